What follows belongs to an exercise in optimizing a design on an open flow for small area, a short achievable clock period and few clock cycles; a production flow would make more cautious choices.
Function was checked by simulation only, so behaviour that the tests miss may differ from the original.
Runs are listed by start time; runs that overlapped did not see each other's results, and the first one shown may already differ from the original design.
Some runs may be left out. An edit can pass the tests and still lose a function that they never use.

## design/flow/run.sh

```bash
#!/bin/bash
# synth_recipe.tcl (not shown) runs the flow's synth.tcl, then flattens the netlist and writes it again
# the make line also repeats each setting of config.mk as NAME=value (left out here)
make -C /OpenROAD-flow-scripts/flow DESIGN_CONFIG=/design/flow/config.mk WORK_HOME=/design/flow/orfs CLKGATE_MAP_FILE= SYNTH_SCRIPT=/design/flow/synth_recipe.tcl finish
```

## design/flow/config.mk

```make
export PLATFORM = sky130hd
export DESIGN_NAME = blind_chunk_rx
export DESIGN_NICKNAME = blind_chunk_rx
export VERILOG_FILES = /design/flow/design.v
export SDC_FILE = /design/flow/constraint.sdc
export NUM_CORES = 4
export LEC_CHECK = 0
export CAP_MARGIN = 20
export CORE_MARGIN = 2
export CORE_UTILIZATION = 30
export SLEW_MARGIN = 20
```

## design/flow/constraint.sdc

```tcl
create_clock -name core_clock -period 9.0 [get_ports {clk}]
set_input_delay 1.8000 -clock core_clock [delete_from_list [all_inputs] [get_ports {clk}]]
set_output_delay 1.8000 -clock core_clock [all_outputs]
set_load 0.01 [all_outputs]
```

## design/flow/design.v

```verilog
module blind_chunk_rx (
    input  wire        clk,
    input  wire        rst,         
    input  wire        cmd_valid,
    input  wire [1:0]  cmd_op,
    input  wire [7:0]  cmd_data,
    output wire        cmd_ready,
    output reg         tok_valid,
    output reg  [7:0]  tok_data,
    output reg         evt_valid,
    output reg  [3:0]  evt_code,
    output reg  [15:0] evt_a,
    output reg  [15:0] evt_b,
    output wire        dst_valid,
    output wire [7:0]  dst_data,
    input  wire        dst_ready
);
    localparam integer CHUNK_MAX = 256;
    localparam integer IMG_CAP   = 16384;
    localparam [1:0] OP_BYTE = 2'd0, OP_START = 2'd1, OP_TIMEOUT = 2'd2, OP_ABORT = 2'd3;
    localparam [2:0] PH_IDLE = 3'd0, PH_HDR = 3'd1, PH_PAY = 3'd2, PH_CHK = 3'd3,
                     PH_DONE = 3'd4, PH_FAIL = 3'd5;
    localparam [3:0] EV_STARTED  = 4'd0, EV_SIZE_ERR = 4'd1, EV_CHK_ERR  = 4'd2,
                     EV_IDX_ERR  = 4'd3, EV_CAP_ERR  = 4'd4, EV_CHUNK_OK = 4'd5,
                     EV_COMPLETE = 4'd6, EV_TIMEOUT  = 4'd7, EV_ABORTED  = 4'd8,
                     EV_IGNORED  = 4'd9;
    localparam [7:0] ACK = 8'h06, NACK = 8'h15;
    function [7:0] crc8_step;
        input [7:0] a;
        input [7:0] b;
        integer i;
        reg [7:0] c;
        begin
            c = a ^ b;
            for (i = 0; i < 8; i = i + 1)
                c = c[7] ? ((c << 1) ^ 8'h07) : (c << 1);
            crc8_step = c;
        end
    endfunction
    reg [2:0]  phase;
    reg [8:0]  cnt;             
    reg [16:0] expected;        
    reg [14:0] dlen;            
    reg [7:0]  chdr [0:6];      
    reg [7:0]  cstage [0:255];  
    reg [7:0]  chk_acc;         
    reg        draining;
    reg [8:0]  rd_ptr;
    reg [8:0]  rd_len;
    reg        complete_pend;   
    wire [15:0] hdr_idx   = {chdr[1], chdr[2]};
    wire [15:0] hdr_total = {chdr[3], chdr[4]};
    wire [15:0] hdr_size  = {chdr[5], chdr[6]};
    wire [15:0] new_size  = {chdr[5], cmd_data};
    wire [16:0] idx_plus1 = {1'b0, hdr_idx} + 17'd1;
    wire [16:0] dlen_new  = {2'b00, dlen} + {1'b0, hdr_size};
    assign cmd_ready = !draining && !complete_pend;
    wire   fire      = cmd_valid && cmd_ready;
    wire   active    = (phase == PH_HDR) || (phase == PH_PAY) || (phase == PH_CHK);
    assign dst_valid = draining;
    assign dst_data  = cstage[rd_ptr[7:0]];
    always @(posedge clk) begin
        if (fire && cmd_op == OP_BYTE && phase == PH_HDR)
            chdr[cnt[2:0]] <= cmd_data;
        if (fire && cmd_op == OP_BYTE && phase == PH_PAY)
            cstage[cnt[7:0]] <= cmd_data;
    end
    task show_event;
        input [3:0]  code;
        input [15:0] a;
        input [15:0] b;
        begin
            evt_valid <= 1'b1;
            evt_code  <= code;
            evt_a     <= a;
            evt_b     <= b;
        end
    endtask
    task send_token;
        input [7:0] t;
        begin
            tok_valid <= 1'b1;
            tok_data  <= t;
        end
    endtask
    always @(posedge clk) begin
        if (rst) begin
            phase         <= PH_IDLE;
            cnt           <= 9'd0;
            expected      <= 17'd0;
            dlen          <= 15'd0;
            chk_acc       <= 8'h00;
            draining      <= 1'b0;
            rd_ptr        <= 9'd0;
            rd_len        <= 9'd0;
            complete_pend <= 1'b0;
            tok_valid     <= 1'b0;
            tok_data      <= 8'h00;
            evt_valid     <= 1'b0;
            evt_code      <= 4'd0;
            evt_a         <= 16'd0;
            evt_b         <= 16'd0;
        end else begin
            tok_valid <= 1'b0;
            evt_valid <= 1'b0;
            if (draining && dst_ready) begin
                rd_ptr <= rd_ptr + 9'd1;
                if (rd_ptr + 9'd1 == rd_len)
                    draining <= 1'b0;
            end
            if (complete_pend) begin
                complete_pend <= 1'b0;
                show_event(EV_COMPLETE, {1'b0, dlen}, 16'd0);
            end
            if (fire) begin
                case (cmd_op)
                    OP_START: begin
                        phase    <= PH_HDR;
                        cnt      <= 9'd0;
                        expected <= 17'd0;
                        dlen     <= 15'd0;
                        show_event(EV_STARTED, 16'd0, 16'd0);
                    end
                    OP_TIMEOUT: begin
                        if (active) begin
                            send_token(NACK);
                            show_event(EV_TIMEOUT, {13'd0, phase}, {7'd0, cnt});
                            phase <= PH_HDR;
                            cnt   <= 9'd0;
                        end
                    end
                    OP_ABORT: begin
                        if (active) begin
                            phase <= PH_FAIL;
                            show_event(EV_ABORTED, 16'd0, 16'd0);
                        end
                    end
                    default: begin  
                        case (phase)
                            PH_HDR: begin
                                if (cnt == 9'd0)
                                    chk_acc <= crc8_step(8'h00, cmd_data);
                                else
                                    chk_acc <= crc8_step(chk_acc, cmd_data);
                                if (cnt == 9'd6) begin
                                    cnt <= 9'd0;
                                    if (new_size > CHUNK_MAX) begin
                                        send_token(NACK);
                                        show_event(EV_SIZE_ERR, new_size, 16'd0);
                                    end else if (new_size == 16'd0) begin
                                        phase <= PH_CHK;
                                    end else begin
                                        phase <= PH_PAY;
                                    end
                                end else begin
                                    cnt <= cnt + 9'd1;
                                end
                            end
                            PH_PAY: begin
                                chk_acc <= chk_acc ^ cmd_data;
                                if (cnt + 9'd1 == hdr_size[8:0]) begin
                                    phase <= PH_CHK;
                                    cnt   <= 9'd0;
                                end else begin
                                    cnt <= cnt + 9'd1;
                                end
                            end
                            PH_CHK: begin
                                cnt <= 9'd0;
                                if (chk_acc != cmd_data) begin
                                    send_token(NACK);
                                    show_event(EV_CHK_ERR, {8'd0, chk_acc}, {8'd0, cmd_data});
                                    phase <= PH_HDR;
                                end else if ({1'b0, hdr_idx} != expected) begin
                                    send_token(NACK);
                                    show_event(EV_IDX_ERR, hdr_idx, expected[15:0]);
                                    phase <= PH_HDR;
                                end else if (dlen_new > IMG_CAP) begin
                                    show_event(EV_CAP_ERR, {1'b0, dlen}, hdr_size);
                                    phase <= PH_FAIL;
                                end else begin
                                    dlen     <= dlen_new[14:0];
                                    expected <= expected + 17'd1;
                                    send_token(ACK);
                                    show_event(EV_CHUNK_OK, hdr_idx, hdr_size);
                                    if (hdr_size != 16'd0) begin
                                        draining <= 1'b1;
                                        rd_ptr   <= 9'd0;
                                        rd_len   <= hdr_size[8:0];
                                    end
                                    if (idx_plus1 == {1'b0, hdr_total}) begin
                                        phase         <= PH_DONE;
                                        complete_pend <= 1'b1;
                                    end else begin
                                        phase <= PH_HDR;
                                    end
                                end
                            end
                            default: begin  
                                show_event(EV_IGNORED, {8'd0, cmd_data}, 16'd0);
                            end
                        endcase
                    end
                endcase
            end
        end
    end
endmodule
```

==> results of run 1 <==
-- registers in the layout (all words and copies together) (netlist names) --
signal	flops
tok_data	3
evt_valid	1
evt_code	4
tok_valid	1
evt_a	16
chdr	48
evt_b	16
cnt	9
rd_len	9
complete_pend	1
expected	17
draining	1
chk_acc	8
rd_ptr	9
cstage	2048
phase	3
dlen	15
-- metal layers --
metal  track usage  share of wire  vias up
met3        0.0266          0.070      387
li1              -              -    18518
met2         0.241           0.48     1873
met1         0.202           0.42    23675
met4        0.0469          0.032        2
met5             0       0.000057        -
-- final cells by class --
| class | instances | share of cell area |
|---|---|---|
| inverters | 34 | 0.00125 |
| flip-flops and latches | 2209 | 0.641 |
| well taps | 3919 | 0.0482 |
| diodes | 5 | 0.000123 |
| clock buffers | 275 | 0.0578 |
| multi-input cells | 1927 | 0.223 |
| repair buffers | 143 | 0.0148 |
| clock inverters | 137 | 0.0136 |
-- kinds of logic (layout without fill, tap and decap cells) --
logic type	after synthesis	in the layout	synth area share
flops	2209	2209	0.733
mux	736	736	0.179
simple gates	714	714	0.0355
compound gates	328	328	0.0238
buf+inv	314	589	0.0137
xor+xnor	111	111	0.0109
fa+ha+maj	34	34	0.00486
other cells	1	9	0.0000421
-- path summary, 6_finish.rpt --
| path | startpoint | end | cells past startpoint |
|---|---|---|---|
| worst max-delay path | rd_ptr[1] | dst_data[7] | 6 |
| worst min-delay path | expected[16] | expected[16] | 1 |
| worst max register to register | chdr[6][0] | expected[12] | 14 |
| worst min register to register | expected[16] | expected[16] | 1 |
-- worst max-delay path, stage by stage (launching register included) --
cell and delay, ns:
dfxtp_4 0.98, buf_4 0.67, mux4_2 0.43, mux4_2 0.52, mux4_2 0.65, mux4_2 0.59
clkdlybuf4s50_1 0.53
-- synth_stat cells, types with 8 or more instances --
cell       number  area share
o21ai_1        22      0.0012
xor2_1         29      0.0029
o22ai_1        10     0.00070
nor4_1         11     0.00077
a221oi_1        8     0.00079
xnor2_1        82      0.0081
buf_1          52      0.0022
o211ai_1       14      0.0012
nand4_1        19      0.0013
nand3_1        62      0.0035
a21o_1         16      0.0013
mux4_2        680        0.17
mux2i_1        44      0.0049
o31ai_1        13      0.0011
o21ai_0        52      0.0029
and3_1         14     0.00098
or4_1          10     0.00084
a2bb2oi_1       9     0.00089
nor2_1        395       0.017
or3_1          21      0.0015
buf_2           8     0.00045
clkbuf_1      213      0.0090
a31oi_1        18      0.0013
edfxtp_1     2096        0.71
a211oi_1       14      0.0012
dfxtp_1       113       0.025
inv_1          34      0.0014
nand2b_1       12     0.00084
nand2_1       106      0.0045
ha_1           33      0.0046
a22oi_1        10     0.00084
a21oi_1        90      0.0051
mux2_2         12      0.0015
nor3_1         22      0.0012
nor2b_1         9     0.00063
-- metrics by stage --
step                setup slack [ns]  cell area, µm²  utilization  cells  hold slack, ns
CTS                             1.62          102000        0.345   8639           0.488
global route                    1.53          102000        0.345   8646           0.498
finish                          1.80          102000        0.345   8649           0.485
floorplan                       3.70           89000            -   4450           0.441
global placement                2.56           94300        0.320   8226           0.461
detailed placement              2.58           94300        0.320   8227           0.473
==> metrics.md, run 1 <==
| Metric | Value |
|---|---|
| Status | timing/DRC/antenna clean |
| Seq cells post-synth | around 2200 |
| Initial antenna violation count | 6 |
| Drt first pass iters | 5 |
| CTS root buf | clkbuf_16 |
| Clk slew on worst S/H paths | 0.06 ns |
| CTS buffer count | 226 |
| Area delta synth->final | 14.3% |
| Clk sink count | 2209 |
| Avg WL per Cell | 26.2 µm |
| FF+latch area | 65200 µm² |
| R2R Setup Slk | 3.89 ns |
| CTS Hold Buffers Added | 0 |
| Primary FF master, synth | edfxtp_1 |
| Ys async rst share | 0 |
| Area of the mapped netlist | roughly 90000 µm² |
| Post-synth EDFFs | roughly 2100 |
| YS warnings | 1 |
| Via-per-instance ratio | 5.14 |
| Sequential element share of the synthesized area | 0.733 |
| Post-CTS Setup Inserts | 0 |
| Final nets | between 4000 and 5000 |
| Hold WC Path Type | reg2reg |
| Vias post-DR | 44455 |
| Initial DRC count | about 5200 |
| Crit share post-route | 0.800 |
| Post-synthesis average cell area | 20.0 µm² |
| CTS tree | built |
| Die width | 549 µm |
| Final hold violations | 0 |
| Max-Cap Viols | 0 |
| Placer Congestion | 0.854 |
| Grt ovf | 0 |
| Clock Latency Late Sink | 0.91 ns |
| Setup Crit Path Kind | reg2out |
| PortBufs | 65 |
| PostCTS Resize Cnt | 0 |
| CP Max Fanout | 49 |
| Rows | 199 |
| Final ANT Viol Nets | 0 |
| WL final | between 200000 and 250000 µm |
| Layout Skew | 0.0580 ns |
| Setup TNS | 0 ns |
| Setup violators final | 0 |
| Max Clock Freq | roughly 140 MHz |
| Filler Cell Count | 27188 |
| Initial core utilization | 0.302 |
| Gr usage total | 0.148 |
| I/O pins | 70 |
| Final Max Slew Viols | 0 |
| Global-route wire length before repair | 327000 µm |
| Setup crit end kind | output pin |
| Worst slew pin tran | around 1.2 ns |
| Post-route DRC | 0 |
| Post-Synthesis Cells | 4447 |
| Core Footprint | 295000 µm² |
| Die area | 301000 µm² |
| RSZ-0062 raised after global routing | false |
| Die height | around 550 µm |
| Commonest non-fill, non-tap cell in the layout | edfxtp_1 |
| Worst EP required | 7.20 ns |
| Max_slew headroom | 0.221 |
| Yosys cell types | 69 |
| Largest net degree at the start of global routing | 161 |
| Share of layout cells above drive strength 1 | 0.240 |
| Nature of the critical path startpoint | flip-flop |
| Multi-input gate area | 22700 µm² |
| Max clock buf depth | 3 |
| Number of global-route vias before repair | about 45000 |
| Tmin final | 7.20 ns |
| Hpwl dp | between 100000 and 150000 µm |
| Most frequent cells in the layout | edfxtp_1, mux4_2, nor2_1 |
| H-tree depth | 4 |
| Arrival time worst endpoint | around 5.4 ns |
Testbench counts, summed over its fixed seeds: cycles 105,660.
Power of run 1 is not shown: the default activity estimate is doubtful for this run.
==> run 2, diff against run 1 <==
==> design/flow/design.v (replaced) <==
module blind_chunk_rx (
    input  wire        clk,
    input  wire        rst,         
    input  wire        cmd_valid,
    input  wire [1:0]  cmd_op,
    input  wire [7:0]  cmd_data,
    output wire        cmd_ready,
    output reg         tok_valid,
    output wire [7:0]  tok_data,
    output reg         evt_valid,
    output reg  [3:0]  evt_code,
    output reg  [15:0] evt_a,
    output reg  [15:0] evt_b,
    output reg         dst_valid,
    output reg  [7:0]  dst_data,
    input  wire        dst_ready
);
    localparam integer CHUNK_MAX = 256;
    localparam integer IMG_CAP   = 16384;
    localparam [1:0] OP_BYTE = 2'd0, OP_START = 2'd1, OP_TIMEOUT = 2'd2, OP_ABORT = 2'd3;
    localparam [1:0] PH_OFF = 2'd0, PH_HDR = 2'd1, PH_PAY = 2'd2, PH_CHK = 2'd3;
    localparam [3:0] EV_STARTED  = 4'd0, EV_SIZE_ERR = 4'd1, EV_CHK_ERR  = 4'd2,
                     EV_IDX_ERR  = 4'd3, EV_CAP_ERR  = 4'd4, EV_CHUNK_OK = 4'd5,
                     EV_COMPLETE = 4'd6, EV_TIMEOUT  = 4'd7, EV_ABORTED  = 4'd8,
                     EV_IGNORED  = 4'd9;
    function [7:0] crc8_step;
        input [7:0] a;
        input [7:0] b;
        integer i;
        reg [7:0] c;
        begin
            c = a ^ b;
            for (i = 0; i < 8; i = i + 1)
                c = c[7] ? ((c << 1) ^ 8'h07) : (c << 1);
            crc8_step = c;
        end
    endfunction
    reg        s_full;
    reg [1:0]  s_op;
    reg [7:0]  s_dat;
    reg        m_full;
    reg [1:0]  m_op;
    reg [7:0]  m_dat;
    wire       go;                        
    wire       m_take = !m_full || go;
    assign cmd_ready = !s_full;
    wire   fire      = cmd_valid && !s_full;
    always @(posedge clk) begin
        if (rst) begin
            s_full <= 1'b0;
            m_full <= 1'b0;
        end else if (m_take) begin
            m_full <= s_full || fire;
            s_full <= 1'b0;
        end else if (fire) begin
            s_full <= 1'b1;
        end
    end
    always @(posedge clk) begin
        if (!s_full) begin
            s_op  <= cmd_op;
            s_dat <= cmd_data;
        end
        if (m_take) begin
            m_op  <= s_full ? s_op  : cmd_op;
            m_dat <= s_full ? s_dat : cmd_data;
        end
    end
    reg [1:0]  phase;
    reg [7:0]  cnt;             
    reg [16:0] expected;        
    reg [14:0] dlen;            
    reg [7:0]  chk_acc;         
    reg [15:0] idx;             
    reg [7:0]  tot_hi;
    reg [7:0]  size_hi;
    reg [8:0]  size;            
    reg [7:0]  size_m1;         
    reg        last;            
    reg        idx_ok;          
    reg        cap_ok;          
    reg        cpend;           
    reg        tok_nack;        
    assign tok_data = tok_nack ? 8'h15 : 8'h06;
    reg [7:0]  ring [0:255];
    reg [8:0]  rd;              
    reg [8:0]  wbase;           
    reg [8:0]  wptr;            
    reg        w_en;
    reg [7:0]  w_addr;
    reg [7:0]  w_dat;
    wire full    = (wptr[7:0] == rd[7:0]) && (wptr[8] != rd[8]);
    wire is_byte = (m_op == OP_BYTE);
    assign go    = m_full && !cpend && !(is_byte && phase == PH_PAY && full);
    wire act     = go;
    wire [15:0] size16   = {size_hi, m_dat};
    wire        sz_big   = (size_hi > 8'd1) || (size_hi == 8'd1 && m_dat != 8'd0);
    wire        sz_zero  = (size_hi == 8'd0) && (m_dat == 8'd0);
    wire [8:0]  size9    = {size_hi[0], m_dat};
    wire [15:0] dlen_cap = {1'b0, dlen} + {7'd0, size9};
    wire        chk_ok   = (chk_acc == m_dat);
    always @(posedge clk) begin
        if (w_en)
            ring[w_addr] <= w_dat;
    end
    always @(posedge clk) begin
        if (rst) begin
            phase     <= PH_OFF;
            cnt       <= 8'd0;
            expected  <= 17'd0;
            dlen      <= 15'd0;
            cpend     <= 1'b0;
            rd        <= 9'd0;
            wbase     <= 9'd0;
            wptr      <= 9'd0;
            w_en      <= 1'b0;
            dst_valid <= 1'b0;
            tok_valid <= 1'b0;
            evt_valid <= 1'b0;
        end else begin
            tok_valid <= 1'b0;
            evt_valid <= 1'b0;
            w_en      <= 1'b0;
            if (!dst_valid || dst_ready) begin
                dst_valid <= (rd != wbase);
                if (rd != wbase) begin
                    dst_data <= ring[rd[7:0]];
                    rd       <= rd + 9'd1;
                end
            end
            if (cpend) begin
                cpend     <= 1'b0;
                evt_valid <= 1'b1;
                evt_code  <= EV_COMPLETE;
                evt_a     <= {1'b0, dlen};
                evt_b     <= 16'd0;
            end
            if (act) begin
                case (m_op)
                    OP_START: begin
                        phase     <= PH_HDR;
                        cnt       <= 8'd0;
                        expected  <= 17'd0;
                        dlen      <= 15'd0;
                        evt_valid <= 1'b1;
                        evt_code  <= EV_STARTED;
                        evt_a     <= 16'd0;
                        evt_b     <= 16'd0;
                    end
                    OP_TIMEOUT: begin
                        if (phase != PH_OFF) begin
                            tok_valid <= 1'b1;
                            tok_nack  <= 1'b1;
                            evt_valid <= 1'b1;
                            evt_code  <= EV_TIMEOUT;
                            evt_a     <= {14'd0, phase};
                            evt_b     <= {8'd0, cnt};
                            phase     <= PH_HDR;
                            cnt       <= 8'd0;
                        end
                    end
                    OP_ABORT: begin
                        if (phase != PH_OFF) begin
                            phase     <= PH_OFF;
                            evt_valid <= 1'b1;
                            evt_code  <= EV_ABORTED;
                            evt_a     <= 16'd0;
                            evt_b     <= 16'd0;
                        end
                    end
                    default: begin  
                        case (phase)
                            PH_HDR: begin
                                chk_acc <= crc8_step((cnt == 8'd0) ? 8'h00 : chk_acc, m_dat);
                                if (cnt == 8'd1) idx[15:8] <= m_dat;
                                if (cnt == 8'd2) idx[7:0]  <= m_dat;
                                if (cnt == 8'd3) tot_hi    <= m_dat;
                                if (cnt == 8'd4) last      <= ({1'b0, idx} + 17'd1 == {1'b0, tot_hi, m_dat});
                                if (cnt == 8'd5) size_hi   <= m_dat;
                                if (cnt == 8'd6) begin
                                    cnt     <= 8'd0;
                                    size    <= size9;
                                    size_m1 <= m_dat - 8'd1;
                                    idx_ok  <= ({1'b0, idx} == expected);
                                    cap_ok  <= (dlen_cap <= IMG_CAP);
                                    wptr    <= wbase;
                                    if (sz_big) begin
                                        tok_valid <= 1'b1;
                                        tok_nack  <= 1'b1;
                                        evt_valid <= 1'b1;
                                        evt_code  <= EV_SIZE_ERR;
                                        evt_a     <= size16;
                                        evt_b     <= 16'd0;
                                    end else if (sz_zero) begin
                                        phase <= PH_CHK;
                                    end else begin
                                        phase <= PH_PAY;
                                    end
                                end else begin
                                    cnt <= cnt + 8'd1;
                                end
                            end
                            PH_PAY: begin
                                chk_acc <= chk_acc ^ m_dat;
                                w_en    <= 1'b1;
                                w_addr  <= wptr[7:0];
                                w_dat   <= m_dat;
                                wptr    <= wptr + 9'd1;
                                if (cnt == size_m1) begin
                                    phase <= PH_CHK;
                                    cnt   <= 8'd0;
                                end else begin
                                    cnt <= cnt + 8'd1;
                                end
                            end
                            PH_CHK: begin
                                cnt <= 8'd0;
                                if (!chk_ok) begin
                                    tok_valid <= 1'b1;
                                    tok_nack  <= 1'b1;
                                    evt_valid <= 1'b1;
                                    evt_code  <= EV_CHK_ERR;
                                    evt_a     <= {8'd0, chk_acc};
                                    evt_b     <= {8'd0, m_dat};
                                    phase     <= PH_HDR;
                                end else if (!idx_ok) begin
                                    tok_valid <= 1'b1;
                                    tok_nack  <= 1'b1;
                                    evt_valid <= 1'b1;
                                    evt_code  <= EV_IDX_ERR;
                                    evt_a     <= idx;
                                    evt_b     <= expected[15:0];
                                    phase     <= PH_HDR;
                                end else if (!cap_ok) begin
                                    evt_valid <= 1'b1;
                                    evt_code  <= EV_CAP_ERR;
                                    evt_a     <= {1'b0, dlen};
                                    evt_b     <= {7'd0, size};
                                    phase     <= PH_OFF;
                                end else begin
                                    dlen      <= dlen + {6'd0, size};
                                    expected  <= expected + 17'd1;
                                    wbase     <= wptr;
                                    tok_valid <= 1'b1;
                                    tok_nack  <= 1'b0;
                                    evt_valid <= 1'b1;
                                    evt_code  <= EV_CHUNK_OK;
                                    evt_a     <= idx;
                                    evt_b     <= {7'd0, size};
                                    if (last) begin
                                        phase <= PH_OFF;
                                        cpend <= 1'b1;
                                    end else begin
                                        phase <= PH_HDR;
                                    end
                                end
                            end
                            default: begin  
                                evt_valid <= 1'b1;
                                evt_code  <= EV_IGNORED;
                                evt_a     <= {8'd0, m_dat};
                                evt_b     <= 16'd0;
                            end
                        endcase
                    end
                endcase
            end
        end
    end
endmodule
==> metrics.md, run 2 <==
| Metric | Value |
|---|---|
| Setup Crit Path Kind | reg2reg |
| Crit share post-route | 0.530 |
| Largest net degree at the start of global routing | 222 |
| Area delta synth->final | 13.6% |
| CTS root buf | clkbuf_16 |
| Yosys cell types | between 80 and 90 |
| Clk sink count | roughly 2300 |
| PortBufs | 64 |
| Multi-input gate area | around 22000 µm² |
| Clk slew on worst S/H paths | around 0.060 ns |
| Core Footprint | 300000 µm² |
| Post-synthesis average cell area | 19.1 µm² |
| CP Depth | 8 |
| Die height | roughly 550 µm |
| Clock Latency Late Sink | between 0.8 and 0.9 ns |
| Final core occ | 0.343 |
| CTS tree | built |
| Arrival time worst endpoint | 5.31 ns |
| Primary FF master, synth | edfxtp_1 |
| Crit path cell chain | buf_4 -> buf_4 -> mux4_2 -> a22o_1 -> a221oi_1 -> o22ai_1 -> nor3_1 -> o221ai_1 |
| Post-route DRC | 0 |
| Status | timing/DRC/antenna clean |
| Most frequent cells in the layout | edfxtp_1, mux4_2, nor2_1 |
| FF+latch area | 67200 µm² |
| Gr usage total | 0.147 |
| Critical Path Max Stage Delay | around 0.94 ns |
| CP Max Fanout | 40 |
| CTS Hold Buffers Added | 0 |
| Setup TNS | 0 ns |
| Setup violators final | 0 |
| Vias post-DR | approximately 47000 |
| Max clock buf depth | 3 |
| I/O pins | 70 |
| Placed insts | roughly 8600 |
| Max_slew headroom | 0.234 |
| R2R depth | 8 |
| Max Clock Freq | about 210 MHz |
| Post-synth EDFFs | 2179 |
| Worst EP required | 9.55 ns |
| Final ANT Viol Nets | 0 |
| Ranking of synthesized cells by area | edfxtp_1, mux4_2, dfxtp_1 |
| Grt ovf | 0 |
| Placer Congestion | roughly 0.84 |
| Final hold violations | 0 |
| WL final | 232000 µm |
| Non-filler cells, final | 8976 |
| Delay-heaviest family, CP | buffers and inverters |
| Filler Cell Count | 28086 |
| Post-synth top area share | 0.721 |
| Ys async rst share | 0 |
| Max reg flops | approximately 2000 |
| Layout Skew | approximately 0.030 ns |
| Post-Synthesis Cells | 4760 |
| Initial DRC count | 5646 |
| Global-route wire length before repair | between 300000 and 400000 µm |
| Hold WC Path Type | reg2reg |
| PostCTS Resize Cnt | 0 |
| Commonest non-fill, non-tap cell in the layout | edfxtp_1 |
| H-tree depth | 4 |
| Most frequent cell after synthesis | edfxtp_1 |
| Synth top cells by count | edfxtp_1, mux4_2, nor2_1 |
| RSZ-0062 raised after global routing | false |
| Die width | roughly 550 µm |
| Via-per-instance ratio | 5.25 |
| YS warnings | 1 |
| Tmin final | 4.77 ns |
| CP dominant cell by count | buf_4 |
| Initial core utilization | 0.302 |
| Final nets | about 4900 |
| CP max-delay cell | dfxtp_4 |
| Post-CTS Setup Inserts | 0 |
| Initial antenna violation count | 4 |
| Drt first pass iters | 6 |
| Hpwl dp | 137000 µm |
| Hold depth | 1 |
| Rows | approximately 200 |
| Setup crit end kind | flip-flop |
| Max-Cap Viols | 0 |
| Buf/Inv on CP | 2 |
| Worst slew pin tran | between 1 and 1.5 ns |
| Share of layout cells above drive strength 1 | 0.197 |
| Nature of the critical path startpoint | flip-flop |
| Cell taking the most area after synthesis | edfxtp_1 |
| Sequential element share of the synthesized area | 0.740 |
| Die area | 307000 µm² |
| Number of global-route vias before repair | 46909 |
| Area of the mapped netlist | between 90000 and 100000 µm² |
| Seq cells post-synth | 2265 |
| Final Max Slew Viols | 0 |
| CTS buffer count | 218 |
| Avg WL per Cell | 25.9 µm |
## run 2: changes by cell type after synthesis, moves of 28 or more
cell	change
mux4_2	-157
a22oi_1	+104
edfxtp_1	+83
a22o_1	+63
buf_2	+60
a221oi_1	+50
nor3_1	+44
xor2_1	+37
buf_1	-33
clkbuf_1	-31
a21oi_1	+28
buf_4	+28
## run 2: per-layer routing
layer,track usage,vias to the layer above,wire [µm]
li1,-,19650,-
met2,0.232,2057,109000
met1,0.206,25061,98500
met3,0.0322,323,19300
met5,0,-,17
met4,0.0371,4,5360
## run 2: final timing paths
check                 to  slack, ns     start
min             s_dat[7]       0.48  s_dat[7]
max reg2reg  dst_data[7]       4.23     rd[0]
max          dst_data[7]       4.23     rd[0]
min reg2reg     s_dat[7]       0.48  s_dat[7]
## run 2: area by class of cell
class | count | area share
sequential | 2265 | 0.652
multi-input combinational | 2153 | 0.214
clock buffer | 266 | 0.0557
tap | 3958 | 0.0481
timing repair buffer | 158 | 0.0150
clock inverter | 144 | 0.0138
inverter | 31 | 0.00113
antenna | 1 | 0.0000243
## run 2: kinds of logic after synthesis
kind of cell               after synthesis  synth area share
and+or+nand+nor                        820            0.0413
DFF                                   2265             0.740
buffers and inverters                  345            0.0176
muxes                                  588             0.137
AOI/OAI and AO/OA                      563            0.0445
other                                    2         0.0000828
adders and majority gates               39           0.00554
xor gates and xnor gates               138            0.0135
## run 2: through the flow
stage	hold slack (ns)	setup slack (ns)	area (µm²)
after floorplan	0.446	4.95	90700
after global placement	0.462	4.16	95700
after detailed placement	0.461	4.18	95800
after CTS	0.482	4.17	103000
after global routing	0.504	3.90	103000
final	0.476	4.23	103000
Testbench counts for the RTL of run 2, summed over its fixed seeds: cycles 57,143.
Power of run 2 is not shown: the default activity estimate is doubtful for this run.
==> run 3, diff against run 2 <==
==> design/flow/design.v (replaced) <==
module crx_ring (
    input  wire        clk,
    input  wire [15:0] w_hi_n,
    input  wire [15:0] w_lo_n,
    input  wire [7:0]  w_dat,
    input  wire [5:0]  r_addr,
    output reg  [31:0] r_dat
);
    reg  [2047:0] mem;
    wire [15:0]   rlo = 16'd1 << r_addr[3:0];
    wire [3:0]    rhi = 4'd1 << r_addr[5:4];
    integer       k, q;
    genvar gi;
    generate
        for (gi = 0; gi < 256; gi = gi + 1) begin : g_row
            always @(posedge clk)
                if (!w_hi_n[gi / 16] && !w_lo_n[gi % 16])
                    mem[gi*8 +: 8] <= w_dat;
        end
    endgenerate
    always @* begin
        r_dat = 32'd0;
        for (q = 0; q < 4; q = q + 1)
            for (k = 0; k < 64; k = k + 1)
                r_dat[q*8 +: 8] = r_dat[q*8 +: 8]
                                | (mem[(q*64 + k)*8 +: 8] & {8{rhi[k / 16] & rlo[k % 16]}});
    end
endmodule
module blind_chunk_rx (
    input  wire        clk,
    input  wire        rst,         
    input  wire        cmd_valid,
    input  wire [1:0]  cmd_op,
    input  wire [7:0]  cmd_data,
    output wire        cmd_ready,
    output reg         tok_valid,
    output wire [7:0]  tok_data,
    output reg         evt_valid,
    output reg  [3:0]  evt_code,
    output reg  [15:0] evt_a,
    output reg  [15:0] evt_b,
    output reg         dst_valid,
    output reg  [7:0]  dst_data,
    input  wire        dst_ready
);
    localparam integer CHUNK_MAX = 256;
    localparam integer IMG_CAP   = 16384;
    localparam [1:0] OP_BYTE = 2'd0, OP_START = 2'd1, OP_TIMEOUT = 2'd2, OP_ABORT = 2'd3;
    localparam [1:0] PH_OFF = 2'd0, PH_HDR = 2'd1, PH_PAY = 2'd2, PH_CHK = 2'd3;
    localparam [3:0] EV_STARTED  = 4'd0, EV_SIZE_ERR = 4'd1, EV_CHK_ERR  = 4'd2,
                     EV_IDX_ERR  = 4'd3, EV_CAP_ERR  = 4'd4, EV_CHUNK_OK = 4'd5,
                     EV_COMPLETE = 4'd6, EV_TIMEOUT  = 4'd7, EV_ABORTED  = 4'd8,
                     EV_IGNORED  = 4'd9;
    function [7:0] crc8_step;
        input [7:0] a;
        input [7:0] b;
        integer i;
        reg [7:0] c;
        begin
            c = a ^ b;
            for (i = 0; i < 8; i = i + 1)
                c = c[7] ? ((c << 1) ^ 8'h07) : (c << 1);
            crc8_step = c;
        end
    endfunction
    reg        rdy;
    reg        m_full;
    reg [1:0]  m_op;
    reg [7:0]  m_dat;
    wire       go;              
    wire       fire = cmd_valid && rdy;
    wire       cpend_nx, full_nx, pay_nx;
    assign cmd_ready = rdy;
    always @(posedge clk) begin
        if (rst) begin
            rdy    <= 1'b1;
            m_full <= 1'b0;
        end else begin
            rdy    <= !cpend_nx && !(full_nx && pay_nx);
            m_full <= rdy ? fire : (m_full && !go);
        end
        if (rdy) begin
            m_op  <= cmd_op;
            m_dat <= cmd_data;
        end
    end
    reg [1:0]  phase;
    reg [7:0]  cnt;             
    reg [16:0] expected;        
    reg [14:0] dlen;            
    reg [7:0]  chk_acc;         
    reg [15:0] idx;             
    reg        last_hi;         
    reg [7:0]  size_hi;
    reg [8:0]  size;            
    reg        last;            
    reg        idx_ok;          
    reg        cap_ok;          
    reg        cpend;           
    reg        tok_nack, tok_ack;
    assign tok_data = {3'b000, tok_nack, 1'b0, 1'b1, tok_ack, tok_nack};
    reg [8:0]  rd;              
    reg [8:0]  wbase;           
    reg [8:0]  wptr;            
    reg [15:0] w_hi_n;          
    reg [15:0] w_lo_n;
    reg [7:0]  w_dat;
    wire [31:0] r_dat;
    crx_ring u_ring (
        .clk(clk), .w_hi_n(w_hi_n), .w_lo_n(w_lo_n), .w_dat(w_dat),
        .r_addr(rd[5:0]), .r_dat(r_dat)
    );
    reg         full;
    wire [8:0]  fill       = wptr - rd;
    wire        fill_ge255 = fill[8] || (fill[7:0] == 8'hFF);
    wire is_byte = (m_op == OP_BYTE);
    wire in_pay  = is_byte && phase == PH_PAY;
    assign go    = m_full && !cpend && !(in_pay && full);
    wire b_hdr = go && is_byte && phase == PH_HDR;
    wire b_pay = go && in_pay;
    wire b_chk = go && is_byte && phase == PH_CHK;
    wire b_off = go && is_byte && phase == PH_OFF;
    wire o_start = go && m_op == OP_START;
    wire o_tmo   = go && m_op == OP_TIMEOUT && phase != PH_OFF;
    wire o_abort = go && m_op == OP_ABORT   && phase != PH_OFF;
    wire        hdr_end  = (cnt[2:0] == 3'd6);
    wire        sz_big   = (size_hi > 8'd1) || (size_hi == 8'd1 && m_dat != 8'd0);
    wire        sz_zero  = (size_hi == 8'd0) && (m_dat == 8'd0);
    wire [8:0]  size9    = {size_hi[0], m_dat};
    wire [15:0] dlen_cap = {1'b0, dlen} + {7'd0, size9};
    wire [8:0]  cnt_inc  = {1'b0, cnt} + 9'd1;
    wire        pay_end  = (cnt_inc == size);
    wire        chk_ok   = (chk_acc == m_dat);
    wire [16:0] idx_inc  = {1'b0, idx} + 17'd1;
    wire        accept   = b_chk && chk_ok && idx_ok && cap_ok;
    wire        e_size   = b_hdr && hdr_end && sz_big;
    wire        e_chk    = b_chk && !chk_ok;
    wire        e_idx    = b_chk && chk_ok && !idx_ok;
    wire        e_cap    = b_chk && chk_ok && idx_ok && !cap_ok;
    assign cpend_nx = accept && last;
    assign full_nx  = b_pay ? fill_ge255 : fill[8];
    assign pay_nx   = (b_hdr && hdr_end && !sz_big && !sz_zero) ||
                      (phase == PH_PAY && !(go && !is_byte) && !(b_pay && pay_end));
    always @(posedge clk) begin
        if (rst) begin
            phase    <= PH_OFF;
            cnt      <= 8'd0;
            expected <= 17'd0;
            dlen     <= 15'd0;
            cpend    <= 1'b0;
            full     <= 1'b0;
            wbase    <= 9'd0;
            wptr     <= 9'd0;
            w_hi_n   <= 16'hFFFF;
        end else begin
            full   <= full_nx;
            w_hi_n <= b_pay ? ~(16'd1 << wptr[7:4]) : 16'hFFFF;
            cpend  <= cpend_nx;
            if (o_start) begin
                phase    <= PH_HDR;
                cnt      <= 8'd0;
                expected <= 17'd0;
                dlen     <= 15'd0;
            end
            if (o_tmo) begin
                phase <= PH_HDR;
                cnt   <= 8'd0;
            end
            if (o_abort)
                phase <= PH_OFF;
            if (b_hdr) begin
                if (hdr_end) begin
                    cnt  <= 8'd0;
                    wptr <= wbase;
                    if (!sz_big)
                        phase <= sz_zero ? PH_CHK : PH_PAY;
                end else begin
                    cnt <= cnt_inc[7:0];
                end
            end
            if (b_pay) begin
                wptr <= wptr + 9'd1;
                if (pay_end) begin
                    phase <= PH_CHK;
                    cnt   <= 8'd0;
                end else begin
                    cnt <= cnt_inc[7:0];
                end
            end
            if (b_chk)
                phase <= (accept && !last) || e_chk || e_idx ? PH_HDR : PH_OFF;
            if (accept) begin
                dlen     <= dlen + {6'd0, size};
                expected <= expected + 17'd1;
                wbase    <= wptr;
            end
        end
    end
    always @(posedge clk) begin
        w_lo_n <= ~(16'd1 << wptr[3:0]);
        w_dat  <= m_dat;
        if (b_hdr) begin
            chk_acc <= crc8_step((cnt[2:0] == 3'd0) ? 8'h00 : chk_acc, m_dat);
            if (cnt[2:0] == 3'd1) idx[15:8] <= m_dat;
            if (cnt[2:0] == 3'd2) idx[7:0]  <= m_dat;
            if (cnt[2:0] == 3'd3) last_hi   <= (idx_inc[16:8] == {1'b0, m_dat});
            if (cnt[2:0] == 3'd4) last      <= last_hi && (idx_inc[7:0] == m_dat);
            if (cnt[2:0] == 3'd5) size_hi   <= m_dat;
            if (hdr_end) begin
                size   <= size9;
                idx_ok <= ({1'b0, idx} == expected);
                cap_ok <= (dlen_cap <= IMG_CAP);
            end
        end
        if (b_pay)
            chk_acc <= chk_acc ^ m_dat;
    end
    always @(posedge clk) begin
        if (rst) begin
            tok_valid <= 1'b0;
            evt_valid <= 1'b0;
        end else begin
            tok_valid <= o_tmo || e_size || e_chk || e_idx || accept;
            evt_valid <= cpend || o_start || o_tmo || o_abort || b_off ||
                         e_size || e_chk || e_idx || e_cap || accept;
        end
        tok_nack <= !accept;
        tok_ack  <= accept;
        evt_code <= cpend   ? EV_COMPLETE :
                    o_start ? EV_STARTED  :
                    o_tmo   ? EV_TIMEOUT  :
                    o_abort ? EV_ABORTED  :
                    b_off   ? EV_IGNORED  :
                    e_size  ? EV_SIZE_ERR :
                    e_chk   ? EV_CHK_ERR  :
                    e_idx   ? EV_IDX_ERR  :
                    e_cap   ? EV_CAP_ERR  : EV_CHUNK_OK;
        evt_a <= ({16{cpend}}           & {1'b0, dlen})
               | ({16{o_tmo}}           & {14'd0, phase})
               | ({16{b_off}}           & {8'd0, m_dat})
               | ({16{e_size}}          & {size_hi, m_dat})
               | ({16{e_chk}}           & {8'd0, chk_acc})
               | ({16{e_idx || accept}} & idx)
               | ({16{e_cap}}           & {1'b0, dlen});
        evt_b <= ({16{o_tmo}}           & {8'd0, cnt})
               | ({16{e_chk}}           & {8'd0, m_dat})
               | ({16{e_idx}}           & expected[15:0])
               | ({16{e_cap || accept}} & {7'd0, size});
    end
    reg        r1_valid;
    reg [31:0] r1_dat;
    reg [1:0]  r1_sel;
    wire       out_free = !dst_valid || dst_ready;
    wire       r1_adv   = !r1_valid || out_free;
    wire       avail    = (rd != wbase);
    always @(posedge clk) begin
        if (rst) begin
            rd        <= 9'd0;
            r1_valid  <= 1'b0;
            dst_valid <= 1'b0;
        end else begin
            if (r1_adv) begin
                r1_valid <= avail;
                if (avail)
                    rd <= rd + 9'd1;
            end
            if (out_free)
                dst_valid <= r1_valid;
        end
        if (r1_adv) begin
            r1_dat <= r_dat;
            r1_sel <= rd[7:6];
        end
        if (out_free)
            dst_data <= r1_dat[r1_sel*8 +: 8];
    end
endmodule
==> design/flow/flow/run.sh (new file) <==
#!/bin/bash
# Layout flow: the standard ORFS flow, unchanged, except that repair_timing
# aims for 6 ns of setup slack (a 3 ns target) instead of 0.
set -euo pipefail
export SETUP_SLACK_MARGIN=6
bash standard.sh > standard.log 2>&1
==> design/flow/standard.sh (new file) <==
#!/bin/bash
# synth_recipe.tcl (not shown) runs the flow's synth.tcl, then flattens the netlist and writes it again
# the make line also repeats each setting of config.mk as NAME=value (left out here)
make -C /OpenROAD-flow-scripts/flow DESIGN_CONFIG=/design/flow/config.mk WORK_HOME=/design/flow/orfs CLKGATE_MAP_FILE= SYNTH_SCRIPT=/design/flow/synth_recipe.tcl "${@:-finish}"
--- a/design/flow/config.mk
+++ b/design/flow/config.mk
@@ -5,7 +5,9 @@
 export SDC_FILE = /design/flow/constraint.sdc
 export NUM_CORES = 4
 export LEC_CHECK = 0
-export CAP_MARGIN = 20
+export CAP_MARGIN = 30
 export CORE_MARGIN = 2
-export CORE_UTILIZATION = 30
+export CORE_UTILIZATION = 55
+export CTS_CLUSTER_DIAMETER = 60
+export CTS_CLUSTER_SIZE = 20
 export SLEW_MARGIN = 20
removed: design/flow/run.sh
==> metrics.md, run 3 <==
| Metric | Value |
|---|---|
| Max_slew headroom | 0.228 |
| Hold WC Path Type | reg2reg |
| Die area | 162000 µm² |
| Seq cells post-synth | 2300 |
| Tmin final | 3.15 ns |
| Rows | approximately 150 |
| Avg WL per Cell | 43.9 µm |
| Clk slew on worst S/H paths | 0.08 ns |
| Arrival time worst endpoint | 1.35 ns |
| Max Clock Freq | 317 MHz |
| WL final | between 300000 and 400000 µm |
| Crit path cell chain | buf_2 |
| Initial core utilization | 0.553 |
| Filler Cell Count | 11350 |
| Setup violators final | 0 |
| Largest net degree at the start of global routing | ~100 |
| Worst EP required | 7.20 ns |
| Final hold violations | 0 |
| YS warnings | 2 |
| Layout Skew | 0.0366 ns |
| Ys async rst share | 0 |
| H-tree depth | 4 |
| Die height | 403 µm |
| Post-synth EDFFs | 2145 |
| Most frequent cell after synthesis | edfxtp_1 |
| Hpwl dp | 222000 µm |
| Vias post-DR | 59438 |
| Post-synth top area share | 0.736 |
| Placer Congestion | 1.01 |
| Worst slew pin tran | 1.16 ns |
| I/O pins | 70 |
| Max reg flops | 2048 |
| Setup Crit Path Kind | reg2out |
| CTS tree | built |
| Crit share post-route | 0.350 |
| FF+latch area | 67600 µm² |
| CP Max Fanout | 1 |
| Die width | 403 µm |
| Yosys cell types | 83 |
| CTS buffer count | 155 |
| Post-synthesis average cell area | 15.8 µm² |
| Buf/Inv on CP | 1 |
| Via-per-instance ratio | 7.36 |
| Area of the mapped netlist | 87500 µm² |
| Cell taking the most area after synthesis | edfxtp_1 |
| Share of layout cells above drive strength 1 | 0.182 |
| Initial antenna violation count | 26 |
| Commonest non-fill, non-tap cell in the layout | edfxtp_1 |
| Max clock buf depth | 3 |
| Drt first pass iters | 9 |
| Setup TNS | 0 ns |
| Area delta synth->final | 14.7% |
| Synth top cells by count | edfxtp_1, a22oi_1, nor2_1 |
| CTS root buf | clkbuf_16 |
| Final Max Slew Viols | 0 |
| Clk sink count | 2300 |
| Most frequent cells in the layout | edfxtp_1, a22oi_1, nor2_1 |
| Core Footprint | around 160000 µm² |
| Primary FF master, synth | edfxtp_1 |
| CP max-delay cell | edfxtp_1 |
| Post-route DRC | 0 |
| RSZ-0062 raised after global routing | true |
| Grt ovf | 0 |
| Setup crit end kind | output pin |
| Delay-heaviest family, CP | flip-flops |
| Sequential element share of the synthesized area | 0.771 |
| Ranking of synthesized cells by area | edfxtp_1, a22oi_1, dfxtp_1 |
| Final nets | 5949 |
| Initial DRC count | 12260 |
| Max-Cap Viols | 0 |
| Clock Latency Late Sink | 0.84 ns |
| Status | timing/DRC/antenna clean |
| Critical Path Max Stage Delay | 0.39 ns |
| Post-Synthesis Cells | 5541 |
| CTS Hold Buffers Added | 0 |
| Final ANT Viol Nets | 0 |
| Gr usage total | 0.428 |
| Number of global-route vias before repair | around 54000 |
| Global-route wire length before repair | 467000 µm |
| Nature of the critical path startpoint | flip-flop |
| PortBufs | 64 |
| Multi-input gate area | 19600 µm² |
## run 3: worst register-to-register path, stage by stage (launching register included)
cell and delay [ns]:
dfxtp_4 0.40, buf_4 0.19, buf_4 0.22, nor2b_2 0.18, buf_4 0.28, nand2_2 0.28
a2bb2oi_1 0.19, o211ai_1 0.21, a221oi_2 0.27, nand3_1 0.13, or4_1 0.52
## run 3: final timing paths
kind	startpoint	endpoint	slack, ns	cells past startpoint
hold reg to reg	wbase[6]	wbase[6]	0.49	2
hold / removal	wbase[6]	wbase[6]	0.49	2
setup / recovery	dst_data[2]	dst_data[2]	5.85	1
setup reg to reg	rd[3]	r1_dat[5]	5.87	10
## run 3: logic make-up (layout without fill, tap and decap cells)
family / Yosys count / count (layout) / share of synthesized area
DFF: 2300 / 2300 / 0.771
and+or+nand+nor: 1289 / 1290 / 0.0680
AOI/OAI and AO/OA: 1271 / 1271 / 0.108
buffers and inverters: 404 / 847 / 0.0190
xor gates and xnor gates: 114 / 114 / 0.0117
muxes: 113 / 113 / 0.0145
adders and majority gates: 48 / 48 / 0.00712
other: 2 / 18 / 0.0000858
## run 3: what timing repair did
action                     in CTS  in global routing
pin swaps                      33                 44
hold endpoints to repair        0                  0
setup buffers                  81                 49
gates resized for setup       416                154
gates cloned                    2                  6
setup endpoints to repair     134                112
## run 3: layout make-up
| class | count | share of cell area |
|---|---|---|
| Sequential cell | 2300 | 0.674 |
| Multi-Input combinational cell | 2841 | 0.195 |
| Timing Repair Buffer | 542 | 0.0542 |
| Clock buffer | 179 | 0.0405 |
| Tap cell | 2072 | 0.0258 |
| Clock inverter | 79 | 0.00826 |
| Inverter | 47 | 0.00187 |
| Antenna cell | 13 | 0.000324 |
## run 3: per-layer routing
metal / vias to the layer above / GRT usage / share of wire
li1: 22760 / - / -
met1: 29812 / 0.571 / 0.35
met2: 5654 / 0.608 / 0.42
met3: 1186 / 0.136 / 0.15
met4: 26 / 0.280 / 0.078
met5: - / 0.00416 / 0.00048
## run 3: per-stage QoR
stage	std cells	worst slack [ns]	hold WS, ns	cell area, µm²	utilization
6_report	8073	5.85	0.494	100000	0.635
5_1_grt	8064	5.81	0.525	100000	0.634
4_1_cts	7974	5.79	0.495	98700	0.624
3_5_place_dp	7633	4.25	0.485	92400	0.584
3_3_place_gp	7558	4.22	0.475	91500	0.579
2_1_floorplan	5544	6.01	0.436	87600	-
Testbench counts for the RTL of run 3, summed over its fixed seeds: cycles 57,153.
Power of run 3 is not shown: the default activity estimate is doubtful for this run.
==> run 4, diff against run 3 <==
--- a/design/flow/config.mk
+++ b/design/flow/config.mk
@@ -7,7 +7,7 @@
 export LEC_CHECK = 0
 export CAP_MARGIN = 30
 export CORE_MARGIN = 2
-export CORE_UTILIZATION = 55
+export CORE_UTILIZATION = 65
 export CTS_CLUSTER_DIAMETER = 60
 export CTS_CLUSTER_SIZE = 20
 export SLEW_MARGIN = 20
==> metrics.md, run 4 <==
| Metric | Value |
|---|---|
| Ranking of synthesized cells by area | edfxtp_1, a22oi_1, dfxtp_1 |
| CP Max Fanout | 6 |
| Max clock buf depth | 3 |
| Die height | 371 µm |
| Hold WC Path Type | reg2reg |
| CTS Hold Buffers Added | 0 |
| Drt first pass iters | 13 |
| Most frequent cell after synthesis | edfxtp_1 |
| Setup Crit Path Kind | reg2reg |
| CTS buffer count | 148 |
| Max_slew headroom | 0.130 |
| Initial core utilization | 0.655 |
| H-tree depth | 4 |
| Grt ovf | 0 |
| Primary FF master, synth | edfxtp_1 |
| Setup violators final | 0 |
| Ys async rst share | 0 |
| Tmin final | ~3.2 ns |
| Number of global-route vias before repair | 54890 |
| Post-synthesis average cell area | 15.8 µm² |
| Status | timing/DRC/antenna clean |
| Min-delay src | wbase[6] |
| PortBufs | 64 |
| Final hold slack | a little under 0.5 ns |
| Share of layout cells above drive strength 1 | 0.169 |
| Placed cell areas | about 92000 µm² |
| Die area | between 100000 and 150000 µm² |
| Post-route DRC | 0 |
| Initial antenna violation count | 22 |
| CP max-delay cell | or4_1 |
| Clk sink count | 2300 |
| Placer Congestion | between 1 and 1.5 |
| Yosys cell types | 83 |
| Non-Filler Cell Area, Final | approximately 99000 µm² |
| Max reg flops | 2048 |
| Post-synth top area share | 0.736 |
| Initial DRC count | 13612 |
| Post-synth EDFFs | 2145 |
| Layout Skew | 0.0447 ns |
| Area of the mapped netlist | 87500 µm² |
| Clock Latency Late Sink | 0.85 ns |
| Setup crit start | rd[1] |
| CTS root buf | clkbuf_16 |
| Sequential element share of the synthesized area | 0.771 |
| WL final | approximately 340000 µm |
| Via-per-instance ratio | approximately 7.8 |
| Final Max Slew Viols | 0 |
| Global-route wire length before repair | between 400000 and 500000 µm |
| Synth top cells by count | edfxtp_1, a22oi_1, nor2_1 |
| Seq cells post-synth | 2300 |
| Area delta synth->final | 13.1% |
| Avg WL per Cell | around 44 µm |
| Core Footprint | 134000 µm² |
| Setup crit end kind | flip-flop |
| Crit path cell chain | clkinvlp_4 -> buf_6 -> ha_4 -> or3b_4 -> buf_12 -> nor2_4 -> buf_12 -> buf_12 -> a22oi_1 -> nand4_1 -> or4_1 |
| CTS tree | built |
| I/O pins | 70 |
| Final nets | 5882 |
| Nature of the critical path startpoint | flip-flop |
| Max-Cap Viols | 0 |
| R2R depth | 11 |
| Commonest non-fill, non-tap cell in the layout | edfxtp_1 |
| Final ANT Viol Nets | 0 |
| Largest net degree at the start of global routing | ~220 |
| Worst slew pin tran | 1.31 ns |
| Hold depth | 2 |
| Die width | 371 µm |
| Final hold violations | 0 |
| Worst EP required | 9.56 ns |
| Cell taking the most area after synthesis | edfxtp_1 |
| RSZ-0062 raised after global routing | true |
| Worst r2r src | rd[1] |
| Clk slew on worst S/H paths | 0.09 ns |
| Crit share post-route | 0.353 |
| CP dominant cell by count | buf_12 |
| YS warnings | 2 |
| Critical Path Max Stage Delay | between 0.6 and 0.7 ns |
| Vias post-DR | 59886 |
| Setup TNS | 0 ns |
| Most frequent cells in the layout | edfxtp_1, a22oi_1, nor2_1 |
| Arrival time worst endpoint | 3.74 ns |
| Rows | 134 |
| Gr usage total | 0.488 |
| Hpwl dp | between 200000 and 250000 µm |
| Max Clock Freq | 314 MHz |
| Final core occ | 0.741 |
| Post-Synthesis Cells | 5541 |
## run 4: cell counts after synthesis
No cell type changed its count.
## run 4: area by class of cell
class                   instances  area (µm²)
multi-input cells            2841       19800
diodes                         13        32.5
repair buffers                482        4520
clock inverters                60         684
flip-flops and latches       2300       67600
fillers                      8177       34600
well taps                    1768        2210
inverters                      47         201
clock buffers                 175        3930
## run 4: cells by family after synthesis
kind of cell | share of synthesized area
DFF | 0.771
and+or+nand+nor | 0.0680
AOI/OAI and AO/OA | 0.108
buffers and inverters | 0.0190
xor gates and xnor gates | 0.0117
muxes | 0.0145
adders and majority gates | 0.00712
other | 0.0000858
## run 4: worst paths after layout
path	endpoint	slack [ns]
min reg2reg	wbase[6]	0.50
max	r1_dat[19]	5.82
min	wbase[6]	0.50
max reg2reg	r1_dat[19]	5.82
## run 4: stage by stage
| step | setup WS, ns | instances |
|---|---|---|
| after floorplan | 6.01 | 5544 |
| after global placement | 4.32 | 7227 |
| after detailed placement | 4.86 | 7296 |
| after CTS | 5.81 | 7628 |
| after global routing | 5.82 | 7673 |
| final | 5.82 | 7686 |
## run 4: timing repair
action | in CTS | in global routing
endpoints found under the setup margin | 156 | 97
cloned | 7 | 0
resized for setup | 436 | 122
setup buffers | 90 | 13
pin swaps | 40 | 25
## run 4: critical path, delay by kind of cell (launching register included)
family	cells	cell delay, ns
simple gates	4	1.38
compound gates	1	0.20
flops	1	0.38
fa+ha+maj	1	0.21
buf+inv	5	0.71
## run 4: per-layer routing
layer | GRT usage | vias to the layer above | part of all wire
li1 | - | 22625 | -
met1 | 0.626 | 29189 | 0.32
met2 | 0.683 | 6434 | 0.42
met3 | 0.185 | 1610 | 0.17
met4 | 0.356 | 28 | 0.094
met5 | 0 | - | 0.00075
Power of run 4 is not shown: the default activity estimate is doubtful for this run.
==> run 5, diff against run 4 <==
--- a/design/flow/design.v
+++ b/design/flow/design.v
@@ -1,31 +1,3 @@
-module crx_ring (
-    input  wire        clk,
-    input  wire [15:0] w_hi_n,
-    input  wire [15:0] w_lo_n,
-    input  wire [7:0]  w_dat,
-    input  wire [5:0]  r_addr,
-    output reg  [31:0] r_dat
-);
-    reg  [2047:0] mem;
-    wire [15:0]   rlo = 16'd1 << r_addr[3:0];
-    wire [3:0]    rhi = 4'd1 << r_addr[5:4];
-    integer       k, q;
-    genvar gi;
-    generate
-        for (gi = 0; gi < 256; gi = gi + 1) begin : g_row
-            always @(posedge clk)
-                if (!w_hi_n[gi / 16] && !w_lo_n[gi % 16])
-                    mem[gi*8 +: 8] <= w_dat;
-        end
-    endgenerate
-    always @* begin
-        r_dat = 32'd0;
-        for (q = 0; q < 4; q = q + 1)
-            for (k = 0; k < 64; k = k + 1)
-                r_dat[q*8 +: 8] = r_dat[q*8 +: 8]
-                                | (mem[(q*64 + k)*8 +: 8] & {8{rhi[k / 16] & rlo[k % 16]}});
-    end
-endmodule
 module blind_chunk_rx (
     input  wire        clk,
     input  wire        rst,         
@@ -69,14 +41,14 @@
     reg [7:0]  m_dat;
     wire       go;              
     wire       fire = cmd_valid && rdy;
-    wire       cpend_nx, full_nx, pay_nx;
+    wire       cpend_nx, wfull_nx, qfull_nx, pay_nx;
     assign cmd_ready = rdy;
     always @(posedge clk) begin
         if (rst) begin
             rdy    <= 1'b1;
             m_full <= 1'b0;
         end else begin
-            rdy    <= !cpend_nx && !(full_nx && pay_nx);
+            rdy    <= !cpend_nx && !qfull_nx && !(wfull_nx && pay_nx);
             m_full <= rdy ? fire : (m_full && !go);
         end
         if (rdy) begin
@@ -99,23 +71,31 @@
     reg        cpend;           
     reg        tok_nack, tok_ack;
     assign tok_data = {3'b000, tok_nack, 1'b0, 1'b1, tok_ack, tok_nack};
-    reg [8:0]  rd;              
-    reg [8:0]  wbase;           
-    reg [8:0]  wptr;            
-    reg [15:0] w_hi_n;          
-    reg [15:0] w_lo_n;
-    reg [7:0]  w_dat;
-    wire [31:0] r_dat;
-    crx_ring u_ring (
-        .clk(clk), .w_hi_n(w_hi_n), .w_lo_n(w_lo_n), .w_dat(w_dat),
-        .r_addr(rd[5:0]), .r_dat(r_dat)
-    );
-    reg         full;
-    wire [8:0]  fill       = wptr - rd;
-    wire        fill_ge255 = fill[8] || (fill[7:0] == 8'hFF);
+    localparam integer RING_LEN = 258;    
+    localparam integer QD       = 4;      
+    localparam integer OF       = 8;     
+    localparam integer OFB      = 3;      
+    reg [8*RING_LEN-1:0] rb;              
+    reg [RING_LEN-1:0]   rf;              
+    wire [7:0]           g_byte = rb[8*(RING_LEN-1) +: 8];
+    wire                 g_flag = rf[RING_LEN-1];
+    reg [1:0]  wn;
+    reg [7:0]  w0, w1;
+    reg [QD-1:0] qv;                      
+    reg [QD-1:0] qtype;
+    reg [8:0]  qcnt [0:QD-1];
+    reg [8:0]  flush;                     
+    reg        flushing;                  
+    reg [8:0]  blk;                       
+    reg        blocked;                   
+    reg        wrapped;                   
+    reg        nval;                      
+    reg [8:0]  npos;                      
+    wire q_full = qv[QD-1];
+    wire w_full = (wn == 2'd2);
     wire is_byte = (m_op == OP_BYTE);
     wire in_pay  = is_byte && phase == PH_PAY;
-    assign go    = m_full && !cpend && !(in_pay && full);
+    assign go    = m_full && !cpend && !q_full && !(in_pay && w_full);
     wire b_hdr = go && is_byte && phase == PH_HDR;
     wire b_pay = go && in_pay;
     wire b_chk = go && is_byte && phase == PH_CHK;
@@ -138,7 +118,6 @@
     wire        e_idx    = b_chk && chk_ok && !idx_ok;
     wire        e_cap    = b_chk && chk_ok && idx_ok && !cap_ok;
     assign cpend_nx = accept && last;
-    assign full_nx  = b_pay ? fill_ge255 : fill[8];
     assign pay_nx   = (b_hdr && hdr_end && !sz_big && !sz_zero) ||
                       (phase == PH_PAY && !(go && !is_byte) && !(b_pay && pay_end));
     always @(posedge clk) begin
@@ -148,13 +127,7 @@
             expected <= 17'd0;
             dlen     <= 15'd0;
             cpend    <= 1'b0;
-            full     <= 1'b0;
-            wbase    <= 9'd0;
-            wptr     <= 9'd0;
-            w_hi_n   <= 16'hFFFF;
         end else begin
-            full   <= full_nx;
-            w_hi_n <= b_pay ? ~(16'd1 << wptr[7:4]) : 16'hFFFF;
             cpend  <= cpend_nx;
             if (o_start) begin
                 phase    <= PH_HDR;
@@ -171,7 +144,6 @@
             if (b_hdr) begin
                 if (hdr_end) begin
                     cnt  <= 8'd0;
-                    wptr <= wbase;
                     if (!sz_big)
                         phase <= sz_zero ? PH_CHK : PH_PAY;
                 end else begin
@@ -179,7 +151,6 @@
                 end
             end
             if (b_pay) begin
-                wptr <= wptr + 9'd1;
                 if (pay_end) begin
                     phase <= PH_CHK;
                     cnt   <= 8'd0;
@@ -192,13 +163,10 @@
             if (accept) begin
                 dlen     <= dlen + {6'd0, size};
                 expected <= expected + 17'd1;
-                wbase    <= wptr;
             end
         end
     end
     always @(posedge clk) begin
-        w_lo_n <= ~(16'd1 << wptr[3:0]);
-        w_dat  <= m_dat;
         if (b_hdr) begin
             chk_acc <= crc8_step((cnt[2:0] == 3'd0) ? 8'h00 : chk_acc, m_dat);
             if (cnt[2:0] == 3'd1) idx[15:8] <= m_dat;
@@ -247,31 +215,113 @@
                | ({16{e_idx}}           & expected[15:0])
                | ({16{e_cap || accept}} & {7'd0, size});
     end
-    reg        r1_valid;
-    reg [31:0] r1_dat;
-    reg [1:0]  r1_sel;
-    wire       out_free = !dst_valid || dst_ready;
-    wire       r1_adv   = !r1_valid || out_free;
-    wire       avail    = (rd != wbase);
+    wire [8:0] att_bytes = (phase == PH_PAY) ? {1'b0, cnt} : (phase == PH_CHK) ? size : 9'd0;
+    wire       att_fail  = e_chk || e_idx || e_cap || o_tmo || o_abort || o_start;
+    wire       q_push    = (accept && size != 9'd0) || (att_fail && att_bytes != 9'd0);
+    wire       q_ptype   = accept;
+    wire [8:0] q_pcnt    = accept ? size : att_bytes;
+    wire       out_free  = !dst_valid || dst_ready;
+    reg  [7:0]     oq [0:OF-1];           
+    reg  [OFB-1:0] oq_wp, oq_rp;
+    reg  [OFB:0]   oq_n;
+    reg            oq_room;               
+    reg            oq_any;                
+    wire           oq_take = out_free && oq_any;
+    wire       g_live    = g_flag && !flushing;
+    wire       g_seg     = g_live && !blocked && qv[0];
+    wire       g_drop    = g_seg && !qtype[0];
+    wire       g_out     = g_seg && qtype[0] && oq_room;
+    wire       g_keep    = g_live && !g_drop && !g_out;
+    wire       g_newest  = nval && npos == RING_LEN - 1;
+    wire       q_pop     = (g_drop || g_out) && qcnt[0] == 9'd1;
+    wire       land      = wn != 2'd0 && !rf[1] && !rf[0] && !g_keep && !wrapped;
+    wire [1:0] wn_nx = wn + {1'b0, b_pay} - {1'b0, land};
+    assign qfull_nx = q_pop ? (qv[QD-1] && q_push) : (qv[QD-1] || (qv[QD-2] && q_push));
+    wire [OFB:0] oq_n_nx = oq_n + {{OFB{1'b0}}, g_out} - {{OFB{1'b0}}, oq_take};
+    assign wfull_nx = (wn_nx == 2'd2);
+    integer i;
     always @(posedge clk) begin
+        rb <= {rb[8*(RING_LEN-1)-1:16], land ? w0 : rb[15:8], rb[7:0], g_byte};
         if (rst) begin
-            rd        <= 9'd0;
-            r1_valid  <= 1'b0;
+            rf        <= {rf[RING_LEN-2:2], 3'b000};
+            flush     <= RING_LEN - 3;
+            flushing  <= 1'b1;
+            blk       <= 9'd0;
+            blocked   <= 1'b0;
+            wrapped   <= 1'b0;
+            nval      <= 1'b0;
+            wn        <= 2'd0;
+            qv        <= {QD{1'b0}};
             dst_valid <= 1'b0;
+            oq_n      <= 0;
+            oq_room   <= 1'b1;
+            oq_any    <= 1'b0;
+            oq_wp     <= 0;
+            oq_rp     <= 0;
         end else begin
-            if (r1_adv) begin
-                r1_valid <= avail;
-                if (avail)
-                    rd <= rd + 9'd1;
+            rf <= {rf[RING_LEN-2:2], land || rf[1], rf[0], g_keep};
+            if (flushing) begin
+                flush    <= flush - 9'd1;
+                flushing <= (flush != 9'd1);
+            end
+            if (blocked) begin
+                blk     <= blk - 9'd1;
+                blocked <= (blk != 9'd1);
+            end else if (g_keep) begin
+                blk     <= RING_LEN - 1;
+                blocked <= 1'b1;
             end
+            if (land) begin
+                nval <= 1'b1;
+                npos <= 9'd2;
+            end else if (g_newest) begin
+                nval <= g_keep;
+                npos <= 9'd0;
+            end else begin
+                npos <= npos + 9'd1;
+            end
+            if (g_newest)
+                wrapped <= 1'b0;
+            else if (g_keep)
+                wrapped <= 1'b1;
+            wn <= wn_nx;
+            if (q_pop)
+                qv <= {1'b0, qv[QD-1:1]} | ({QD{q_push}} & (qv & ~{1'b0, qv[QD-1:1]}));
+            else if (q_push)
+                qv <= {qv[QD-2:0], 1'b1};
+            oq_n    <= oq_n_nx;
+            oq_room <= (oq_n_nx != OF);
+            oq_any  <= (oq_n_nx != 0);
+            oq_wp <= oq_wp + {{(OFB-1){1'b0}}, g_out};
+            oq_rp <= oq_rp + {{(OFB-1){1'b0}}, oq_take};
             if (out_free)
-                dst_valid <= r1_valid;
+                dst_valid <= oq_any;
+        end
+        if (g_out)
+            oq[oq_wp] <= g_byte;
+        if (oq_take)
+            dst_data <= oq[oq_rp];
+        if (land) begin
+            w0 <= (wn == 2'd2) ? w1 : m_dat;
+            if (b_pay) w1 <= m_dat;
+        end else if (b_pay) begin
+            if (wn == 2'd0) w0 <= m_dat;
+            else            w1 <= m_dat;
         end
-        if (r1_adv) begin
-            r1_dat <= r_dat;
-            r1_sel <= rd[7:6];
+        if (q_pop) begin
+            for (i = 0; i < QD - 1; i = i + 1) begin
+                qtype[i] <= qtype[i+1];
+                qcnt[i]  <= qcnt[i+1];
+            end
+        end else if (g_drop || g_out) begin
+            qcnt[0] <= qcnt[0] - 9'd1;
+        end
+        for (i = 0; i < QD; i = i + 1) begin
+            if (q_push && (q_pop ? (qv[i] && (i == QD - 1 || !qv[i+1]))
+                                 : (!qv[i] && (i == 0 || qv[i-1])))) begin
+                qtype[i] <= q_ptype;
+                qcnt[i]  <= q_pcnt;
+            end
         end
-        if (out_free)
-            dst_data <= r1_dat[r1_sel*8 +: 8];
     end
 endmodule
==> metrics.md, run 5 <==
| Metric | Value |
|---|---|
| Status | timing/DRC/antenna clean |
| Gr usage total | 0.194 |
| Core Footprint | approximately 95000 µm² |
| YS warnings | 4 |
| Setup Crit Path Kind | reg2out |
| Share of layout cells above drive strength 1 | 0.115 |
| Hold Path End | rb[1256] |
| Crit path cell chain | buf_6 |
| Hold WC Path Type | reg2reg |
| Area delta synth->final | 11.7% |
| Ranking of synthesized cells by area | dfxtp_1, edfxtp_1, nand2_1 |
| PortBufs | 64 |
| Final hold violations | 0 |
| Max reg flops | 2064 |
| Die height | 313 µm |
| Seq cells post-synth | 2640 |
| Hpwl dp | 49400 µm |
| Placer Congestion | 0.849 |
| Die width | 313 µm |
| Yosys cell types | 77 |
| Final nets | 4020 |
| Worst r2r src | m_dat[1] |
| CTS buffer count | ~160 |
| Setup TNS | 0 ns |
| WL final | 92400 µm |
| Non-Filler Cell Area, Final | 69400 µm² |
| Sequential element share of the synthesized area | 0.881 |
| Clock Latency Late Sink | approximately 0.76 ns |
| Terminus of the critical flop-to-flop path | expected[16] |
| Setup violators final | 0 |
| Initial DRC count | 1776 |
| Clk slew on worst S/H paths | 0.07 ns |
| Synth top cells by count | dfxtp_1, edfxtp_1, nand2_1 |
| Avg WL per Cell | 17.5 µm |
| Final ANT Viol Nets | 0 |
| Primary FF master, synth | dfxtp_1 |
| H-tree depth | 4 |
| Final Max Slew Viols | 0 |
| Delay-heaviest family, CP | flip-flops |
| Hold depth | 0 |
| Grt ovf | 0 |
| Commonest non-fill, non-tap cell in the layout | dfxtp_1 |
| Initial antenna violation count | 2 |
| Placed cell areas | 64100 µm² |
| Nature of the critical path startpoint | flip-flop |
| Max clock buf depth | 3 |
| Max Clock Freq | 311 MHz |
| Setup crit end kind | output pin |
| Post-synth EDFFs | 192 |
| Most frequent cells in the layout | dfxtp_1, edfxtp_1, clkbuf_16 |
| CTS tree | built |
| Area of the mapped netlist | 62100 µm² |
| CTS root buf | clkbuf_16 |
| Largest net degree at the start of global routing | a little under 80 |
| Worst slew pin tran | 1.02 ns |
| Layout Skew | between 0.02 and 0.03 ns |
| Max_slew headroom | 0.315 |
| Buf/Inv on CP | 1 |
| Rows | about 110 |
| Critical Path Max Stage Delay | 0.49 ns |
| Arrival time worst endpoint | between 1 and 1.5 ns |
| Via-per-instance ratio | just under 5 |
| Tmin final | ~3.2 ns |
| Post-synth top area share | 0.789 |
| Most frequent cell after synthesis | dfxtp_1 |
| I/O pins | 70 |
| Post-Synthesis Cells | 3769 |
| Worst EP required | a little over 7 ns |
| CTS Hold Buffers Added | 0 |
| CP max-delay cell | edfxtp_1 |
| Global-route wire length before repair | roughly 150000 µm |
| Clk sink count | 2640 |
| Crit share post-route | 0.358 |
| Post-route DRC | 0 |
| Max-Cap Viols | 0 |
| Post-synthesis average cell area | between 15 and 20 µm² |
| CP Max Fanout | 1 |
| Number of global-route vias before repair | 26890 |
| Min-delay src | rb[1248] |
| Die area | about 100000 µm² |
| Initial core utilization | 0.655 |
| Antenna Cells | 0 |
| R2R depth | 8 |
| RSZ-0062 raised after global routing | true |
| Ys async rst share | 0 |
| Drt first pass iters | 7 |
| R2R Setup Slk | 6.06 ns |
| Cell taking the most area after synthesis | dfxtp_1 |
| Vias post-DR | 25731 |
-- run 5: changes by cell type after synthesis, sizes merged, moves of 78 or more --
cell	previous run	this run
dfxtp	155	2448
mux2i	93	13
nand4	131	13
nor2	468	129
nand3	149	51
buf	104	26
clkbuf	253	56
a22oi	722	7
nand2	311	159
edfxtp	2145	192
-- run 5: repair_timing --
item | 4_1_cts | 5_1_grt
endpoints found under the hold margin | 0 | 0
setup buffers | 7 | 15
endpoints found under the setup margin | 183 | 136
resized for setup | 294 | 69
pin swaps | 4 | 11
gates cloned | 1 | 1
-- run 5: area by class of cell --
| cell class | count | area, µm² |
|---|---|---|
| multi-input combinational | 1011 | 7070 |
| fill | 5658 | 25500 |
| sequential | 2640 | 54800 |
| clock buffer | 184 | 4330 |
| inverter | 40 | 174 |
| tap | 1265 | 1580 |
| timing repair buffer | 103 | 962 |
| clock inverter | 32 | 447 |
-- run 5: metrics by stage --
| stage | utilization | hold slack [ns] | instances | setup WS (ns) |
|---|---|---|---|---|
| global route | 0.731 | 0.313 | 5275 | 5.72 |
| detailed placement | 0.676 | 0.312 | 5035 | 4.50 |
| finish | 0.731 | 0.310 | 5275 | 5.78 |
| CTS | 0.727 | 0.297 | 5259 | 5.70 |
| floorplan | - | 0.310 | 3772 | 5.52 |
| global placement | 0.676 | 0.310 | 5033 | 4.51 |
-- run 5: logic make-up (layout without fill, tap and decap cells) --
| family | Yosys count | after routing | synth area share |
|---|---|---|---|
| compound gates | 229 | 229 | 0.0242 |
| xor+xnor | 117 | 117 | 0.0165 |
| fa+ha+maj | 47 | 47 | 0.00982 |
| buf+inv | 123 | 359 | 0.00930 |
| flops | 2640 | 2640 | 0.881 |
| mux | 74 | 74 | 0.0160 |
| other cells | 2 | 5 | 0.000121 |
| simple gates | 537 | 539 | 0.0427 |
-- run 5: worst max path at each step --
stage	startpoint	end	slack, ns	cells after the start
global route	dst_data[7]	dst_data[7]	5.72	1
detailed placement	dst_ready	oq_any	4.50	11
CTS	rdy	cmd_ready	5.70	1
finish	dst_data[5]	dst_data[5]	5.78	1
floorplan	dst_ready	oq_any	5.52	10
global placement	dst_ready	oq_any	4.51	11
-- run 5: metal layers --
layer / GRT usage / routed length [µm] / vias up
li1: - / - / 12656
met1: 0.272 / 43300 / 12362
met2: 0.307 / 42800 / 537
met3: 0.0357 / 3970 / 176
met4: 0.0657 / 2330 / 0
met5: 0 / 0 / -
-- run 5: worst reg2reg max path: stages (launching register included) --
cell	delay, ns
edfxtp_1	0.42
buf_12	0.18
xor2_1	0.19
or4_4	0.59
or4_4	0.61
nor2_2	0.21
nand3_2	0.14
or3_1	0.37
a21oi_1	0.16
Testbench counts for the RTL of run 5, summed over its fixed seeds: cycles 57,647.
Power of run 5 is not shown: the default activity estimate is doubtful for this run.
==> run 6, diff against run 5 <==
--- a/design/flow/design.v
+++ b/design/flow/design.v
@@ -51,7 +51,7 @@
             rdy    <= !cpend_nx && !qfull_nx && !(wfull_nx && pay_nx);
             m_full <= rdy ? fire : (m_full && !go);
         end
-        if (rdy) begin
+        if (!m_full || go) begin
             m_op  <= cmd_op;
             m_dat <= cmd_data;
         end
@@ -73,6 +73,7 @@
     assign tok_data = {3'b000, tok_nack, 1'b0, 1'b1, tok_ack, tok_nack};
     localparam integer RING_LEN = 258;    
     localparam integer QD       = 4;      
+    localparam integer LAND_MAX = 15;     
     localparam integer OF       = 8;     
     localparam integer OFB      = 3;      
     reg [8*RING_LEN-1:0] rb;              
@@ -81,6 +82,8 @@
     wire                 g_flag = rf[RING_LEN-1];
     reg [1:0]  wn;
     reg [7:0]  w0, w1;
+    reg        w0_first, w1_first;        
+    reg        tail_ok;                   
     reg [QD-1:0] qv;                      
     reg [QD-1:0] qtype;
     reg [8:0]  qcnt [0:QD-1];
@@ -88,7 +91,6 @@
     reg        flushing;                  
     reg [8:0]  blk;                       
     reg        blocked;                   
-    reg        wrapped;                   
     reg        nval;                      
     reg [8:0]  npos;                      
     wire q_full = qv[QD-1];
@@ -234,22 +236,28 @@
     wire       g_keep    = g_live && !g_drop && !g_out;
     wire       g_newest  = nval && npos == RING_LEN - 1;
     wire       q_pop     = (g_drop || g_out) && qcnt[0] == 9'd1;
-    wire       land      = wn != 2'd0 && !rf[1] && !rf[0] && !g_keep && !wrapped;
+    wire [8:0] l_pos     = w0_first ? 9'd2 : npos;
+    wire       l_near    = (l_pos >= 9'd2) && (l_pos <= LAND_MAX);
+    wire       l_free    = !rf[l_pos[3:0] - 4'd1];
+    wire       land      = wn != 2'd0 && l_near && l_free && (!w0_first || tail_ok);
     wire [1:0] wn_nx = wn + {1'b0, b_pay} - {1'b0, land};
     assign qfull_nx = q_pop ? (qv[QD-1] && q_push) : (qv[QD-1] || (qv[QD-2] && q_push));
     wire [OFB:0] oq_n_nx = oq_n + {{OFB{1'b0}}, g_out} - {{OFB{1'b0}}, oq_take};
     assign wfull_nx = (wn_nx == 2'd2);
     integer i;
     always @(posedge clk) begin
-        rb <= {rb[8*(RING_LEN-1)-1:16], land ? w0 : rb[15:8], rb[7:0], g_byte};
+        rb <= {rb[8*(RING_LEN-1)-1:0], g_byte};
+        for (i = 2; i <= LAND_MAX; i = i + 1)
+            if (land && l_pos == i)
+                rb[8*i +: 8] <= w0;
         if (rst) begin
             rf        <= {rf[RING_LEN-2:2], 3'b000};
             flush     <= RING_LEN - 3;
             flushing  <= 1'b1;
             blk       <= 9'd0;
             blocked   <= 1'b0;
-            wrapped   <= 1'b0;
             nval      <= 1'b0;
+            tail_ok   <= 1'b1;
             wn        <= 2'd0;
             qv        <= {QD{1'b0}};
             dst_valid <= 1'b0;
@@ -259,7 +267,10 @@
             oq_wp     <= 0;
             oq_rp     <= 0;
         end else begin
-            rf <= {rf[RING_LEN-2:2], land || rf[1], rf[0], g_keep};
+            rf <= {rf[RING_LEN-2:0], g_keep};
+            for (i = 2; i <= LAND_MAX; i = i + 1)
+                if (land && l_pos == i)
+                    rf[i] <= 1'b1;
             if (flushing) begin
                 flush    <= flush - 9'd1;
                 flushing <= (flush != 9'd1);
@@ -271,19 +282,21 @@
                 blk     <= RING_LEN - 1;
                 blocked <= 1'b1;
             end
+            if (land)
+                tail_ok <= (l_pos == 9'd2);
+            else if (g_newest && !g_keep)
+                tail_ok <= 1'b1;
+            else if (rf[1])
+                tail_ok <= nval && npos == 9'd1;
             if (land) begin
                 nval <= 1'b1;
-                npos <= 9'd2;
+                npos <= l_pos;
             end else if (g_newest) begin
                 nval <= g_keep;
                 npos <= 9'd0;
             end else begin
                 npos <= npos + 9'd1;
             end
-            if (g_newest)
-                wrapped <= 1'b0;
-            else if (g_keep)
-                wrapped <= 1'b1;
             wn <= wn_nx;
             if (q_pop)
                 qv <= {1'b0, qv[QD-1:1]} | ({QD{q_push}} & (qv & ~{1'b0, qv[QD-1:1]}));
@@ -302,11 +315,20 @@
         if (oq_take)
             dst_data <= oq[oq_rp];
         if (land) begin
-            w0 <= (wn == 2'd2) ? w1 : m_dat;
-            if (b_pay) w1 <= m_dat;
+            w0       <= (wn == 2'd2) ? w1 : m_dat;
+            w0_first <= (wn == 2'd2) ? w1_first : (cnt == 8'd0);
+            if (b_pay) begin
+                w1       <= m_dat;
+                w1_first <= (cnt == 8'd0);
+            end
         end else if (b_pay) begin
-            if (wn == 2'd0) w0 <= m_dat;
-            else            w1 <= m_dat;
+            if (wn == 2'd0) begin
+                w0       <= m_dat;
+                w0_first <= (cnt == 8'd0);
+            end else begin
+                w1       <= m_dat;
+                w1_first <= (cnt == 8'd0);
+            end
         end
         if (q_pop) begin
             for (i = 0; i < QD - 1; i = i + 1) begin
==> metrics.md, run 6 <==
| Metric | Value |
|---|---|
| XOR/XNOR Fraction of Synth Area | 0.0161 |
| PortBufs | 64 |
| Placer Congestion | 0.860 |
| Max_slew headroom | 0.337 |
| Mux cell area share after synthesis | 0.0389 |
| Initial DRC count | 2002 |
| Final hold violations | 0 |
| WL final | 97000 µm |
| Antenna Cells | 0 |
| CTS Hold Buffers Added | 0 |
| RSZ-0062 raised after global routing | true |
| Yosys cell types | between 80 and 90 |
| Setup violators final | 0 |
| Area of the mapped netlist | 64100 µm² |
| Drt first pass iters | 5 |
| Layout Skew | 0.0440 ns |
| CTS tree | built |
| Commonest non-fill, non-tap cell in the layout | dfxtp_1 |
| Area delta synth->final | 12.4% |
| Simple-gate portion of the synthesized area | 0.0434 |
| Post-synthesis average cell area | 16.3 µm² |
| YS warnings | 4 |
| Primary FF master, synth | dfxtp_1 |
| Post-synth EDFFs | 194 |
| Nature of the critical path startpoint | flip-flop |
| Core Footprint | 98100 µm² |
| Via-per-instance ratio | about 5 |
| Cell taking the most area after synthesis | dfxtp_1 |
| Filler Cell Count | between 5000 and 6000 |
| Post-synth top area share | 0.764 |
| Worst slew pin tran | 0.992 ns |
| Arrival time worst endpoint | 4.30 ns |
| Worst EP required | 9.64 ns |
| Most frequent cell after synthesis | dfxtp_1 |
| Most frequent cells in the layout | dfxtp_1, edfxtp_1, clkbuf_16 |
| Clock Latency Late Sink | ~0.78 ns |
| CTS root buf | clkbuf_16 |
| Largest family of logic cells by synthesized area | simple AND/OR/NAND/NOR gates |
| Vias post-DR | 27534 |
| Die area | 101000 µm² |
| Final Max Slew Viols | 0 |
| Final nets | 4211 |
| Max-Cap Viols | 0 |
| I/O pins | 70 |
| Tmin final | 3.66 ns |
| Status | timing/DRC/antenna clean |
| Largest net degree at the start of global routing | 66 |
| Global-route wire length before repair | 156000 µm |
| Clk slew on worst S/H paths | around 0.08 ns |
| Die height | 318 µm |
| Gr usage total | 0.193 |
| Post-route DRC | 0 |
| Initial core utilization | 0.653 |
| Adder-cell area share of the yosys netlist | 0.0105 |
| Setup TNS | 0 ns |
| Hpwl dp | 53200 µm |
| Crit share post-route | 0.406 |
| Ys async rst share | 0 |
| Initial antenna violation count | 1 |
| Sequential element share of the synthesized area | 0.855 |
| Synth top cells by count | dfxtp_1, edfxtp_1, mux2_2 |
| CP Max Fanout | 4 |
| Grt ovf | 0 |
| Hold WC Path Type | reg2reg |
| Post-Synthesis Cells | a little under 4000 |
| Max clock buf depth | 3 |
| Setup crit end kind | flip-flop |
| Post-synthesis compound-gate area fraction | 0.0260 |
| Rows | 115 |
| Max reg flops | about 2100 |
| Setup Crit Path Kind | reg2reg |
| Ranking of synthesized cells by area | dfxtp_1, edfxtp_1, mux2_2 |
| Final ANT Viol Nets | 0 |
| Max Clock Freq | between 200 and 300 MHz |
| H-tree depth | 4 |
| Seq cells post-synth | approximately 2600 |
| CTS buffer count | 158 |
| Die width | about 320 µm |
| Share of layout cells above drive strength 1 | 0.152 |
| Avg WL per Cell | roughly 18 µm |
| Number of global-route vias before repair | between 20000 and 30000 |
| Clk sink count | between 2000 and 3000 |
-- run 6: cell types whose count changed in the layout (fill, tap and decap cells not counted), moves of 11 or more --
cell and delta:
buf_4 +15, nand4_4 +12, mux2_4 +44, buf_6 +11, mux2_2 +70, nand2_1 -41
-- run 6: final timing paths --
kind	startpoint	to	slack (ns)	depth (start not counted)
setup / recovery	w0_first	rdy	5.34	17
hold / removal	rf[30]	rf[31]	0.31	0
setup reg to reg	w0_first	rdy	5.34	17
hold reg to reg	rf[30]	rf[31]	0.31	0
-- run 6: layer usage --
| layer | part of all wire | track usage |
|---|---|---|
| met1 | 0.47 | 0.272 |
| met2 | 0.46 | 0.303 |
| met3 | 0.048 | 0.0347 |
| met4 | 0.025 | 0.0672 |
| met5 | 0 | 0 |
-- run 6: metrics by stage --
step	util	worst slack, ns	std cells	hold slack [ns]	instance area (µm²)
after floorplan	-	5.15	3936	0.310	64300
after global placement	0.675	4.57	5199	0.310	66200
after detailed placement	0.675	4.26	5201	0.312	66200
after CTS	0.726	5.40	5441	0.304	71200
after global routing	0.734	5.18	5479	0.314	72100
final	0.734	5.34	5479	0.308	72100
-- run 6: cell type report --
type | instances | area, µm² | area share
clock inverters | 30 | 453 | 0.00629
inverters | 47 | 198 | 0.00274
repair inverters | 1 | 7.51 | 0.000104
repair buffers | 147 | 1490 | 0.0206
well taps | 1287 | 1610 | 0.0223
clock buffers | 177 | 4140 | 0.0575
multi-input cells | 1148 | 9290 | 0.129
flip-flops and latches | 2642 | 54900 | 0.762
-- run 6: logic make-up (layout without fill, tap and decap cells) --
family | count (synthesis) | in the layout
buffers and inverters | 153 | 402
DFF | 2642 | 2642
and+or+nand+nor | 515 | 522
adders and majority gates | 52 | 52
muxes | 204 | 204
other | 2 | 5
AOI/OAI and AO/OA | 249 | 249
xor gates and xnor gates | 116 | 116
-- run 6: critical path, stage by stage (launching register included) --
cell,delay (ns)
edfxtp_1,0.43
buf_6,0.15
nor2b_4,0.19
inv_4,0.06
ha_4,0.29
mux4_2,0.30
mux2i_1,0.19
mux2i_1,0.14
a2111oi_4,0.20
buf_4,0.19
inv_4,0.04
ha_4,0.21
ha_4,0.16
xor2_2,0.18
xnor2_2,0.15
or3_4,0.40
a2111oi_4,0.19
nor4_1,0.09
-- run 6: repair_timing --
item,4_1_cts,5_1_grt
pin swaps,12,16
gates cloned,6,6
endpoints found under the setup margin,355,307
gates resized for setup,294,125
setup buffers,27,29
Testbench counts for the RTL of run 6, summed over its fixed seeds: cycles 57,647.
Power of run 6 is not shown: the default activity estimate is doubtful for this run.
==> run 7, diff against run 6 <==
--- a/design/flow/design.v
+++ b/design/flow/design.v
@@ -236,10 +236,11 @@
     wire       g_keep    = g_live && !g_drop && !g_out;
     wire       g_newest  = nval && npos == RING_LEN - 1;
     wire       q_pop     = (g_drop || g_out) && qcnt[0] == 9'd1;
-    wire [8:0] l_pos     = w0_first ? 9'd2 : npos;
+    wire       l_dense   = nval && !w0_first;
+    wire [8:0] l_pos     = l_dense ? npos : 9'd2;
     wire       l_near    = (l_pos >= 9'd2) && (l_pos <= LAND_MAX);
     wire       l_free    = !rf[l_pos[3:0] - 4'd1];
-    wire       land      = wn != 2'd0 && l_near && l_free && (!w0_first || tail_ok);
+    wire       land      = wn != 2'd0 && l_near && l_free && (l_dense || tail_ok);
     wire [1:0] wn_nx = wn + {1'b0, b_pay} - {1'b0, land};
     assign qfull_nx = q_pop ? (qv[QD-1] && q_push) : (qv[QD-1] || (qv[QD-2] && q_push));
     wire [OFB:0] oq_n_nx = oq_n + {{OFB{1'b0}}, g_out} - {{OFB{1'b0}}, oq_take};
==> metrics.md, run 7 <==
| Metric | Value |
|---|---|
| Core Footprint | 98300 µm² |
| Hpwl dp | 54700 µm |
| Post-route DRC | 0 |
| Worst slew pin tran | about 0.91 ns |
| Post-synth top area share | 0.762 |
| Setup TNS | 0 ns |
| Synth top cells by count | dfxtp_1, edfxtp_1, nand2_1 |
| CTS tree | built |
| CP Max Fanout | 5 |
| Final nets | 4254 |
| Nature of the critical path startpoint | flip-flop |
| CTS buffer count | 160 |
| Most frequent cell after synthesis | dfxtp_1 |
| Gr usage total | 0.200 |
| Yosys cell types | 88 |
| Layout Skew | ~0.025 ns |
| Arrival time worst endpoint | approximately 3.9 ns |
| Met3 Usage GRT | 0.0366 |
| Area of the mapped netlist | 64300 µm² |
| Initial DRC count | 2021 |
| Share of layout cells above drive strength 1 | 0.148 |
| Post-synth EDFFs | 194 |
| Initial core utilization | 0.655 |
| Most frequent cells in the layout | dfxtp_1, edfxtp_1, clkbuf_16 |
| Drt first pass iters | 8 |
| Global-route wire length before repair | 161000 µm |
| Vias post-DR | 27954 |
| Max clock buf depth | 3 |
| Primary FF master, synth | dfxtp_1 |
| Commonest non-fill, non-tap cell in the layout | dfxtp_1 |
| Post-Synthesis Cells | approximately 4000 |
| Setup violators final | 0 |
| Post-synthesis average cell area | between 15 and 20 µm² |
| Hold WC Path Type | reg2reg |
| Clock Latency Late Sink | 0.76 ns |
| Placed insts | 5253 |
| I/O pins | 70 |
| Max-Cap Viols | 0 |
| Final core occ | 0.732 |
| Non-filler cells, final | 5523 |
| Area delta synth->final | 11.8% |
| M2 GR Usage | 0.320 |
| Die area | between 100000 and 150000 µm² |
| WL final | 101000 µm |
| Max_slew headroom | 0.394 |
| Max reg flops | 2064 |
| Number of global-route vias before repair | 29093 |
| Clk sink count | between 2000 and 3000 |
| GR peak layer | met2 |
| Seq cells post-synth | 2642 |
| PortBufs | 64 |
| Met1 Use GR | 0.277 |
| Sequential element share of the synthesized area | 0.852 |
| Non-Filler Cell Area, Final | 72000 µm² |
| Cell taking the most area after synthesis | dfxtp_1 |
| Final hold violations | 0 |
| Crit share post-route | 0.365 |
| Tmin final | 3.28 ns |
| Ys async rst share | 0 |
| Initial antenna violation count | 0 |
| Worst EP required | 9.64 ns |
| Max Clock Freq | 305 MHz |
| Largest net degree at the start of global routing | slightly below 70 |
| Avg WL per Cell | around 18 µm |
| Rows | 115 |
| CTS Hold Buffers Added | 0 |
| Setup crit end kind | flip-flop |
| RSZ-0062 raised after global routing | true |
| Placed cell areas | 66300 µm² |
| Final ANT Viol Nets | 0 |
| Antenna Cells | 0 |
| H-tree depth | 4 |
| Clk slew on worst S/H paths | 0.08 ns |
| Ranking of synthesized cells by area | dfxtp_1, edfxtp_1, mux2_2 |
| Grt ovf | 0 |
| Die width | 319 µm |
| CTS root buf | clkbuf_16 |
| Final Max Slew Viols | 0 |
| YS warnings | 4 |
| Placer Congestion | 0.871 |
| Die height | 319 µm |
| Setup Crit Path Kind | reg2reg |
| Status | timing/DRC/antenna clean |
| Via-per-instance ratio | 5.06 |
run 7: final timing paths:
check                 from       to  slack (ns)  depth (start not counted)
setup / recovery  w0_first      rdy        5.72                         15
hold reg to reg    rb[259]  rb[267]        0.31                          0
setup reg to reg  w0_first      rdy        5.72                         15
hold / removal     rb[259]  rb[267]        0.31                          0
run 7: critical path: stages (launching register included):
cell,delay (ns)
edfxtp_1,0.41
and2b_2,0.28
nand2_4,0.07
inv_4,0.07
ha_4,0.17
xor2_2,0.17
mux4_2,0.51
and2_4,0.18
o21ai_4,0.23
ha_4,0.24
ha_4,0.16
xor2_2,0.14
xnor2_1,0.13
nor2_1,0.12
nor4b_4,0.21
nor3_1,0.07
run 7: repair_timing:
action	4_1_cts	5_1_grt
resized for setup	289	112
endpoints found under the setup margin	327	252
setup buffers	23	19
gates cloned	4	12
pin swaps	16	25
run 7: cells by family after synthesis:
group,after synthesis,share of synthesized area
xor gates and xnor gates,114,0.0160
buffers and inverters,150,0.0104
other,2,0.000117
adders and majority gates,52,0.0105
and+or+nand+nor,548,0.0440
DFF,2642,0.852
muxes,202,0.0377
AOI/OAI and AO/OA,278,0.0292
run 7: stage by stage:
stage | hold WS (ns) | worst slack [ns]
finish | 0.312 | 5.72
global route | 0.319 | 5.54
CTS | 0.315 | 5.65
detailed placement | 0.312 | 4.57
global placement | 0.310 | 4.61
floorplan | 0.310 | 5.53
run 7: final cells by class:
class	count	area, µm²
Fill cell	5853	26300
Clock inverter	41	487
Inverter	45	185
Sequential cell	2642	54900
Clock buffer	169	4070
Timing Repair Buffer	125	1180
Tap cell	1287	1610
Multi-Input combinational cell	1214	9550
run 7: layer usage:
| metal | part of all wire | up-vias |
|---|---|---|
| met1 | 0.46 | 13480 |
| met2 | 0.47 | 639 |
| met5 | 0 | - |
| met3 | 0.042 | 209 |
| met4 | 0.027 | 0 |
| li1 | - | 13626 |
Testbench counts for the RTL of run 7, summed over its fixed seeds: cycles 57,647.
Power of run 7 is not shown: the default activity estimate is doubtful for this run.
==> run 8, diff against run 7 <==
--- a/design/flow/design.v
+++ b/design/flow/design.v
@@ -81,8 +81,8 @@
     wire [7:0]           g_byte = rb[8*(RING_LEN-1) +: 8];
     wire                 g_flag = rf[RING_LEN-1];
     reg [1:0]  wn;
-    reg [7:0]  w0, w1;
-    reg        w0_first, w1_first;        
+    reg [7:0]  w0, w1, w2;
+    reg        w0_first, w1_first, w2_first;    
     reg        tail_ok;                   
     reg [QD-1:0] qv;                      
     reg [QD-1:0] qtype;
@@ -94,7 +94,8 @@
     reg        nval;                      
     reg [8:0]  npos;                      
     wire q_full = qv[QD-1];
-    wire w_full = (wn == 2'd2);
+    wire w_full = (wn == 2'd3);
+    reg [15:0] npos_oh;                   
     wire is_byte = (m_op == OP_BYTE);
     wire in_pay  = is_byte && phase == PH_PAY;
     assign go    = m_full && !cpend && !q_full && !(in_pay && w_full);
@@ -236,20 +237,21 @@
     wire       g_keep    = g_live && !g_drop && !g_out;
     wire       g_newest  = nval && npos == RING_LEN - 1;
     wire       q_pop     = (g_drop || g_out) && qcnt[0] == 9'd1;
-    wire       l_dense   = nval && !w0_first;
-    wire [8:0] l_pos     = l_dense ? npos : 9'd2;
-    wire       l_near    = (l_pos >= 9'd2) && (l_pos <= LAND_MAX);
-    wire       l_free    = !rf[l_pos[3:0] - 4'd1];
-    wire       land      = wn != 2'd0 && l_near && l_free && (l_dense || tail_ok);
+    wire        l_dense  = nval && !w0_first;
+    wire [15:0] l_oh     = l_dense ? npos_oh : 16'd4;
+    wire        l_near   = |l_oh[LAND_MAX:2];
+    wire        l_free   = !(|(l_oh[LAND_MAX:2] & rf[LAND_MAX-1:1]));
+    wire        land     = wn != 2'd0 && l_near && l_free && (l_dense || tail_ok);
     wire [1:0] wn_nx = wn + {1'b0, b_pay} - {1'b0, land};
+    wire       w_maybe_full = (wn == 2'd3) || (wn == 2'd2 && b_pay);
     assign qfull_nx = q_pop ? (qv[QD-1] && q_push) : (qv[QD-1] || (qv[QD-2] && q_push));
     wire [OFB:0] oq_n_nx = oq_n + {{OFB{1'b0}}, g_out} - {{OFB{1'b0}}, oq_take};
-    assign wfull_nx = (wn_nx == 2'd2);
+    assign wfull_nx = w_maybe_full;
     integer i;
     always @(posedge clk) begin
         rb <= {rb[8*(RING_LEN-1)-1:0], g_byte};
         for (i = 2; i <= LAND_MAX; i = i + 1)
-            if (land && l_pos == i)
+            if (land && l_oh[i])
                 rb[8*i +: 8] <= w0;
         if (rst) begin
             rf        <= {rf[RING_LEN-2:2], 3'b000};
@@ -258,6 +260,7 @@
             blk       <= 9'd0;
             blocked   <= 1'b0;
             nval      <= 1'b0;
+            npos_oh   <= 16'd0;
             tail_ok   <= 1'b1;
             wn        <= 2'd0;
             qv        <= {QD{1'b0}};
@@ -270,7 +273,7 @@
         end else begin
             rf <= {rf[RING_LEN-2:0], g_keep};
             for (i = 2; i <= LAND_MAX; i = i + 1)
-                if (land && l_pos == i)
+                if (land && l_oh[i])
                     rf[i] <= 1'b1;
             if (flushing) begin
                 flush    <= flush - 9'd1;
@@ -284,19 +287,22 @@
                 blocked <= 1'b1;
             end
             if (land)
-                tail_ok <= (l_pos == 9'd2);
+                tail_ok <= l_oh[2];
             else if (g_newest && !g_keep)
                 tail_ok <= 1'b1;
             else if (rf[1])
                 tail_ok <= nval && npos == 9'd1;
             if (land) begin
-                nval <= 1'b1;
-                npos <= l_pos;
+                nval    <= 1'b1;
+                npos    <= l_dense ? npos : 9'd2;
+                npos_oh <= l_oh;
             end else if (g_newest) begin
-                nval <= g_keep;
-                npos <= 9'd0;
+                nval    <= g_keep;
+                npos    <= 9'd0;
+                npos_oh <= 16'd1;
             end else begin
-                npos <= npos + 9'd1;
+                npos    <= npos + 9'd1;
+                npos_oh <= {npos_oh[14:0], 1'b0};
             end
             wn <= wn_nx;
             if (q_pop)
@@ -316,20 +322,13 @@
         if (oq_take)
             dst_data <= oq[oq_rp];
         if (land) begin
-            w0       <= (wn == 2'd2) ? w1 : m_dat;
-            w0_first <= (wn == 2'd2) ? w1_first : (cnt == 8'd0);
-            if (b_pay) begin
-                w1       <= m_dat;
-                w1_first <= (cnt == 8'd0);
-            end
-        end else if (b_pay) begin
-            if (wn == 2'd0) begin
-                w0       <= m_dat;
-                w0_first <= (cnt == 8'd0);
-            end else begin
-                w1       <= m_dat;
-                w1_first <= (cnt == 8'd0);
-            end
+            w0 <= w1;  w0_first <= w1_first;
+            w1 <= w2;  w1_first <= w2_first;
+        end
+        if (b_pay) begin
+            if (wn_nx == 2'd1) begin w0 <= m_dat; w0_first <= (cnt == 8'd0); end
+            if (wn_nx == 2'd2) begin w1 <= m_dat; w1_first <= (cnt == 8'd0); end
+            if (wn_nx == 2'd3) begin w2 <= m_dat; w2_first <= (cnt == 8'd0); end
         end
         if (q_pop) begin
             for (i = 0; i < QD - 1; i = i + 1) begin
==> metrics.md, run 8 <==
| Metric | Value |
|---|---|
| Status | timing/DRC/antenna clean |
| Most frequent cells in the layout | dfxtp_1, edfxtp_1, clkbuf_16 |
| Max clock buf depth | 3 |
| Clk slew on worst S/H paths | 0.08 ns |
| Antenna Cells | 0 |
| Clk sink count | 2667 |
| Max-Cap Viols | 0 |
| Global-route wire length before repair | ~140000 µm |
| Buf/Inv on CP | 1 |
| Setup violators final | 0 |
| Seq cells post-synth | 2667 |
| Die width | ~320 µm |
| Grt ovf | 0 |
| Critical Path Max Stage Delay | between 0.4 and 0.5 ns |
| CTS root buf | clkbuf_16 |
| Cell taking the most area after synthesis | dfxtp_1 |
| Final hold violations | 0 |
| Number of global-route vias before repair | 27121 |
| Max Clock Freq | 312 MHz |
| H-tree depth | 4 |
| Max reg flops | 2064 |
| Hold WC Path Type | reg2reg |
| Initial DRC count | about 1500 |
| Placer Congestion | about 0.89 |
| Crit share post-route | 0.357 |
| CP Max Fanout | 1 |
| Ys async rst share | 0 |
| Die height | 320 µm |
| Share of layout cells above drive strength 1 | 0.126 |
| Core Footprint | 98600 µm² |
| Setup crit end kind | output pin |
| Sequential element share of the synthesized area | 0.853 |
| Clock Latency Late Sink | 0.77 ns |
| Arrival time worst endpoint | around 1.4 ns |
| Initial core utilization | 0.657 |
| Yosys cell types | 88 |
| CTS buffer count | ~160 |
| Worst slew pin tran | ~0.9 ns |
| WL final | 89200 µm |
| Non-filler cells, final | approximately 5600 |
| Post-synthesis average cell area | 16.0 µm² |
| Post-route DRC | 0 |
| Largest net degree at the start of global routing | 85 |
| Area of the mapped netlist | between 60000 and 70000 µm² |
| Nature of the critical path startpoint | flip-flop |
| PortBufs | between 60 and 70 |
| Delay-heaviest family, CP | flip-flops |
| CTS tree | built |
| CTS Hold Buffers Added | 0 |
| Setup Crit Path Kind | reg2out |
| Commonest non-fill, non-tap cell in the layout | dfxtp_1 |
| Via-per-instance ratio | 4.92 |
| YS warnings | 4 |
| RSZ-0062 raised after global routing | true |
| Rows | between 100 and 150 |
| Post-synth top area share | 0.767 |
| Post-Synthesis Cells | 4046 |
| Hpwl dp | 49700 µm |
| Post-synth EDFFs | 185 |
| Primary FF master, synth | dfxtp_1 |
| Final Max Slew Viols | 0 |
| Vias post-DR | 27436 |
| Final nets | 4301 |
| Ranking of synthesized cells by area | dfxtp_1, edfxtp_1, mux2_1 |
| Final ANT Viol Nets | 0 |
| Synth top cells by count | dfxtp_1, edfxtp_1, nand2_1 |
| Gr usage total | 0.177 |
| Most frequent cell after synthesis | dfxtp_1 |
| Placed insts | 5316 |
| Crit path cell chain | buf_2 |
| Max_slew headroom | 0.405 |
| Die area | 102000 µm² |
| Worst EP required | 7.20 ns |
| Area delta synth->final | 11.6% |
| Layout Skew | a little over 0.03 ns |
| Initial antenna violation count | 2 |
| Drt first pass iters | 7 |
| Setup TNS | 0 ns |
| Avg WL per Cell | between 15 and 20 µm |
| I/O pins | 70 |
| Tmin final | 3.21 ns |
| CP max-delay cell | edfxtp_1 |
-- run 8: changes by cell type after synthesis, moves of 10 or more --
cell and change:
a211oi_1 -14, a21o_1 -16, a21oi_1 +16, dfxtp_1 +34
mux2_1 +42, mux2_2 -59, nand2_1 +13, nand2b_1 +13
nand3_1 -11, nor2_4 -10, o211ai_1 -11, o21ai_0 +47
o21bai_1 +19
-- run 8: final timing paths --
check	from	to	slack [ns]	cells after the start
min reg2reg	rb[234]	rb[242]	0.30	0
max reg2reg	npos_oh[15]	w1[4]	6.00	18
max	dst_data[7]	dst_data[7]	5.79	1
min	rb[234]	rb[242]	0.30	0
-- run 8: cell type report --
class                      instances  area (µm²)
clock buffer                     184        4290
multi-input combinational       1242        9330
timing repair inverter             1        5.00
fill                            6173       26300
timing repair buffer             126        1110
tap                             1287        1610
sequential                      2667       55300
clock inverter                    34         425
inverter                          41         196
-- run 8: layer usage --
| layer | GRT usage | routed length [µm] |
|---|---|---|
| met1 | 0.260 | 45000 |
| met2 | 0.261 | 38200 |
| met3 | 0.0330 | 3540 |
| met4 | 0.0694 | 2460 |
| met5 | 0 | 0 |
-- run 8: cells by family (layout without fill, tap and decap cells) --
family          count (synthesis)  after routing  synth area share
buf+inv                       144            386           0.00955
xor+xnor                      117            117            0.0158
flops                        2667           2667             0.853
mux                           198            198            0.0368
simple gates                  561            565            0.0447
fa+ha+maj                      46             46           0.00924
compound gates                311            311            0.0306
other cells                     2              5          0.000116
-- run 8: timing repair --
action,CTS,global route
cloned,4,3
gates resized for setup,273,102
pin swaps,15,20
endpoints found under the setup margin,187,208
setup buffers,14,27
-- run 8: worst reg2reg max path: stages (launching register included) --
cell and delay [ns]:
dfxtp_4 0.36, buf_6 0.11, nor4_4 0.25, nand4_1 0.11
nand4_1 0.16, a2111oi_4 0.05, o221ai_2 0.22, buf_12 0.15
clkinv_8 0.04, ha_4 0.26, inv_4 0.03, ha_4 0.16
xor2_4 0.16, xnor2_4 0.33, nor3_4 0.08, buf_6 0.13
buf_12 0.13, nand2_1 0.06, o21ai_0 0.08
-- run 8: metrics by stage --
| stage | hold WS (ns) | utilization | area, µm² | setup WS, ns |
|---|---|---|---|---|
| floorplan | 0.310 | - | 64900 | 5.52 |
| global placement | 0.310 | 0.677 | 66800 | 4.57 |
| detailed placement | 0.312 | 0.678 | 66800 | 4.55 |
| CTS | 0.307 | 0.727 | 71700 | 5.67 |
| global route | 0.307 | 0.733 | 72300 | 5.71 |
| finish | 0.304 | 0.733 | 72300 | 5.79 |
Testbench counts for the RTL of run 8, summed over its fixed seeds: cycles 57,647.
Power of run 8 is not shown: the default activity estimate is doubtful for this run.
==> run 9, diff against run 8 <==
--- a/design/flow/design.v
+++ b/design/flow/design.v
@@ -73,7 +73,7 @@
     assign tok_data = {3'b000, tok_nack, 1'b0, 1'b1, tok_ack, tok_nack};
     localparam integer RING_LEN = 258;    
     localparam integer QD       = 4;      
-    localparam integer LAND_MAX = 15;     
+    localparam integer LAND_MAX = 8;      
     localparam integer OF       = 8;     
     localparam integer OFB      = 3;      
     reg [8*RING_LEN-1:0] rb;              
@@ -223,13 +223,14 @@
     wire       q_push    = (accept && size != 9'd0) || (att_fail && att_bytes != 9'd0);
     wire       q_ptype   = accept;
     wire [8:0] q_pcnt    = accept ? size : att_bytes;
-    wire       out_free  = !dst_valid || dst_ready;
-    reg  [7:0]     oq [0:OF-1];           
+    reg  [7:0]     oq [0:OF-1];
     reg  [OFB-1:0] oq_wp, oq_rp;
     reg  [OFB:0]   oq_n;
     reg            oq_room;               
-    reg            oq_any;                
-    wire           oq_take = out_free && oq_any;
+    reg            oq_one;                
+    wire           oq_any  = (oq_n != 0);           
+    wire           oq_take = oq_any && dst_ready;
+    wire [OFB-1:0] oq_rp1  = oq_rp + 1'b1;
     wire       g_live    = g_flag && !flushing;
     wire       g_seg     = g_live && !blocked && qv[0];
     wire       g_drop    = g_seg && !qtype[0];
@@ -246,6 +247,7 @@
     wire       w_maybe_full = (wn == 2'd3) || (wn == 2'd2 && b_pay);
     assign qfull_nx = q_pop ? (qv[QD-1] && q_push) : (qv[QD-1] || (qv[QD-2] && q_push));
     wire [OFB:0] oq_n_nx = oq_n + {{OFB{1'b0}}, g_out} - {{OFB{1'b0}}, oq_take};
+    wire         oq_dry  = oq_take ? oq_one : !oq_any;
     assign wfull_nx = w_maybe_full;
     integer i;
     always @(posedge clk) begin
@@ -267,7 +269,7 @@
             dst_valid <= 1'b0;
             oq_n      <= 0;
             oq_room   <= 1'b1;
-            oq_any    <= 1'b0;
+            oq_one    <= 1'b0;
             oq_wp     <= 0;
             oq_rp     <= 0;
         end else begin
@@ -311,16 +313,14 @@
                 qv <= {qv[QD-2:0], 1'b1};
             oq_n    <= oq_n_nx;
             oq_room <= (oq_n_nx != OF);
-            oq_any  <= (oq_n_nx != 0);
+            oq_one  <= (oq_n_nx == 1);
             oq_wp <= oq_wp + {{(OFB-1){1'b0}}, g_out};
             oq_rp <= oq_rp + {{(OFB-1){1'b0}}, oq_take};
-            if (out_free)
-                dst_valid <= oq_any;
+            dst_valid <= (oq_n_nx != 0);
         end
         if (g_out)
             oq[oq_wp] <= g_byte;
-        if (oq_take)
-            dst_data <= oq[oq_rp];
+        dst_data <= oq_dry ? g_byte : oq_take ? oq[oq_rp1] : oq[oq_rp];
         if (land) begin
             w0 <= w1;  w0_first <= w1_first;
             w1 <= w2;  w1_first <= w2_first;
--- a/design/flow/config.mk
+++ b/design/flow/config.mk
@@ -8,6 +8,6 @@
 export CAP_MARGIN = 30
 export CORE_MARGIN = 2
 export CORE_UTILIZATION = 65
-export CTS_CLUSTER_DIAMETER = 60
-export CTS_CLUSTER_SIZE = 20
+export CTS_CLUSTER_DIAMETER = 70
+export CTS_CLUSTER_SIZE = 25
 export SLEW_MARGIN = 20
==> metrics.md, run 9 <==
| Metric | Value |
|---|---|
| Vias post-DR | 27724 |
| Critical Path Max Stage Delay | around 0.44 ns |
| Synth top cells by count | dfxtp_1, edfxtp_1, nand2_1 |
| WL final | 101000 µm |
| Share of layout cells above drive strength 1 | 0.127 |
| Global-route wire length before repair | ~160000 µm |
| YS warnings | 4 |
| Final nets | ~4200 |
| Tmin final | 3.10 ns |
| Post-synth top area share | 0.774 |
| Placer Congestion | about 0.85 |
| Area delta synth->final | 10.3% |
| PortBufs | 64 |
| Final hold violations | 0 |
| CP max-delay cell | dfxtp_4 |
| Primary FF master, synth | dfxtp_1 |
| Die height | 318 µm |
| Layout Skew | 0.0245 ns |
| Worst EP required | a little over 7 ns |
| Grt ovf | 0 |
| Clk slew on worst S/H paths | ~0.090 ns |
| Sequential element share of the synthesized area | 0.857 |
| Die area | between 100000 and 150000 µm² |
| Max clock buf depth | 3 |
| Initial DRC count | 1984 |
| Initial antenna violation count | 4 |
| Gr usage total | 0.203 |
| CTS root buf | clkbuf_16 |
| Hpwl dp | roughly 55000 µm |
| Delay-heaviest family, CP | flip-flops |
| Drt first pass iters | 6 |
| Setup violators final | 0 |
| Ys async rst share | 0 |
| Core Footprint | between 90000 and 100000 µm² |
| Final ANT Viol Nets | 0 |
| Buf/Inv on CP | 1 |
| Hold WC Path Type | reg2reg |
| Crit path cell chain | buf_6 |
| Status | timing/DRC/antenna clean |
| Post-route DRC | 0 |
| Most frequent cell after synthesis | dfxtp_1 |
| Clock Latency Late Sink | 0.76 ns |
| Post-Synthesis Cells | about 4000 |
| Number of global-route vias before repair | between 20000 and 30000 |
| Nature of the critical path startpoint | flip-flop |
| Clk sink count | 2660 |
| Max reg flops | 2064 |
| Via-per-instance ratio | 5.05 |
| Area of the mapped netlist | around 64000 µm² |
| RSZ-0062 raised after global routing | true |
| Setup TNS | 0 ns |
| Final Max Slew Viols | 0 |
| Setup Crit Path Kind | reg2out |
| Avg WL per Cell | 18.5 µm |
| CTS buffer count | between 100 and 150 |
| Commonest non-fill, non-tap cell in the layout | dfxtp_1 |
| Yosys cell types | 80 |
| Post-synthesis average cell area | 16.0 µm² |
| CP Max Fanout | 3 |
| Worst slew pin tran | 1.11 ns |
| Setup crit end kind | output pin |
| Largest net degree at the start of global routing | a little under 90 |
| Max-Cap Viols | 0 |
| Rows | 115 |
| Cell taking the most area after synthesis | dfxtp_1 |
| Arrival time worst endpoint | between 1 and 1.5 ns |
| PnR worst setup slack | slightly below 6 ns |
| Crit share post-route | 0.345 |
| Post-synth EDFFs | 177 |
| Initial core utilization | 0.655 |
| Max Clock Freq | 322 MHz |
| H-tree depth | 4 |
| Die width | 318 µm |
| CTS Hold Buffers Added | 0 |
| Seq cells post-synth | about 2700 |
| Place WS | 4.86 ns |
| Most frequent cells in the layout | dfxtp_1, edfxtp_1, nand2_1 |
| Ranking of synthesized cells by area | dfxtp_1, edfxtp_1, mux2_2 |
| CTS tree | built |
| Max_slew headroom | 0.241 |
| I/O pins | 70 |
[run 9: changes by cell type in the layout (fill, tap and decap cells not counted), moves of 16 or more]
cell       delta
mux4_2       +16
o21bai_1     -17
clkbuf_16    -34
nor2_1       +28
dfxtp_1      -19
mux2_2       +33
buf_2        -19
mux2_1       -72
[run 9: path summary, 6_finish.rpt]
kind / start / end / depth (start not counted) / slack (ns)
worst min-delay path: rb[614] / rb[622] / 0 / 0.32
worst min register to register: rb[614] / rb[622] / 0 / 0.32
worst max register to register: m_op[1] / w1[6] / 12 / 6.02
worst max-delay path: rdy / cmd_ready / 1 / 5.90
[run 9: stage by stage]
| step | cells | hold slack [ns] | instance area, µm² | util |
|---|---|---|---|---|
| 6_report | 5491 | 0.317 | 70800 | 0.722 |
| 2_1_floorplan | 4013 | 0.310 | 64500 | - |
| 4_1_cts | 5467 | 0.319 | 70400 | 0.717 |
| 3_3_place_gp | 5279 | 0.310 | 66300 | 0.676 |
| 5_1_grt | 5490 | 0.328 | 70800 | 0.722 |
| 3_5_place_dp | 5283 | 0.312 | 66300 | 0.676 |
[run 9: kinds of logic (layout without fill, tap and decap cells)]
kind of cell	after synthesis	in the layout	share of synthesized area
compound gates	282	282	0.0276
xor+xnor	117	118	0.0166
flops	2660	2660	0.857
fa+ha+maj	48	48	0.00970
mux	174	174	0.0352
buf+inv	147	330	0.00955
simple gates	580	586	0.0445
other cells	2	6	0.000117
[run 9: final cells by class]
cell class	instances	area, µm²
fill	6020	27300
sequential	2660	55100
timing repair buffer	108	1070
tap	1287	1610
inverter	46	196
timing repair inverter	1	8.76
clock inverter	25	335
multi-input combinational	1213	9060
antenna	1	2.50
clock buffer	150	3450
[run 9: routing by layer]
layer  wire length (µm)  GRT usage
met3               4510     0.0370
met5                 14          0
met4               2360     0.0629
met1              48500      0.294
met2              46100      0.315
[run 9: what timing repair did]
action,CTS,global route
cloned,4,6
endpoints found under the hold margin,0,0
endpoints found under the setup margin,212,209
gates resized for setup,325,59
pin swaps,4,12
setup buffers,5,16
Testbench counts for the RTL of run 9, summed over its fixed seeds: cycles 57,639.
Power of run 9 is not shown: the default activity estimate is doubtful for this run.
==> run 10, diff against run 9 <==
--- a/design/flow/config.mk
+++ b/design/flow/config.mk
@@ -8,6 +8,6 @@
 export CAP_MARGIN = 30
 export CORE_MARGIN = 2
 export CORE_UTILIZATION = 65
-export CTS_CLUSTER_DIAMETER = 70
-export CTS_CLUSTER_SIZE = 25
+export CTS_CLUSTER_DIAMETER = 80
+export CTS_CLUSTER_SIZE = 30
 export SLEW_MARGIN = 20
==> metrics.md, run 10 <==
| Metric | Value |
|---|---|
| Drt first pass iters | 9 |
| Via-per-instance ratio | ~5 |
| Grt ovf | 0 |
| Die width | 318 µm |
| Final hold slack | 0.303 ns |
| Post-synthesis average cell area | 16.0 µm² |
| H-tree depth | 3 |
| Area of the mapped netlist | 64200 µm² |
| CTS buffer count | 102 |
| Arrival time worst endpoint | 1.26 ns |
| Final nets | about 4200 |
| Status | timing/DRC/antenna clean |
| Clk sink count | roughly 2700 |
| Vias post-DR | 27258 |
| Most frequent cells in the layout | dfxtp_1, edfxtp_1, nand2_1 |
| Delay-heaviest family, CP | flip-flops |
| CP max-delay cell | dfxtp_4 |
| Critical Path Max Stage Delay | between 0.4 and 0.5 ns |
| Avg WL per Cell | 18.0 µm |
| I/O pins | 70 |
| Post-synth EDFFs | 177 |
| Hold WC Path Type | reg2reg |
| PortBufs | 64 |
| Core Footprint | between 90000 and 100000 µm² |
| Commonest non-fill, non-tap cell in the layout | dfxtp_1 |
| RSZ-0062 raised after global routing | true |
| Ys async rst share | 0 |
| Max Clock Freq | about 330 MHz |
| Global-route wire length before repair | 157000 µm |
| Number of global-route vias before repair | 28048 |
| Max clock buf depth | 3 |
| Nature of the critical path startpoint | flip-flop |
| Max-Cap Viols | 0 |
| YS warnings | 4 |
| CTS tree | built |
| Clock Latency Late Sink | between 0.7 and 0.8 ns |
| Placer Congestion | 0.845 |
| Setup Crit Path Kind | reg2out |
| Rows | approximately 120 |
| Area delta synth->final | 8.82% |
| Post-route DRC | 0 |
| Crit share post-route | 0.340 |
| Max reg flops | 2064 |
| Post-Synthesis Cells | 4010 |
| Worst EP required | a little over 7 ns |
| Final Max Slew Viols | 0 |
| Primary FF master, synth | dfxtp_1 |
| CTS Hold Buffers Added | 0 |
| Layout Skew | 0.0528 ns |
| Ranking of synthesized cells by area | dfxtp_1, edfxtp_1, mux2_2 |
| Largest net degree at the start of global routing | 88 |
| Max_slew headroom | 0.278 |
| Sequential element share of the synthesized area | 0.857 |
| Final ANT Viol Nets | 0 |
| Share of layout cells above drive strength 1 | 0.117 |
| Post-synth top area share | 0.774 |
| Initial DRC count | 2025 |
| CP Max Fanout | 3 |
| Final hold violations | 0 |
| Die area | 101000 µm² |
| Buf/Inv on CP | 1 |
| Yosys cell types | 80 |
| Synth top cells by count | dfxtp_1, edfxtp_1, nand2_1 |
| Setup TNS | 0 ns |
| Initial core utilization | 0.655 |
| WL final | 98200 µm |
| Crit path cell chain | buf_6 |
| Tmin final | 3.06 ns |
| Worst slew pin tran | roughly 1.1 ns |
| Die height | 318 µm |
| Hpwl dp | 55400 µm |
| Setup crit end kind | output pin |
| CTS root buf | clkbuf_16 |
| Setup violators final | 0 |
| Initial antenna violation count | 3 |
| Seq cells post-synth | 2660 |
| Gr usage total | 0.195 |
| Most frequent cell after synthesis | dfxtp_1 |
| Clk slew on worst S/H paths | between 0.1 and 0.15 ns |
| Cell taking the most area after synthesis | dfxtp_1 |
[run 10: cell type report]
class                           count  area (µm²)
Tap cell                         1287        1610
Inverter                           46         193
Fill cell                        6149       28200
Timing Repair inverter              1        8.76
Sequential cell                  2660       55100
Clock buffer                      118        2610
Antenna cell                        1        2.50
Multi-Input combinational cell   1211        9010
Clock inverter                     16         288
Timing Repair Buffer              109        1060
[run 10: path summary, 6_finish.rpt]
kind,startpoint,depth (start not counted),slack [ns],endpoint
worst min-delay path,rb[699],0,0.30,rb[707]
worst max register to register,cnt[1],8,6.02,chk_acc[2]
worst min register to register,rb[699],0,0.30,rb[707]
worst max-delay path,rdy,1,5.94,cmd_ready
[run 10: routing by layer]
| metal | track usage | wire (µm) | vias up |
|---|---|---|---|
| met5 | 0 | 13 | - |
| met4 | 0.0601 | 2830 | 2 |
| met3 | 0.0315 | 4180 | 197 |
| met2 | 0.299 | 43200 | 608 |
| met1 | 0.288 | 47900 | 13048 |
| li1 | - | - | 13403 |
[run 10: kinds of logic after synthesis]
| logic type | count (synthesis) | synth area share |
|---|---|---|
| compound gates | 282 | 0.0276 |
| flops | 2660 | 0.857 |
| other cells | 2 | 0.000117 |
| mux | 174 | 0.0352 |
| buf+inv | 147 | 0.00955 |
| xor+xnor | 117 | 0.0166 |
| simple gates | 580 | 0.0445 |
| fa+ha+maj | 48 | 0.00970 |
[run 10: stage by stage]
step	instances	setup slack, ns	cell area [µm²]	util
6_report	5449	5.94	69900	0.712
5_1_grt	5448	5.88	69900	0.712
3_5_place_dp	5283	4.86	66300	0.676
3_3_place_gp	5279	4.88	66300	0.676
2_1_floorplan	4013	5.51	64500	-
4_1_cts	5425	5.89	69500	0.708
[run 10: repair_timing]
| item | in CTS | in global routing |
|---|---|---|
| pin swaps | 3 | 13 |
| setup endpoints to repair | 208 | 232 |
| gates cloned | 3 | 4 |
| setup buffers | 5 | 18 |
| resized for setup | 321 | 61 |
| endpoints found under the hold margin | 0 | 0 |
Power of run 10 is not shown: the default activity estimate is doubtful for this run.
==> run 11, diff against run 10 <==
--- a/design/flow/design.v
+++ b/design/flow/design.v
@@ -73,7 +73,7 @@
     assign tok_data = {3'b000, tok_nack, 1'b0, 1'b1, tok_ack, tok_nack};
     localparam integer RING_LEN = 258;    
     localparam integer QD       = 4;      
-    localparam integer LAND_MAX = 8;      
+    localparam integer LAND_MAX = 4;      
     localparam integer OF       = 8;     
     localparam integer OFB      = 3;      
     reg [8*RING_LEN-1:0] rb;              
--- a/design/flow/config.mk
+++ b/design/flow/config.mk
@@ -8,6 +8,6 @@
 export CAP_MARGIN = 30
 export CORE_MARGIN = 2
 export CORE_UTILIZATION = 65
-export CTS_CLUSTER_DIAMETER = 80
-export CTS_CLUSTER_SIZE = 30
+export CTS_CLUSTER_DIAMETER = 70
+export CTS_CLUSTER_SIZE = 25
 export SLEW_MARGIN = 20
==> metrics.md, run 11 <==
| Metric | Value |
|---|---|
| Setup Crit Path Kind | reg2out |
| Met3 routed WL | between 4000 and 5000 µm |
| CTS buffer count | 130 |
| Drt first pass iters | 7 |
| Primary FF master, synth | dfxtp_1 |
| Hold WC Path Type | reg2reg |
| Setup crit end kind | output pin |
| Filler Cell Count | between 5000 and 6000 |
| Setup violators final | 0 |
| Global-route wire length before repair | 163000 µm |
| Largest net degree at the start of global routing | between 50 and 60 |
| Placer Congestion | 0.896 |
| Die height | 317 µm |
| Rows | ~110 |
| Delay-heaviest family, CP | flip-flops |
| Final Max Slew Viols | 0 |
| CTS tree | built |
| Initial DRC count | 1652 |
| Ys async rst share | 0 |
| Post-route DRC | 0 |
| Worst EP required | just over 7 ns |
| Clk slew on worst S/H paths | 0.09 ns |
| YS warnings | 4 |
| Post-Synthesis Cells | 3941 |
| Cell taking the most area after synthesis | dfxtp_1 |
| Max-Cap Viols | 0 |
| Number of global-route vias before repair | 28485 |
| CP Depth | 1 |
| Terminus of the critical flop-to-flop path | w1[6] |
| RSZ-0062 raised after global routing | true |
| Post-synthesis average cell area | 16.2 µm² |
| Placed insts | about 5200 |
| Crit share post-route | 0.340 |
| Post-synth top area share | 0.779 |
| Yosys cell types | 83 |
| Via-per-instance ratio | approximately 5.0 |
| Synth top cells by count | dfxtp_1, edfxtp_1, nand2_1, nor2_1, a21oi_1 |
| H-tree depth | 4 |
| Non-Filler Cell Area, Final | 70200 µm² |
| CP max-delay cell | dfxtp_4 |
| Die width | about 320 µm |
| Area of the mapped netlist | 63700 µm² |
| Met2 Wirelength | 49400 µm |
| Area delta synth->final | 10.3% |
| Gr usage total | 0.210 |
| Layout Skew | 0.0268 ns |
| CTS root buf | clkbuf_16 |
| Arrival time worst endpoint | about 1.3 ns |
| CP Capture Point | cmd_ready |
| Max Clock Freq | 327 MHz |
| Initial core utilization | 0.657 |
| Share of layout cells above drive strength 1 | 0.119 |
| Grt ovf | 0 |
| Status | timing/DRC/antenna clean |
| Vias post-DR | 27212 |
| Final hold slack | 0.319 ns |
| Non-filler cells, final | 5415 |
| Nature of the critical path startpoint | flip-flop |
| Max_slew headroom | 0.331 |
| Max reg flops | just over 2000 |
| Post-synth EDFFs | 177 |
| Max clock buf depth | 3 |
| Critical Path Max Stage Delay | 0.41 ns |
| Final ANT Viol Nets | 0 |
| Placed cell areas | 65800 µm² |
| Most frequent cells in the layout | dfxtp_1, edfxtp_1, nand2_1 |
| Commonest non-fill, non-tap cell in the layout | dfxtp_1 |
| Setup crit start | rdy |
| Final nets | 4159 |
| Worst r2r src | m_op[1] |
| Avg WL per Cell | 19.2 µm |
| CP Max Fanout | 2 |
| Seq cells post-synth | between 2000 and 3000 |
| PortBufs | 64 |
| Hpwl dp | 56500 µm |
| Crit path cell chain | buf_6 |
| Ranking of synthesized cells by area | dfxtp_1, edfxtp_1, mux4_2 |
| Final hold violations | 0 |
| Wl on met1 | 47600 µm |
| WL final | roughly 100000 µm |
| Clock Latency Late Sink | 0.75 ns |
| Buf/Inv on CP | 1 |
| Most frequent cell after synthesis | dfxtp_1 |
| Setup TNS | 0 ns |
| Initial antenna violation count | 4 |
| R2R Setup Slk | about 6.0 ns |
| Tmin final | 3.06 ns |
| Core Footprint | 96900 µm² |
| Uppermost layer routed | met5 |
| R2R depth | 12 |
| Sequential element share of the synthesized area | 0.863 |
| Clk sink count | 2656 |
| I/O pins | 70 |
| Worst slew pin tran | 0.999 ns |
| Die area | 100000 µm² |
-- run 11: kinds of logic after synthesis --
kind of cell,share of synthesized area
compound gates,0.0295
simple gates,0.0423
flops,0.863
other cells,0.000118
mux,0.0301
xor+xnor,0.0161
fa+ha+maj,0.00979
buf+inv,0.00912
-- run 11: layout make-up --
cell class / instances / area (µm²) / share of cell area
Clock buffer: 151 / 3460 / 0.0493
Antenna cell: 1 / 2.50 / 0.0000356
Timing Repair Buffer: 115 / 1060 / 0.0151
Timing Repair inverter: 1 / 7.51 / 0.000107
Clock inverter: 22 / 318 / 0.00452
Tap cell: 1276 / 1600 / 0.0227
Multi-Input combinational cell: 1154 / 8590 / 0.122
Inverter: 39 / 165 / 0.00235
Sequential cell: 2656 / 55000 / 0.783
-- run 11: worst min path at each step --
stage | startpoint | endpoint | cells after the start
after floorplan | rb[992] | rb[1000] | 0
after global placement | rf[236] | rf[237] | 0
after detailed placement | rb[1279] | rb[1287] | 0
after CTS | rb[703] | rb[711] | 0
after global routing | rb[104] | rb[112] | 0
final | rb[415] | rb[423] | 0
-- run 11: what timing repair did --
| action | in CTS | in global routing |
|---|---|---|
| pin swaps | 4 | 11 |
| hold endpoints to repair | 0 | 0 |
| hold buffers | 0 | 0 |
| resized for setup | 315 | 60 |
| setup buffers | 14 | 14 |
| endpoints found under the setup margin | 208 | 184 |
| gates cloned | 3 | 2 |
-- run 11: stage by stage --
stage	utilization	setup WS [ns]
after CTS	0.721	5.87
after detailed placement	0.679	4.69
final	0.725	5.94
after global routing	0.725	5.87
after global placement	0.679	4.92
after floorplan	-	5.63
-- run 11: layer usage --
metal,GRT usage,up-vias
li1,-,13276
met1,0.288,13146
met2,0.346,592
met3,0.0359,196
met4,0.0661,2
met5,0,-
Testbench counts for the RTL of run 11, summed over its fixed seeds: cycles 57,639.
Power of run 11 is not shown: the default activity estimate is doubtful for this run.
==> run 12, diff against run 11 <==
--- a/design/flow/config.mk
+++ b/design/flow/config.mk
@@ -8,6 +8,6 @@
 export CAP_MARGIN = 30
 export CORE_MARGIN = 2
 export CORE_UTILIZATION = 65
-export CTS_CLUSTER_DIAMETER = 70
-export CTS_CLUSTER_SIZE = 25
+export CTS_CLUSTER_DIAMETER = 80
+export CTS_CLUSTER_SIZE = 30
 export SLEW_MARGIN = 20
==> metrics.md, run 12 <==
| Metric | Value |
|---|---|
| Setup violators final | 0 |
| Ranking of synthesized cells by area | dfxtp_1, edfxtp_1, mux4_2 |
| Primary FF master, synth | dfxtp_1 |
| R2R Setup Slk | 5.98 ns |
| Placer Congestion | 0.896 |
| Ys async rst share | 0 |
| Gr usage total | 0.200 |
| Number of global-route vias before repair | 27758 |
| RSZ-0062 raised after global routing | true |
| Max_slew headroom | 0.347 |
| Critical Path Max Stage Delay | 0.42 ns |
| Final core occ | 0.716 |
| Core Footprint | between 90000 and 100000 µm² |
| Arrival time worst endpoint | 1.24 ns |
| H-tree depth | 3 |
| CTS tree | built |
| Terminus of the critical flop-to-flop path | w1[1] |
| I/O pins | 70 |
| Area of the mapped netlist | 63700 µm² |
| Filler Cell Count | ~5800 |
| Worst slew pin tran | 0.976 ns |
| Clock Latency Late Sink | 0.75 ns |
| Seq cells post-synth | 2656 |
| Worst EP required | ~7.2 ns |
| Final nets | 4129 |
| Post-route DRC | 0 |
| Max clock buf depth | 3 |
| Post-synth top area share | 0.779 |
| Uppermost layer routed | met4 |
| Synth top cells by count | dfxtp_1, edfxtp_1, nand2_1, nor2_1, a21oi_1 |
| Area delta synth->final | 8.96% |
| Met3 routed WL | 3520 µm |
| CP Max Fanout | 2 |
| Nature of the critical path startpoint | flip-flop |
| Post-synthesis average cell area | 16.2 µm² |
| CTS buffer count | 102 |
| Initial core utilization | 0.657 |
| Die area | 100000 µm² |
| Die height | 317 µm |
| Global-route wire length before repair | approximately 160000 µm |
| Wl on met1 | approximately 47000 µm |
| R2R depth | 12 |
| Die width | 317 µm |
| Post-Synthesis Cells | about 3900 |
| Sequential element share of the synthesized area | 0.863 |
| Final hold violations | 0 |
| Clk sink count | 2656 |
| Delay-heaviest family, CP | flip-flops |
| Clk slew on worst S/H paths | 0.11 ns |
| Setup TNS | 0 ns |
| Worst r2r src | m_op[1] |
| Crit share post-route | 0.338 |
| CP Capture Point | cmd_ready |
| Final ANT Viol Nets | 0 |
| Tmin final | between 3 and 4 ns |
| Final Max Slew Viols | 0 |
| Drt first pass iters | 8 |
| CTS root buf | clkbuf_16 |
| Setup crit end kind | output pin |
| Rows | 114 |
| Setup crit start | rdy |
| CP max-delay cell | dfxtp_4 |
| Avg WL per Cell | 18.6 µm |
| Cell taking the most area after synthesis | dfxtp_1 |
| Max-Cap Viols | 0 |
| Largest net degree at the start of global routing | 56 |
| Share of layout cells above drive strength 1 | 0.110 |
| Yosys cell types | 83 |
| WL final | 99800 µm |
| Hpwl dp | around 56000 µm |
| Max Clock Freq | 329 MHz |
| Layout Skew | 0.0541 ns |
| Initial antenna violation count | 2 |
| Max reg flops | slightly above 2000 |
| CTS Hold Buffers Added | 0 |
| CP Depth | 1 |
| Via-per-instance ratio | 4.98 |
| PortBufs | 64 |
| Grt ovf | 0 |
| Status | timing/DRC/antenna clean |
| Buf/Inv on CP | 1 |
| Vias post-DR | 26792 |
| Setup Crit Path Kind | reg2out |
| Post-synth EDFFs | between 150 and 200 |
| Commonest non-fill, non-tap cell in the layout | dfxtp_1 |
| Crit path cell chain | buf_6 |
| Most frequent cell after synthesis | dfxtp_1 |
| Hold WC Path Type | reg2reg |
| Most frequent cells in the layout | dfxtp_1, edfxtp_1, nand2_1 |
| YS warnings | 4 |
| Met2 Wirelength | 46500 µm |
| Initial DRC count | 1637 |
run 12: worst min path at each step:
| stage | start | endpoint | depth (start not counted) |
|---|---|---|---|
| final | rb[43] | rb[51] | 0 |
| after global routing | rb[494] | rb[502] | 0 |
| after CTS | rb[68] | rb[76] | 0 |
| after detailed placement | rb[1279] | rb[1287] | 0 |
| after global placement | rf[236] | rf[237] | 0 |
| after floorplan | rb[992] | rb[1000] | 0 |
run 12: timing repair:
item / in CTS / in global routing
gates resized for setup: 319 / 59
endpoints found under the hold margin: 0 / 0
setup buffers: 13 / 13
setup endpoints to repair: 206 / 167
cloned: 3 / 2
pin swaps: 4 / 11
run 12: per-stage QoR:
stage / hold slack [ns] / cell area [µm²] / cells / setup WS, ns
2_1_floorplan: 0.310 / 63900 / 3944 / 5.63
3_3_place_gp: 0.310 / 65800 / 5203 / 4.92
3_5_place_dp: 0.312 / 65800 / 5206 / 4.69
4_1_cts: 0.318 / 69000 / 5358 / 5.90
5_1_grt: 0.319 / 69400 / 5375 / 5.91
6_report: 0.309 / 69400 / 5376 / 5.96
run 12: logic make-up after synthesis:
logic type / after synthesis / share of synthesized area
DFF: 2656 / 0.863
and+or+nand+nor: 551 / 0.0423
AOI/OAI and AO/OA: 290 / 0.0295
muxes: 144 / 0.0301
buffers and inverters: 138 / 0.00912
xor gates and xnor gates: 112 / 0.0161
adders and majority gates: 48 / 0.00979
other: 2 / 0.000118
run 12: layout make-up:
cell class,instances,area (µm²),area share
Sequential cell,2656,55000,0.793
Timing Repair inverter,1,7.51,0.000108
Clock inverter,14,260,0.00375
Clock buffer,122,2660,0.0383
Multi-Input combinational cell,1154,8610,0.124
Timing Repair Buffer,113,1050,0.0152
Inverter,39,165,0.00238
Antenna cell,1,2.50,0.0000361
Tap cell,1276,1600,0.0230
run 12: metal layers:
layer,vias to the layer above,global-route usage
met5,-,0
met4,0,0.0597
met3,176,0.0297
met2,461,0.324
met1,12962,0.283
li1,13193,-
Power of run 12 is not shown: the default activity estimate is doubtful for this run.

re-timing with driven ports:
The results above use ideal ports. As a check the final layouts listed here were re-extracted and re-timed, cells and wires unchanged.
Step 1 sets driving cells, clkbuf_16 on the clock port and buf_2 on the other inputs (assumed; they add their load-dependent delay and slew).
Step 2 moves the port delays by t, midway between the first and last clock arrival at a register: inputs arrive t later, outputs are due t later. That takes back most of the time a late clock gives input paths.
Three values: ideal, step 1, step 2; two values: the first two.
run	t (ns)	slack for setup (ns)	latest minus earliest clock arrival (ns)
run 1	0.944	1.803 / 1.715 / 2.659	0.099 / 0.098
run 2	0.918	4.234 / 4.234 / 4.234	0.034 / 0.034
run 3	0.915	5.846 / 5.753 / 5.276	0.043 / 0.044
run 4	0.907	5.819 / 5.760 / 5.221	0.045 / 0.045
run 5	0.817	5.780 / 5.712 / 5.291	0.035 / 0.034
run 6	0.820	5.342 / 5.342 / 5.265	0.044 / 0.044
run 7	0.822	5.719 / 5.719 / 5.334	0.035 / 0.034
run 8	0.823	5.790 / 5.725 / 5.237	0.033 / 0.033
run 9	0.810	5.898 / 5.828 / 5.218	0.034 / 0.034
run 10	0.773	5.944 / 5.874 / 5.203	0.058 / 0.058
run 11	0.805	5.944 / 5.875 / 5.351	0.029 / 0.029
run 12	0.791	5.957 / 5.888 / 5.357	0.055 / 0.055
After both steps setup and hold are still met in every run listed. The setup slack of run 10, which loses most, moves by -0.070 ns with the drivers and by -0.741 ns with both steps.
